This is an optimization exercise on Yosys and OpenROAD, whose aim is small area, a short achievable clock period and few clock cycles per item, not a production implementation. Where RTL was checked, it was by simulation tests only, not by an equivalence proof against the original. Order is by start time. A run may have started before the one above it ended, and the first run may already hold edits. Some runs may be left out. An edit can pass the tests and still lose a function that they never use. Only the layout flow was run in runs 1 and 2; the RTL was not checked for function there. Power and IR drop assume default switching activity.

File: design/flow/config.mk
export PLATFORM = sky130hd
export DESIGN_NAME = curl_sponge
export DESIGN_NICKNAME = curl_sponge
export VERILOG_FILES = /design/flow/design.v
export SDC_FILE = /design/flow/constraint.sdc
export NUM_CORES = 4
export LEC_CHECK = 0
export CAP_MARGIN = 30
export CORE_MARGIN = 2
export CORE_UTILIZATION = 25
export SLEW_MARGIN = 30
File: design/flow/constraint.sdc
create_clock -name core_clock -period 7.5 [get_ports {clk}]
set_input_delay 1.5000 -clock core_clock [delete_from_list [all_inputs] [get_ports {clk}]]
set_output_delay 1.5000 -clock core_clock [all_outputs]
set_load 0.01 [all_outputs]
File: design/flow/design.v
module curl_sym2trits (
  input  wire [4:0] sym,
  output reg  [5:0] trits
);
  always @(*) begin
    case (sym)
      5'd0 : trits = 6'b00_00_00;   
      5'd1 : trits = 6'b00_00_01;   
      5'd2 : trits = 6'b00_01_10;   
      5'd3 : trits = 6'b00_01_00;   
      5'd4 : trits = 6'b00_01_01;   
      5'd5 : trits = 6'b01_10_10;   
      5'd6 : trits = 6'b01_10_00;   
      5'd7 : trits = 6'b01_10_01;   
      5'd8 : trits = 6'b01_00_10;   
      5'd9 : trits = 6'b01_00_00;   
      5'd10: trits = 6'b01_00_01;   
      5'd11: trits = 6'b01_01_10;   
      5'd12: trits = 6'b01_01_00;   
      5'd13: trits = 6'b01_01_01;   
      5'd14: trits = 6'b10_10_10;   
      5'd15: trits = 6'b10_10_00;   
      5'd16: trits = 6'b10_10_01;   
      5'd17: trits = 6'b10_00_10;   
      5'd18: trits = 6'b10_00_00;   
      5'd19: trits = 6'b10_00_01;   
      5'd20: trits = 6'b10_01_10;   
      5'd21: trits = 6'b10_01_00;   
      5'd22: trits = 6'b10_01_01;   
      5'd23: trits = 6'b00_10_10;   
      5'd24: trits = 6'b00_10_00;   
      5'd25: trits = 6'b00_10_01;   
      5'd26: trits = 6'b00_00_10;   
      default: trits = 6'b00_00_00;
    endcase
  end
endmodule
module curl_trits2sym (
  input  wire [5:0] trits,
  output reg  [4:0] sym
);
  always @(*) begin
    sym = 5'd0;
    if (trits == 6'b00_00_01) sym = 5'd1;   
    if (trits == 6'b00_01_10) sym = 5'd2;   
    if (trits == 6'b00_01_00) sym = 5'd3;   
    if (trits == 6'b00_01_01) sym = 5'd4;   
    if (trits == 6'b01_10_10) sym = 5'd5;   
    if (trits == 6'b01_10_00) sym = 5'd6;   
    if (trits == 6'b01_10_01) sym = 5'd7;   
    if (trits == 6'b01_00_10) sym = 5'd8;   
    if (trits == 6'b01_00_00) sym = 5'd9;   
    if (trits == 6'b01_00_01) sym = 5'd10;   
    if (trits == 6'b01_01_10) sym = 5'd11;   
    if (trits == 6'b01_01_00) sym = 5'd12;   
    if (trits == 6'b01_01_01) sym = 5'd13;   
    if (trits == 6'b10_10_10) sym = 5'd14;   
    if (trits == 6'b10_10_00) sym = 5'd15;   
    if (trits == 6'b10_10_01) sym = 5'd16;   
    if (trits == 6'b10_00_10) sym = 5'd17;   
    if (trits == 6'b10_00_00) sym = 5'd18;   
    if (trits == 6'b10_00_01) sym = 5'd19;   
    if (trits == 6'b10_01_10) sym = 5'd20;   
    if (trits == 6'b10_01_00) sym = 5'd21;   
    if (trits == 6'b10_01_01) sym = 5'd22;   
    if (trits == 6'b00_10_10) sym = 5'd23;   
    if (trits == 6'b00_10_00) sym = 5'd24;   
    if (trits == 6'b00_10_01) sym = 5'd25;   
    if (trits == 6'b00_00_10) sym = 5'd26;   
  end
endmodule
module curl_tmix (
  input  wire [1:0] x,
  input  wire [1:0] y,
  output wire [1:0] z
);
  wire x_pos = x[0], x_neg = x[1], x_zero = !x[0] && !x[1];
  wire y_pos = y[0], y_neg = y[1], y_zero = !y[0] && !y[1];
  assign z[0] = (x_neg  && y_neg)  || (x_neg  && y_zero) || (x_zero && y_pos);   
  assign z[1] = (x_pos  && y_neg)  || (x_zero && y_zero) || (x_neg  && y_pos);   
endmodule
module curl_round (
  input  wire [1457:0] old_state,
  output wire [1457:0] new_state
);
  curl_tmix u_t0 (
    .x(old_state[2*0 +: 2]),
    .y(old_state[2*364 +: 2]),
    .z(new_state[2*0 +: 2])
  );
  genvar i;
  generate
    for (i = 0; i < 364; i = i + 1) begin : g_pair
      curl_tmix u_odd (
        .x(old_state[2*(364 - i) +: 2]),
        .y(old_state[2*(728 - i) +: 2]),
        .z(new_state[2*(2*i + 1) +: 2])
      );
      curl_tmix u_even (
        .x(old_state[2*(728 - i) +: 2]),
        .y(old_state[2*(363 - i) +: 2]),
        .z(new_state[2*(2*i + 2) +: 2])
      );
    end
  endgenerate
endmodule
module curl_sponge (
  input  wire         clk,
  input  wire         rst,         
  input  wire         in_valid,
  input  wire         in_first,    
  input  wire [404:0] in_chunk,    
  output wire         in_ready,
  output reg          out_valid,
  output wire [404:0] out_digest   
);
  localparam STATE_BITS = 1458;    
  localparam SLOT_BITS  = 486;     
  localparam ROUNDS     = 27;
  reg  [STATE_BITS-1:0] state;
  reg                   busy;
  reg  [4:0]            round_cnt;
  wire [STATE_BITS-1:0] round_out;
  wire [SLOT_BITS-1:0]  chunk_trits;
  genvar k;
  generate
    for (k = 0; k < 81; k = k + 1) begin : g_dec
      curl_sym2trits u_dec (
        .sym  (in_chunk[5*k +: 5]),
        .trits(chunk_trits[6*k +: 6])
      );
    end
  endgenerate
  curl_round u_round (
    .old_state(state),
    .new_state(round_out)
  );
  assign in_ready = !busy;
  wire accept = in_valid && in_ready;
  always @(posedge clk) begin
    if (rst) begin
      state     <= {STATE_BITS{1'b0}};
      busy      <= 1'b0;
      round_cnt <= 5'd0;
      out_valid <= 1'b0;
    end else begin
      out_valid <= 1'b0;
      if (accept) begin
        state[SLOT_BITS-1:0] <= chunk_trits;
        if (in_first)
          state[STATE_BITS-1:SLOT_BITS] <= {(STATE_BITS-SLOT_BITS){1'b0}};
        busy      <= 1'b1;
        round_cnt <= 5'd0;
      end else if (busy) begin
        state     <= round_out;
        round_cnt <= round_cnt + 5'd1;
        if (round_cnt == ROUNDS - 1) begin
          busy      <= 1'b0;
          out_valid <= 1'b1;
        end
      end
    end
  end
  generate
    for (k = 0; k < 81; k = k + 1) begin : g_enc
      curl_trits2sym u_enc (
        .trits(state[6*k +: 6]),
        .sym  (out_digest[5*k +: 5])
      );
    end
  endgenerate
endmodule
File: design/flow/run.sh
#!/bin/bash
# synth_recipe.tcl (not shown) runs the flow's synth.tcl, then flattens the netlist and writes it again
# the make line also repeats each setting of config.mk as NAME=value (left out here)
make -C /OpenROAD-flow-scripts/flow DESIGN_CONFIG=/design/flow/config.mk WORK_HOME=/design/flow/orfs CLKGATE_MAP_FILE= SYNTH_SCRIPT=/design/flow/synth_recipe.tcl finish
==> results of run 1 <==
==> worst max path at each step <==
stage | end | depth (start not counted) | slack [ns] | from
2_1_floorplan | out_digest[72] | 4 | 4.58 | state[85]$_SDFFE_PP0P_
5_1_grt | out_digest[70] | 5 | 2.11 | state[89]$_SDFFE_PP0P_
3_3_place_gp | state[881]$_SDFFE_PP0P_ | 8 | 3.03 | rst
4_1_cts | out_digest[26] | 5 | 2.38 | state[35]$_SDFFE_PP0P_
3_5_place_dp | state[591]$_SDFFE_PP0P_ | 8 | 2.98 | rst
6_report | out_digest[377] | 4 | 2.32 | state[453]$_SDFFE_PP0P_
==> per-layer routing <==
layer	share of wire	wire [µm]
met3	0.11	63100
met2	0.43	252000
met5	0.0012	727
met1	0.40	235000
met4	0.065	38300
==> stage by stage <==
stage	cells	util	hold slack, ns	worst slack [ns]	cell area (µm²)
final	22900	0.290	0.509	2.32	137000
after global routing	22800	0.289	0.536	2.11	137000
after CTS	22800	0.289	0.509	2.38	136000
after detailed placement	22400	0.275	0.501	2.98	130000
after global placement	22400	0.275	0.486	3.03	130000
after floorplan	16700	-	0.466	4.58	119000
==> synth_stat cells, types with 326 or more instances <==
master / number
a21oi_1: 1539
a22o_1: 580
o22ai_1: 459
ha_1: 326
clkbuf_1: 1132
nand2_1: 1912
nor2b_1: 358
a22oi_1: 605
inv_1: 575
o21ai_0: 1645
nor2_1: 1365
dfxtp_1: 1465
nand2b_1: 873
==> power by group <==
part	switching, mW	total, mW	internal, mW
clock network	4.02	9.92	5.89
logic	5.74	9.44	3.70
registers	2.08	10.5	8.45
total	11.8	29.9	18.0
==> critical path, stage by stage, from the launching register on <==
cell,delay (ns)
dfxtp_1,0.71
nor2b_1,0.34
nand2_1,0.11
o311ai_0,0.95
clkdlybuf4s50_1,0.71
==> layout make-up <==
cell class	count	area share
multi-input combinational	13200	0.596
clock buffer	254	0.0394
clock inverter	83	0.00849
sequential	1465	0.215
inverter	578	0.0160
timing repair buffer	907	0.0664
antenna	111	0.00203
tap	6223	0.0570
==> sequential cells by signal, indices dropped and copies added, names as in the netlist <==
name       count
out_valid      1
busy           1
round_cnt      5
state       1458
==> kinds of logic after synthesis <==
family                     count (synthesis)  share of synthesized area
AOI/OAI and AO/OA                       6677                      0.370
xor gates and xnor gates                  79                    0.00584
adders and majority gates                326                     0.0344
buffers and inverters                   1996                     0.0669
DFF                                     1465                      0.247
muxes                                    389                     0.0344
and+or+nand+nor                         5770                      0.241
==> summary.md, run 1 <==
| Metric | Value |
|---|---|
| Status | timing/DRC/antenna clean |
| Commonest non-fill, non-tap cells in the layout | 1,911 x nand2_1, 1,645 x o21ai_0, 1,537 x a21oi_1 |
| Synthesized flop and latch total | between 1,000 and 1,500 |
| GR peak layer | met2 |
| PD cells | between 200 and 250 mW/mm² |
| Final Setup Violations | 0 |
| Seq/Total Area, Yosys | 0.247 |
| Slew @ Worst Pin | about 1.2 ns |
| Syn nets | 17,400 |
| Worst R2R Setup Slack | slightly below 4 ns |
| CP Class | register to primary output |
| Site Rows | 252 |
| Htree depth | 4 |
| Crit path max fanout | 15 |
| DR vias/cell | approximately 5.8 |
| Max Clock Skew | ~0.069 ns |
| Max-slew headroom | 0.210 |
| Worst flop-to-flop path endpoint | state[438]$_SDFFE_PP0P_ |
| Worst-case hold path end point | state[487]$_SDFFE_PP0P_ |
| Die Ht | 693 µm |
| Routing usage on met2 | 0.344 |
| Total Routing Usage GR | 0.230 |
| Syn avg cell area | roughly 7.1 µm² |
| Critical path arrival | about 3.7 ns |
| HP Class | register to register |
| Tmin final | 5.18 ns |
| CP required | ~6 ns |
| First-pass GRT wire length | 824,000 µm |
| Share of cells above drive strength 1 | 0.0534 |
| DIE AREA | ~0.48 mm² |
| WL/cell | 25.8 µm |
| Hold Path Depth | 2 |
| Vias | around 130k |
| Clock slew at the register clock pins of the worst setup and hold paths | 0.06 ns |
| Final Hold Fails | 0 |
| Gr ovfl total | 0 |
| Most common flop cell mapped by yosys | dfxtp_1 |
| Startpoint types | register |
| Period Utilization, post-route | 0.690 |
| Area growth from synthesis to final layout | 15.2% |
| HP Start | state[487]$_SDFFE_PP0P_ |
| Synthesized netlist cell count | 16,700 |
| # Post-CTS Setup Buffers | 0 |
| DIE WIDTH | just under 700 µm |
| Starting Density | 0.251 |
| Most common library cell in the layout ignoring fill and taps | nand2_1 |
| GPL Wtd Cong | around 0.96 |
| Fmax | ~190 MHz |
| Reg2reg path depth | 6 |
| Post-Synthesis Cell Area | around 0.12 mm² |
| DR iter-0 viols | ~16,000 |
| DR pass1 iterations | 6 |
| Antenna violations before repair | 234 |
| Met1 Usage GRT | 0.287 |
| Static Leak | about 47 nW |
| DRC Markers | 0 |
| Largest net degree at the start of global routing | 187 |
| VDD IR-drop max | 0.178 mV |
| Yosys warnings | 3 |
| Critical R2R Launch | busy$_SDFF_PP0_ |
| Final layout net count | 17,100 |
| Clk sinks | ~1,500 |
| CTS tree | built |
| Max Slew Vio Count | 0 |
| Unrepaired setup endpoints after global routing | no |
| Clock Latency Late Sink | around 0.91 ns |
| Share of the synthesized area in the top cell type | 0.247 |
| Largest area contributor in the netlist | dfxtp_1 |
| Synth unique cells | just over 80 |
| CTS Buf Count | 188 |
| Pwr Total | approximately 30 mW |
| Worst-case clock buffer depth | 4 |
| Hold-fix buffers, CTS | 0 |
| Port buffer count | 815 |
| Vias in the first global route | 113,000 |
| Total Wirelength | approximately 590,000 µm |
| CTS root buf | clkbuf_16 |
| Core area | about 0.47 mm² |
| Number of synthesized flops with an enable pin | 0 |
| Multi-input logic area | 0.0814 mm² |
| Top cells by area, synth | dfxtp_1 25%, o21ai_0 6.9%, a21oi_1 6.5% |
| Register area | 0.0293 mm² |
| DP HPWL | about 450,000 µm |
| Post-CTS resize count | 0 |
| MaxCap Viol Count | 0 |
| Total negative slack | 0 ns |
| Critical path capture point type | primary output |
| IO Pins | 816 |
| Fillers | 51,100 |
| Fraction of registers with async set/reset | 0 |
| Routed Antenna Nets | 0 |
| Met3 usage | 0.0742 |
==> inputs of run 2 (changes only) <==
==> design/flow/design.v (replaced) <==
module curl_sym2trits(sym, trits);
  input [4:0] sym;
  wire [4:0] sym;
  output [5:0] trits;
  wire [5:0] trits;
  wire _060_;
  wire _061_;
  wire _062_;
  wire _063_;
  wire _064_;
  wire _065_;
  wire _066_;
  wire _067_;
  wire _068_;
  wire _069_;
  wire _070_;
  wire _071_;
  wire _072_;
  wire _073_;
  wire _074_;
  wire _075_;
  wire _076_;
  wire _077_;
  wire _078_;
  wire _079_;
  wire _080_;
  wire _081_;
  wire _082_;
  wire _083_;
  wire _084_;
  wire _085_;
  wire _086_;
  wire _087_;
  wire _088_;
  wire _089_;
  wire _090_;
  wire _091_;
  wire _092_;
  wire _093_;
  wire _094_;
  wire _095_;
  wire _096_;
  wire _097_;
  wire _098_;
  wire _099_;
  wire _100_;
  wire _101_;
  wire _102_;
  wire _103_;
  wire _104_;
  wire _105_;
  wire _106_;
  wire _107_;
  wire _108_;
  wire _109_;
  wire _110_;
  wire _111_;
  wire _112_;
  wire _113_;
  wire _114_;
  wire _115_;
  wire _116_;
  wire _117_;
  wire _118_;
  wire _119_;
  wire _120_;
  wire _121_;
  wire _122_;
  wire _123_;
  wire _124_;
  wire _125_;
  wire _126_;
  wire _127_;
  wire _128_;
  wire _129_;
  wire _130_;
  wire _131_;
  wire _132_;
  wire _133_;
  wire _134_;
  wire _135_;
  wire _136_;
  wire _137_;
  wire _138_;
  wire _139_;
  wire _140_;
  wire _141_;
  wire _142_;
  wire _143_;
  wire _144_;
  wire _145_;
  wire _146_;
  wire _147_;
  wire _148_;
  wire _149_;
  wire _150_;
  wire _151_;
  wire _152_;
  wire _153_;
  wire _154_;
  wire _155_;
  wire _156_;
  wire _157_;
  wire _158_;
  wire _159_;
  wire _160_;
  wire _161_;
  wire _162_;
  wire _163_;
  wire _164_;
  wire _165_;
  wire \_27_.A ;
  wire \_27_.Y ;
  wire \_28_.A ;
  wire \_28_.Y ;
  wire \_29_.A ;
  wire \_29_.Y ;
  wire \_30_.A ;
  wire \_30_.Y ;
  wire \_31_.A ;
  wire \_31_.Y ;
  wire \_32_.A ;
  wire \_32_.B ;
  wire \_32_.Y ;
  wire \_33_.A1 ;
  wire \_33_.A2 ;
  wire \_33_.B1 ;
  wire \_33_.Y ;
  wire \_34_.A_N ;
  wire \_34_.B ;
  wire \_34_.Y ;
  wire \_35_.A ;
  wire \_35_.B ;
  wire \_35_.Y ;
  wire \_36_.A ;
  wire \_36_.B ;
  wire \_36_.Y ;
  wire \_37_.A1 ;
  wire \_37_.A2 ;
  wire \_37_.B1 ;
  wire \_37_.Y ;
  wire \_38_.A1 ;
  wire \_38_.A2 ;
  wire \_38_.B1 ;
  wire \_38_.Y ;
  wire \_39_.A ;
  wire \_39_.B ;
  wire \_39_.Y ;
  wire \_40_.A ;
  wire \_40_.B ;
  wire \_40_.Y ;
  wire \_41_.A1 ;
  wire \_41_.A2 ;
  wire \_41_.B1 ;
  wire \_41_.Y ;
  wire \_42_.A ;
  wire \_42_.B ;
  wire \_42_.Y ;
  wire \_43_.A ;
  wire \_43_.B ;
  wire \_43_.C ;
  wire \_43_.Y ;
  wire \_44_.A ;
  wire \_44_.Y ;
  wire \_45_.A ;
  wire \_45_.B ;
  wire \_45_.Y ;
  wire \_46_.A ;
  wire \_46_.Y ;
  wire \_47_.A ;
  wire \_47_.B ;
  wire \_47_.C ;
  wire \_47_.Y ;
  wire \_48_.A1 ;
  wire \_48_.A2 ;
  wire \_48_.B1_N ;
  wire \_48_.Y ;
  wire \_49_.A ;
  wire \_49_.B ;
  wire \_49_.Y ;
  wire \_50_.A ;
  wire \_50_.B ;
  wire \_50_.Y ;
  wire \_51_.A1 ;
  wire \_51_.A2 ;
  wire \_51_.B1 ;
  wire \_51_.Y ;
  wire \_52_.A1 ;
  wire \_52_.A2 ;
  wire \_52_.B1 ;
  wire \_52_.X ;
  wire \_53_.A1 ;
  wire \_53_.A2 ;
  wire \_53_.B1 ;
  wire \_53_.Y ;
  wire \_54_.A1 ;
  wire \_54_.A2 ;
  wire \_54_.B1 ;
  wire \_54_.B2 ;
  wire \_54_.Y ;
  wire \_55_.A1 ;
  wire \_55_.A2 ;
  wire \_55_.B1 ;
  wire \_55_.Y ;
  wire \_56_.A ;
  wire \_56_.B ;
  wire \_56_.Y ;
  wire \_57_.A1 ;
  wire \_57_.A2 ;
  wire \_57_.B1 ;
  wire \_57_.B2 ;
  wire \_57_.Y ;
  wire \_58_.A1 ;
  wire \_58_.A2 ;
  wire \_58_.B1 ;
  wire \_58_.B2 ;
  wire \_58_.C1 ;
  wire \_58_.Y ;
  wire \_59_.A1 ;
  wire \_59_.A2 ;
  wire \_59_.B1 ;
  wire \_59_.C1 ;
  wire \_59_.Y ;
  assign \_32_.A  = ~sym[0];
  assign \_35_.A  = ~sym[1];
  assign \_42_.A  = ~sym[2];
  assign \_34_.B  = ~sym[3];
  assign \_37_.A1  = ~sym[4];
  assign \_33_.B1  = _060_ & _061_;
  assign _060_ = ~\_32_.A ;
  assign _061_ = ~sym[1];
  assign _066_ = _062_ & _063_;
  assign _067_ = _064_ & _065_;
  assign \_34_.A_N  = _066_ | _067_;
  assign _062_ = ~\_32_.A ;
  assign _063_ = ~\_33_.B1 ;
  assign _064_ = ~sym[1];
  assign _065_ = ~\_33_.B1 ;
  assign \_35_.B  = \_34_.A_N  | _068_;
  assign _068_ = ~\_34_.B ;
  assign \_52_.A1  = _069_ | _070_;
  assign _069_ = ~\_35_.A ;
  assign _070_ = ~\_35_.B ;
  assign \_37_.A2  = _071_ & _072_;
  assign _071_ = ~\_32_.A ;
  assign _072_ = ~\_35_.A ;
  assign _076_ = _073_ & _074_;
  assign \_38_.B1  = _076_ | _075_;
  assign _073_ = ~\_37_.A1 ;
  assign _074_ = ~\_37_.A2 ;
  assign _075_ = ~sym[2];
  assign _081_ = _077_ & _078_;
  assign _082_ = _079_ & _080_;
  assign \_39_.B  = _081_ | _082_;
  assign _077_ = ~\_35_.A ;
  assign _078_ = ~\_38_.B1 ;
  assign _079_ = ~\_35_.B ;
  assign _080_ = ~\_38_.B1 ;
  assign \_40_.B  = _083_ & _084_;
  assign _083_ = ~sym[3];
  assign _084_ = ~\_39_.B ;
  assign \_41_.B1  = _085_ & _086_;
  assign _085_ = ~sym[4];
  assign _086_ = ~\_40_.B ;
  assign _091_ = _087_ & _088_;
  assign _092_ = _089_ & _090_;
  assign \_41_.Y  = _091_ | _092_;
  assign _087_ = ~sym[4];
  assign _088_ = ~\_41_.B1 ;
  assign _089_ = ~\_40_.B ;
  assign _090_ = ~\_41_.B1 ;
  assign \_48_.A2  = _093_ & _094_;
  assign _093_ = ~\_42_.A ;
  assign _094_ = ~sym[3];
  assign _098_ = _095_ & _096_;
  assign \_44_.A  = _098_ & _097_;
  assign _095_ = ~sym[0];
  assign _096_ = ~\_35_.A ;
  assign _097_ = ~sym[3];
  assign \_58_.A1  = ~\_44_.A ;
  assign \_46_.A  = _099_ & _100_;
  assign _099_ = ~sym[2];
  assign _100_ = ~sym[4];
  assign \_47_.B  = ~\_46_.A ;
  assign _104_ = _101_ & _102_;
  assign \_48_.B1_N  = _104_ & _103_;
  assign _101_ = ~\_37_.A2 ;
  assign _102_ = ~\_47_.B ;
  assign _103_ = ~\_44_.A ;
  assign _107_ = _105_ & _106_;
  assign \_49_.B  = _107_ | \_48_.B1_N ;
  assign _105_ = ~\_37_.A1 ;
  assign _106_ = ~\_48_.A2 ;
  assign \_49_.Y  = _108_ & _109_;
  assign _108_ = ~\_39_.B ;
  assign _109_ = ~\_49_.B ;
  assign \_54_.B2  = _110_ & _111_;
  assign _110_ = ~\_42_.A ;
  assign _111_ = ~\_37_.A1 ;
  assign _115_ = _112_ & _113_;
  assign \_52_.A2  = _115_ | _114_;
  assign _112_ = ~\_42_.A ;
  assign _113_ = ~\_37_.A1 ;
  assign _114_ = ~\_47_.B ;
  assign _116_ = \_52_.A1  & \_49_.B ;
  assign _117_ = \_52_.A2  & \_49_.B ;
  assign \_52_.X  = _116_ | _117_;
  assign _121_ = _118_ & _119_;
  assign \_55_.A2  = _121_ | _120_;
  assign _118_ = ~\_34_.B ;
  assign _119_ = ~\_33_.B1 ;
  assign _120_ = ~\_35_.B ;
  assign _130_ = _122_ & _123_;
  assign _131_ = _124_ & _125_;
  assign _132_ = _126_ & _127_;
  assign _133_ = _128_ & _129_;
  assign _134_ = _130_ | _131_;
  assign _135_ = _134_ | _132_;
  assign \_55_.B1  = _135_ | _133_;
  assign _122_ = ~\_52_.A1 ;
  assign _123_ = ~\_44_.A ;
  assign _124_ = ~\_52_.A1 ;
  assign _125_ = ~\_54_.B2 ;
  assign _126_ = ~\_48_.B1_N ;
  assign _127_ = ~\_44_.A ;
  assign _128_ = ~\_48_.B1_N ;
  assign _129_ = ~\_54_.B2 ;
  assign _139_ = _136_ & _137_;
  assign \_55_.Y  = _139_ | _138_;
  assign _136_ = ~\_52_.A2 ;
  assign _137_ = ~\_55_.A2 ;
  assign _138_ = ~\_55_.B1 ;
  assign \_57_.A2  = _140_ & _141_;
  assign _140_ = ~\_34_.B ;
  assign _141_ = ~\_46_.A ;
  assign _146_ = _142_ & _143_;
  assign _147_ = _144_ & _145_;
  assign \_58_.C1  = _146_ | _147_;
  assign _142_ = ~\_34_.A_N ;
  assign _143_ = ~\_54_.B2 ;
  assign _144_ = ~\_33_.B1 ;
  assign _145_ = ~\_57_.A2 ;
  assign _153_ = _148_ & _149_;
  assign _154_ = _150_ & _151_;
  assign _155_ = _153_ | _154_;
  assign \_58_.Y  = _155_ | _152_;
  assign _148_ = ~\_47_.B ;
  assign _149_ = ~\_55_.A2 ;
  assign _150_ = ~\_58_.A1 ;
  assign _151_ = ~\_52_.A2 ;
  assign _152_ = ~\_58_.C1 ;
  assign _162_ = _156_ & _157_;
  assign _163_ = _162_ & _158_;
  assign _164_ = _159_ & _160_;
  assign _165_ = _164_ & _161_;
  assign \_59_.Y  = _163_ | _165_;
  assign _156_ = ~sym[1];
  assign _157_ = ~sym[4];
  assign _158_ = ~\_40_.B ;
  assign _159_ = ~\_57_.A2 ;
  assign _160_ = ~sym[4];
  assign _161_ = ~\_40_.B ;
  assign \_54_.B1  = \_44_.A ;
  assign \_54_.Y  = \_55_.B1 ;
  assign \_53_.A1  = \_34_.B ;
  assign \_53_.A2  = \_33_.B1 ;
  assign \_53_.B1  = \_35_.B ;
  assign \_53_.Y  = \_55_.A2 ;
  assign \_52_.B1  = \_49_.B ;
  assign \_51_.A1  = \_42_.A ;
  assign \_51_.A2  = \_37_.A1 ;
  assign \_51_.B1  = \_47_.B ;
  assign \_51_.Y  = \_52_.A2 ;
  assign \_50_.A  = \_42_.A ;
  assign \_50_.B  = \_37_.A1 ;
  assign \_50_.Y  = \_54_.B2 ;
  assign \_49_.A  = \_39_.B ;
  assign \_55_.A1  = \_52_.A2 ;
  assign \_48_.A1  = \_37_.A1 ;
  assign \_48_.Y  = \_49_.B ;
  assign \_47_.A  = \_37_.A2 ;
  assign \_47_.C  = \_44_.A ;
  assign \_47_.Y  = \_48_.B1_N ;
  assign \_46_.Y  = \_47_.B ;
  assign \_45_.A  = sym[2];
  assign \_45_.B  = sym[4];
  assign \_45_.Y  = \_46_.A ;
  assign \_56_.Y  = \_57_.A2 ;
  assign \_44_.Y  = \_58_.A1 ;
  assign \_56_.B  = \_46_.A ;
  assign \_43_.A  = sym[0];
  assign \_43_.B  = \_35_.A ;
  assign \_43_.C  = sym[3];
  assign \_43_.Y  = \_44_.A ;
  assign \_56_.A  = \_34_.B ;
  assign \_42_.B  = sym[3];
  assign \_42_.Y  = \_48_.A2 ;
  assign \_41_.A1  = sym[4];
  assign \_41_.A2  = \_40_.B ;
  assign \_40_.A  = sym[4];
  assign \_40_.Y  = \_41_.B1 ;
  assign \_39_.A  = sym[3];
  assign \_39_.Y  = \_40_.B ;
  assign \_38_.A1  = \_35_.A ;
  assign \_38_.A2  = \_35_.B ;
  assign \_38_.Y  = \_39_.B ;
  assign \_37_.B1  = sym[2];
  assign \_37_.Y  = \_38_.B1 ;
  assign \_36_.A  = \_32_.A ;
  assign \_36_.B  = \_35_.A ;
  assign \_36_.Y  = \_37_.A2 ;
  assign \_35_.Y  = \_52_.A1 ;
  assign \_57_.Y  = \_58_.C1 ;
  assign \_34_.Y  = \_35_.B ;
  assign \_57_.B2  = \_54_.B2 ;
  assign \_33_.A1  = \_32_.A ;
  assign \_33_.A2  = sym[1];
  assign \_33_.Y  = \_34_.A_N ;
  assign \_57_.B1  = \_34_.A_N ;
  assign \_32_.B  = sym[1];
  assign \_32_.Y  = \_33_.B1 ;
  assign \_31_.A  = sym[4];
  assign \_31_.Y  = \_37_.A1 ;
  assign \_57_.A1  = \_33_.B1 ;
  assign \_30_.A  = sym[3];
  assign \_30_.Y  = \_34_.B ;
  assign \_54_.A1  = \_52_.A1 ;
  assign \_29_.A  = sym[2];
  assign \_29_.Y  = \_42_.A ;
  assign \_28_.A  = sym[1];
  assign \_28_.Y  = \_35_.A ;
  assign \_27_.A  = sym[0];
  assign \_27_.Y  = \_32_.A ;
  assign \_58_.B2  = \_55_.A2 ;
  assign \_58_.B1  = \_47_.B ;
  assign \_58_.A2  = \_52_.A2 ;
  assign \_54_.A2  = \_48_.B1_N ;
  assign \_59_.C1  = \_40_.B ;
  assign \_59_.B1  = sym[4];
  assign \_59_.A2  = \_57_.A2 ;
  assign \_59_.A1  = sym[1];
  assign trits = { \_59_.Y , \_41_.Y , \_49_.Y , \_52_.X , \_55_.Y , \_58_.Y  };
endmodule
module curl_trits2sym(trits, sym);
  input [5:0] trits;
  wire [5:0] trits;
  output [4:0] sym;
  wire [4:0] sym;
  wire _053_;
  wire _054_;
  wire _055_;
  wire _056_;
  wire _057_;
  wire _058_;
  wire _059_;
  wire _060_;
  wire _061_;
  wire _062_;
  wire _063_;
  wire _064_;
  wire _065_;
  wire _066_;
  wire _067_;
  wire _068_;
  wire _069_;
  wire _070_;
  wire _071_;
  wire _072_;
  wire _073_;
  wire _074_;
  wire _075_;
  wire _076_;
  wire _077_;
  wire _078_;
  wire _079_;
  wire _080_;
  wire _081_;
  wire _082_;
  wire _083_;
  wire _084_;
  wire _085_;
  wire _086_;
  wire _087_;
  wire _088_;
  wire _089_;
  wire _090_;
  wire _091_;
  wire _092_;
  wire _093_;
  wire _094_;
  wire _095_;
  wire _096_;
  wire _097_;
  wire _098_;
  wire _099_;
  wire _100_;
  wire _101_;
  wire _102_;
  wire _103_;
  wire _104_;
  wire _105_;
  wire _106_;
  wire _107_;
  wire _108_;
  wire _109_;
  wire _110_;
  wire _111_;
  wire _112_;
  wire _113_;
  wire _114_;
  wire _115_;
  wire _116_;
  wire _117_;
  wire _118_;
  wire _119_;
  wire _120_;
  wire _121_;
  wire _122_;
  wire _123_;
  wire _124_;
  wire _125_;
  wire _126_;
  wire _127_;
  wire _128_;
  wire _129_;
  wire _130_;
  wire \_24_.A ;
  wire \_24_.Y ;
  wire \_25_.A ;
  wire \_25_.Y ;
  wire \_26_.A ;
  wire \_26_.Y ;
  wire \_27_.A ;
  wire \_27_.Y ;
  wire \_28_.A ;
  wire \_28_.Y ;
  wire \_29_.A ;
  wire \_29_.B ;
  wire \_29_.Y ;
  wire \_30_.A1 ;
  wire \_30_.A2 ;
  wire \_30_.B1 ;
  wire \_30_.Y ;
  wire \_31_.A ;
  wire \_31_.Y ;
  wire \_32_.A1 ;
  wire \_32_.A2 ;
  wire \_32_.B1 ;
  wire \_32_.Y ;
  wire \_33_.A ;
  wire \_33_.B ;
  wire \_33_.Y ;
  wire \_34_.A ;
  wire \_34_.B ;
  wire \_34_.C ;
  wire \_34_.Y ;
  wire \_35_.A1 ;
  wire \_35_.A2 ;
  wire \_35_.B1_N ;
  wire \_35_.Y ;
  wire \_36_.A1 ;
  wire \_36_.A2 ;
  wire \_36_.B1 ;
  wire \_36_.Y ;
  wire \_37_.A ;
  wire \_37_.B ;
  wire \_37_.Y ;
  wire \_38_.A1 ;
  wire \_38_.A2 ;
  wire \_38_.B1 ;
  wire \_38_.Y ;
  wire \_39_.A ;
  wire \_39_.B ;
  wire \_39_.Y ;
  wire \_40_.A ;
  wire \_40_.B ;
  wire \_40_.Y ;
  wire \_41_.A ;
  wire \_41_.B ;
  wire \_41_.Y ;
  wire \_42_.A1 ;
  wire \_42_.A2 ;
  wire \_42_.B1 ;
  wire \_42_.Y ;
  wire \_43_.A ;
  wire \_43_.B ;
  wire \_43_.Y ;
  wire \_44_.A1 ;
  wire \_44_.A2 ;
  wire \_44_.B1 ;
  wire \_44_.Y ;
  wire \_45_.A ;
  wire \_45_.B_N ;
  wire \_45_.Y ;
  wire \_46_.A ;
  wire \_46_.B ;
  wire \_46_.C ;
  wire \_46_.X ;
  wire \_47_.A1 ;
  wire \_47_.A2 ;
  wire \_47_.B1 ;
  wire \_47_.X ;
  wire \_48_.A1 ;
  wire \_48_.A2 ;
  wire \_48_.A3 ;
  wire \_48_.B1 ;
  wire \_48_.Y ;
  wire \_49_.A1 ;
  wire \_49_.A2 ;
  wire \_49_.B1 ;
  wire \_49_.Y ;
  wire \_50_.A1 ;
  wire \_50_.A2 ;
  wire \_50_.B1 ;
  wire \_50_.X ;
  wire \_51_.A1 ;
  wire \_51_.A2 ;
  wire \_51_.B1 ;
  wire \_51_.Y ;
  wire \_52_.A1 ;
  wire \_52_.A2 ;
  wire \_52_.B1 ;
  wire \_52_.Y ;
  assign \_30_.B1  = ~trits[1];
  assign \_35_.A1  = ~trits[2];
  assign \_30_.A2  = ~trits[0];
  assign \_36_.A1  = ~trits[4];
  assign \_32_.B1  = ~trits[5];
  assign \_45_.A  = _053_ & _054_;
  assign _053_ = ~trits[2];
  assign _054_ = ~trits[3];
  assign _058_ = _055_ & _056_;
  assign \_31_.A  = _058_ | _057_;
  assign _055_ = ~trits[3];
  assign _056_ = ~\_30_.A2 ;
  assign _057_ = ~\_30_.B1 ;
  assign \_33_.A  = ~\_31_.A ;
  assign _062_ = _059_ & _060_;
  assign \_33_.B  = _062_ | _061_;
  assign _059_ = ~trits[1];
  assign _060_ = ~trits[4];
  assign _061_ = ~\_32_.B1 ;
  assign \_34_.C  = _063_ & _064_;
  assign _063_ = ~\_33_.A ;
  assign _064_ = ~\_33_.B ;
  assign _068_ = _065_ & _066_;
  assign \_37_.A  = _068_ & _067_;
  assign _065_ = ~trits[2];
  assign _066_ = ~trits[3];
  assign _067_ = ~\_34_.C ;
  assign _071_ = _069_ & _070_;
  assign \_36_.A2  = _071_ | trits[3];
  assign _069_ = ~\_35_.A1 ;
  assign _070_ = ~\_33_.A ;
  assign _075_ = _072_ & _073_;
  assign \_37_.B  = _075_ | _074_;
  assign _072_ = ~\_36_.A1 ;
  assign _073_ = ~\_36_.A2 ;
  assign _074_ = ~\_32_.B1 ;
  assign \_38_.B1  = _076_ & _077_;
  assign _076_ = ~\_37_.A ;
  assign _077_ = ~\_37_.B ;
  assign _082_ = _078_ & _079_;
  assign _083_ = _080_ & _081_;
  assign \_38_.Y  = _082_ | _083_;
  assign _078_ = ~\_37_.A ;
  assign _079_ = ~\_38_.B1 ;
  assign _080_ = ~\_37_.B ;
  assign _081_ = ~\_38_.B1 ;
  assign \_43_.A  = _084_ & _085_;
  assign _084_ = ~\_35_.A1 ;
  assign _085_ = ~trits[3];
  assign \_41_.B  = _086_ & _087_;
  assign _086_ = ~trits[1];
  assign _087_ = ~\_30_.A2 ;
  assign \_42_.B1  = _088_ & _089_;
  assign _088_ = ~\_37_.B ;
  assign _089_ = ~\_41_.B ;
  assign _094_ = _090_ & _091_;
  assign _095_ = _092_ & _093_;
  assign \_43_.B  = _094_ | _095_;
  assign _090_ = ~\_37_.B ;
  assign _091_ = ~\_42_.B1 ;
  assign _092_ = ~\_41_.B ;
  assign _093_ = ~\_42_.B1 ;
  assign \_44_.B1  = _096_ & _097_;
  assign _096_ = ~\_43_.A ;
  assign _097_ = ~\_43_.B ;
  assign _102_ = _098_ & _099_;
  assign _103_ = _100_ & _101_;
  assign \_45_.B_N  = _102_ | _103_;
  assign _098_ = ~\_43_.A ;
  assign _099_ = ~\_44_.B1 ;
  assign _100_ = ~\_43_.B ;
  assign _101_ = ~\_44_.B1 ;
  assign \_47_.A2  = _104_ & \_45_.B_N ;
  assign _104_ = ~\_45_.A ;
  assign _105_ = trits[4] | trits[5];
  assign \_47_.B1  = _105_ | \_45_.A ;
  assign _106_ = \_32_.B1  & \_47_.B1 ;
  assign _107_ = \_47_.A2  & \_47_.B1 ;
  assign \_49_.A2  = _106_ | _107_;
  assign _114_ = _108_ & _109_;
  assign _115_ = _110_ & _111_;
  assign _116_ = _112_ & _113_;
  assign _117_ = _114_ | _115_;
  assign \_49_.B1  = _117_ | _116_;
  assign _108_ = ~trits[5];
  assign _109_ = ~\_34_.C ;
  assign _110_ = ~\_31_.A ;
  assign _111_ = ~\_34_.C ;
  assign _112_ = ~\_47_.A2 ;
  assign _113_ = ~\_34_.C ;
  assign _121_ = _118_ & _119_;
  assign \_50_.A2  = _121_ | _120_;
  assign _118_ = ~\_31_.A ;
  assign _119_ = ~\_49_.A2 ;
  assign _120_ = ~\_49_.B1 ;
  assign _122_ = trits[3] & \_50_.A2 ;
  assign \_50_.X  = _122_ | \_37_.A ;
  assign _126_ = _123_ & _124_;
  assign \_51_.Y  = _126_ | _125_;
  assign _123_ = ~\_30_.B1 ;
  assign _124_ = ~\_47_.B1 ;
  assign _125_ = ~\_50_.A2 ;
  assign _130_ = _127_ & _128_;
  assign \_52_.Y  = _130_ | _129_;
  assign _127_ = ~\_33_.B ;
  assign _128_ = ~\_36_.A2 ;
  assign _129_ = ~\_47_.B1 ;
  assign \_46_.A  = trits[4];
  assign \_46_.B  = trits[5];
  assign \_46_.C  = \_45_.A ;
  assign \_46_.X  = \_47_.B1 ;
  assign \_45_.Y  = \_47_.A2 ;
  assign \_44_.A1  = \_43_.A ;
  assign \_44_.A2  = \_43_.B ;
  assign \_44_.Y  = \_45_.B_N ;
  assign \_43_.Y  = \_44_.B1 ;
  assign \_42_.A1  = \_37_.B ;
  assign \_42_.A2  = \_41_.B ;
  assign \_42_.Y  = \_43_.B ;
  assign \_41_.A  = \_37_.B ;
  assign \_41_.Y  = \_42_.B1 ;
  assign \_40_.A  = trits[1];
  assign \_40_.B  = \_30_.A2 ;
  assign \_40_.Y  = \_41_.B ;
  assign \_39_.A  = \_35_.A1 ;
  assign \_39_.B  = trits[3];
  assign \_39_.Y  = \_43_.A ;
  assign \_38_.A1  = \_37_.A ;
  assign \_38_.A2  = \_37_.B ;
  assign \_37_.Y  = \_38_.B1 ;
  assign \_48_.Y  = \_49_.B1 ;
  assign \_36_.B1  = \_32_.B1 ;
  assign \_36_.Y  = \_37_.B ;
  assign \_48_.B1  = \_34_.C ;
  assign \_35_.A2  = \_33_.A ;
  assign \_35_.B1_N  = trits[3];
  assign \_35_.Y  = \_36_.A2 ;
  assign \_48_.A3  = \_47_.A2 ;
  assign \_34_.A  = trits[2];
  assign \_34_.B  = trits[3];
  assign \_34_.Y  = \_37_.A ;
  assign \_48_.A2  = \_31_.A ;
  assign \_33_.Y  = \_34_.C ;
  assign \_48_.A1  = trits[5];
  assign \_32_.A1  = trits[1];
  assign \_32_.A2  = trits[4];
  assign \_32_.Y  = \_33_.B ;
  assign \_47_.A1  = \_32_.B1 ;
  assign \_31_.Y  = \_33_.A ;
  assign \_30_.A1  = trits[3];
  assign \_30_.Y  = \_31_.A ;
  assign \_29_.A  = trits[2];
  assign \_29_.B  = trits[3];
  assign \_29_.Y  = \_45_.A ;
  assign \_28_.A  = trits[5];
  assign \_28_.Y  = \_32_.B1 ;
  assign \_27_.A  = trits[4];
  assign \_27_.Y  = \_36_.A1 ;
  assign \_49_.Y  = \_50_.A2 ;
  assign \_26_.A  = trits[0];
  assign \_26_.Y  = \_30_.A2 ;
  assign \_25_.A  = trits[2];
  assign \_25_.Y  = \_35_.A1 ;
  assign \_24_.A  = trits[1];
  assign \_24_.Y  = \_30_.B1 ;
  assign \_49_.A1  = \_31_.A ;
  assign \_50_.B1  = \_37_.A ;
  assign \_50_.A1  = trits[3];
  assign \_51_.B1  = \_50_.A2 ;
  assign \_51_.A2  = \_47_.B1 ;
  assign \_51_.A1  = \_30_.B1 ;
  assign \_47_.X  = \_49_.A2 ;
  assign \_52_.B1  = \_47_.B1 ;
  assign \_52_.A2  = \_36_.A2 ;
  assign \_52_.A1  = \_33_.B ;
  assign sym = { \_52_.Y , \_38_.Y , \_50_.X , \_51_.Y , \_45_.B_N  };
endmodule
module curl_tmix_012_312 (
  input  wire [1:0] x,
  input  wire [1:0] y,
  output wire [1:0] z
);
  assign z[1] = ((~(x[0])&~(y[1])&~(y[0])) | (~(x[1])&~(((~(y[1])&~(y[0]))))));
  assign z[0] = ((~(x[0])&~(((~(x[1])&~(x[0])&~(y[1]))))) | (~(y[1])&~(((~(x[1])&~(x[0])&~(y[1]))))));
endmodule
module curl_tmix_312_012 (
  input  wire [1:0] x,
  input  wire [1:0] y,
  output wire [1:0] z
);
  assign z[1] = ((~(x[1])&~(y[0])) | (~(((~(x[1])) | (~(x[0])) | (~(y[0]))))));
  assign z[0] = ((~(x[1])&~(x[0])) | (~(x[1])&~(((~(y[1])) | (~(y[0]))))) | (~(y[1])&~(x[0])) | (~(y[0])&~(x[0])) | (~(y[1])&~(((~(y[1])) | (~(y[0]))))) | (~(y[0])&~(((~(y[1])) | (~(y[0]))))));
endmodule
module curl_tmix_312_312 (
  input  wire [1:0] x,
  input  wire [1:0] y,
  output wire [1:0] z
);
  assign z[1] = (((x[1])&(y[1])&(y[0])) | ((x[0])&(((~(y[1])) | (~(y[0]))))));
  assign z[0] = ((~(x[1])&~(((~(x[1])&~(y[0]))))) | (~(x[0])&~(((~(x[1])&~(y[0]))))) | (~(y[0])&~(((~(x[1])&~(y[0]))))));
endmodule
module curl_round_012_312 (
  input  wire [1457:0] old_state,
  output wire [1457:0] new_state
);
  curl_tmix_012_312 u_t0 (.x(old_state[0 +: 2]), .y(old_state[2*364 +: 2]), .z(new_state[0 +: 2]));
  genvar i;
  generate
    for (i = 0; i < 364; i = i + 1) begin : g_pair
      curl_tmix_012_312 u_odd  (.x(old_state[2*(364 - i) +: 2]), .y(old_state[2*(728 - i) +: 2]), .z(new_state[2*(2*i + 1) +: 2]));
      curl_tmix_012_312 u_even (.x(old_state[2*(728 - i) +: 2]), .y(old_state[2*(363 - i) +: 2]), .z(new_state[2*(2*i + 2) +: 2]));
    end
  endgenerate
endmodule
module curl_round_312_012 (
  input  wire [1457:0] old_state,
  output wire [1457:0] new_state
);
  curl_tmix_312_012 u_t0 (.x(old_state[0 +: 2]), .y(old_state[2*364 +: 2]), .z(new_state[0 +: 2]));
  genvar i;
  generate
    for (i = 0; i < 364; i = i + 1) begin : g_pair
      curl_tmix_312_012 u_odd  (.x(old_state[2*(364 - i) +: 2]), .y(old_state[2*(728 - i) +: 2]), .z(new_state[2*(2*i + 1) +: 2]));
      curl_tmix_312_012 u_even (.x(old_state[2*(728 - i) +: 2]), .y(old_state[2*(363 - i) +: 2]), .z(new_state[2*(2*i + 2) +: 2]));
    end
  endgenerate
endmodule
module curl_round_312_312 (
  input  wire [1457:0] old_state,
  output wire [1457:0] new_state
);
  curl_tmix_312_312 u_t0 (.x(old_state[0 +: 2]), .y(old_state[2*364 +: 2]), .z(new_state[0 +: 2]));
  genvar i;
  generate
    for (i = 0; i < 364; i = i + 1) begin : g_pair
      curl_tmix_312_312 u_odd  (.x(old_state[2*(364 - i) +: 2]), .y(old_state[2*(728 - i) +: 2]), .z(new_state[2*(2*i + 1) +: 2]));
      curl_tmix_312_312 u_even (.x(old_state[2*(728 - i) +: 2]), .y(old_state[2*(363 - i) +: 2]), .z(new_state[2*(2*i + 2) +: 2]));
    end
  endgenerate
endmodule
module curl_sponge (
  input  wire         clk,
  input  wire         rst,         
  input  wire         in_valid,
  input  wire         in_first,    
  input  wire [404:0] in_chunk,    
  output wire         in_ready,
  output reg          out_valid,
  output wire [404:0] out_digest   
);
  localparam STATE_BITS = 1458;    
  localparam SLOT_BITS  = 486;     
  localparam CYCLES     = 9;   
  reg  [STATE_BITS-1:0] state;
  reg  [404:0]          out_q;
  reg                   busy;      
  reg                   open_;     
  reg                   zero_up;   
  reg  [3:0]            cyc;
  wire [SLOT_BITS-1:0]  chunk_trits;
  wire [404:0]          digest;
  wire [STATE_BITS-1:0] rs [0:3];
  genvar k;
  generate
    for (k = 0; k < 81; k = k + 1) begin : g_dec
      curl_sym2trits u_dec (
        .sym  (in_chunk[5*k +: 5]),
        .trits(chunk_trits[6*k +: 6])
      );
    end
  endgenerate
  assign rs[0] = state;
  curl_round_012_312 u_r0 (.old_state(rs[0]), .new_state(rs[1]));
  curl_round_312_312 u_r1 (.old_state(rs[1]), .new_state(rs[2]));
  curl_round_312_012 u_r2 (.old_state(rs[2]), .new_state(rs[3]));
  assign in_ready = open_;
  wire accept = in_valid && open_;
  wire last   = busy && (cyc == CYCLES - 1);
  wire clear  = (zero_up && !busy) || (accept && in_first);
  always @(posedge clk) begin
    if (open_)
      state[SLOT_BITS-1:0] <= chunk_trits;
    else
      state[SLOT_BITS-1:0] <= rs[3][SLOT_BITS-1:0];
  end
  genvar u;
  generate
    for (u = SLOT_BITS / 2; u < STATE_BITS / 2; u = u + 1) begin : g_up
      always @(posedge clk) begin
        if (clear)
          state[2*u +: 2] <= 2'b01;
        else if (busy)
          state[2*u +: 2] <= rs[3][2*u +: 2];
      end
    end
    for (k = 0; k < 81; k = k + 1) begin : g_enc
      curl_trits2sym u_enc (
        .trits(rs[3][6*k +: 6]),
        .sym  (digest[5*k +: 5])
      );
    end
  endgenerate
  always @(posedge clk)
    out_q <= digest;
  assign out_digest = out_q;
  always @(posedge clk) begin
    if (rst) begin
      busy      <= 1'b0;
      open_     <= 1'b1;
      zero_up   <= 1'b1;
      cyc       <= 4'd0;
      out_valid <= 1'b0;
    end else begin
      out_valid <= last;
      if (!busy) zero_up <= 1'b0;
      if (accept) begin
        busy  <= 1'b1;
        open_ <= (CYCLES == 1);
        cyc   <= 4'd0;
      end else if (last) begin
        busy  <= 1'b0;
        open_ <= 1'b1;
      end else if (busy) begin
        cyc   <= cyc + 4'd1;
        open_ <= (cyc == CYCLES - 2);
      end
    end
  end
endmodule
==> design/flow/flow/run.sh (new file) <==
#!/bin/bash
# Own layout flow: the standard layout (standard.sh), except that synthesis
# maps the logic with other ABC scripts (flow/procs.tcl). Registers, their
# names and cell types are those of the standard synthesis.
set -euo pipefail
W=$(pwd)
F=$W/flow
export MY_ABC_DEEP=$F/deep.abc MY_ABC_AREA=$F/area.abc
export MY_DEEP_MODULES="curl_tmix_* curl_sym2trits curl_trits2sym"
export MY_AREA_MODULES="curl_sponge curl_round_*"
cat "$F/procs.tcl" "$W/synth_recipe.tcl" > "$W/own_synth.tcl"
sed "s#SYNTH_SCRIPT=[^ ]*#SYNTH_SCRIPT=$W/own_synth.tcl#" "$W/standard.sh" > "$W/own_synth.sh"
bash "$W/own_synth.sh" synth > "$W/synth.log" 2>&1
bash "$W/standard.sh" > "$W/layout.log" 2>&1
==> design/flow/flow/area.abc (new file) <==
strash
&get -n
&st
&dch
&nf -a
&put
==> design/flow/flow/deep.abc (new file) <==
strash
&get -n
&deepsyn -T 20
&put
amap
==> design/flow/flow/procs.tcl (new file) <==
proc abc {args} {
  set i [lsearch -exact $args -script]
  set deep $args
  lset deep [expr {$i + 1}] $::env(MY_ABC_DEEP)
  set area $args
  lset area [expr {$i + 1}] $::env(MY_ABC_AREA)
  yosys abc {*}$deep {*}$::env(MY_DEEP_MODULES)
  yosys abc {*}$area {*}$::env(MY_AREA_MODULES)
}
proc extract_fa {args} { puts "extract_fa skipped" }
==> design/flow/standard.sh (new file) <==
#!/bin/bash
# synth_recipe.tcl (not shown) runs the flow's synth.tcl, then flattens the netlist and writes it again
# the make line also repeats each setting of config.mk as NAME=value (left out here)
make -C /OpenROAD-flow-scripts/flow DESIGN_CONFIG=/design/flow/config.mk WORK_HOME=/design/flow/orfs CLKGATE_MAP_FILE= SYNTH_SCRIPT=/design/flow/synth_recipe.tcl "${@:-finish}"
==> design/flow/config.mk (replaced) <==
export PLATFORM = sky130hd
export DESIGN_NAME = curl_sponge
export DESIGN_NICKNAME = curl_sponge
export VERILOG_FILES = /design/flow/design.v
export SDC_FILE = /design/flow/constraint.sdc
export NUM_CORES = 4
export LEC_CHECK = 0
export CAP_MARGIN = 20
export CORE_MARGIN = 2
export CORE_UTILIZATION = 40
export SETUP_SLACK_MARGIN = 4
export SLEW_MARGIN = 20
export SYNTH_HIERARCHICAL = 1
export SYNTH_MINIMUM_KEEP_SIZE = 0
removed: design/flow/run.sh
==> run 2 against run 1 <==
Now fails the layout checks on slew limit. Flip-flop and latch count rose by 406. Core utilization rose by 19 points. Worst hold slack improved by 0.026 ns. First-iteration DRC count rose by 29%. Die area fell by 28%. Design area rose by 20%. Sequential share of layout area rose by 1.7 points. Routed wire length rose by 17%. Critical path type is now register to register. Largest cell class unchanged.
==> summary.md, run 2 <==
| Metric | Value |
|---|---|
| Fraction of registers with async set/reset | 0 (unchanged) |
| Period Utilization, post-route | 0.474 (-0.216) |
| Share of the synthesized area in the top cell type | 0.275 (+0.0272) |
| Antenna violations before repair | 91 (-61%) |
| HP Class | register to register |
| IO Pins | 816 (unchanged) |
| Startpoint types | register |
| Slew @ Worst Pin | 1.58 ns (+0.393 ns) |
| Worst flop-to-flop path endpoint | state[544]$_SDFFE_PP1P_ |
| Final Hold Fails | 0 (unchanged) |
| Final instance area | 0.164 mm² (+20%) |
| Vias | 152,000 (+15%) |
| Largest area contributor in the netlist | dfxtp_1 |
| Starting Density | 0.402 (+0.150) |
| Clock slew at the register clock pins of the worst setup and hold paths | 0.07 ns (about the same) |
| Routed Antenna Nets | 0 (unchanged) |
| First-pass GRT wire length | 926,000 µm (+12%) |
| Total Routing Usage GR | 0.372 (+0.142) |
| Final layout net count | 19,500 (+14%) |
| Crit path max fanout | 6 (-9) |
| Synthesized netlist cell count | 18,500 (+11%) |
| DRC Markers | 0 (unchanged) |
| Worst-case clock buffer depth | 4 (unchanged) |
| Port buffer count | 815 (unchanged) |
| Total Wirelength | 692,000 µm (+17%) |
| DR pass1 iterations | 10 (+4) |
| CTS Buf Count | 231 (+23%) |
| CP required | 8.39 ns (+2.39 ns) |
| Fin util | 0.484 (+0.195) |
| Syn avg cell area | 7.37 µm² (+3.9%) |
| Area growth from synthesis to final layout | 20.5% |
| Vias in the first global route | 122,000 (+8.3%) |
| Top-count cell post-synth | nor2_1 |
| Top cells by area, synth | dfxtp_1 27%, nor2_1 8.0%, mux2i_1 7.1% |
| Syn nets | 18,900 (+8.5%) |
| Top reg by flops | state |
| Commonest non-fill, non-tap cells in the layout | 2,918 x nor2_1, 2,270 x nand2_1, 1,473 x dfxtp_1 |
| CP Class | register to register |
| Max Clock Skew | 0.0592 ns (-0.0100 ns) |
| MaxCap Viol Count | 0 (unchanged) |
| Synth unique cells | 35 (-58%) |
| CTS root buf | clkbuf_16 |
| DR iter-0 viols | 20,400 (+29%) |
| Fmax | 281 MHz (+46%) |
| Share of cells above drive strength 1 | 0.111 (+0.0573) |
| Yosys warnings | 7 (+4) |
| Setup crit end | state[544]$_SDFFE_PP1P_ |
| Max Slew Vio Count | 2 (+2) |
| Htree depth | 4 (unchanged) |
| Seq/Total Area, Yosys | 0.275 (+0.0272) |
| Synthesized flop and latch total | 1,871 (+28%) |
| Largest net degree at the start of global routing | 136 (-27%) |
| Site Rows | 214 (-15%) |
| Final Setup Violations | 0 (unchanged) |
| GPL Wtd Cong | 1.06 (+10%) |
| Clk sinks | 1,871 (+28%) |
| DR vias/cell | 6.33 (+9.9%) |
| Most common flop cell mapped by yosys | dfxtp_1 |
| Unrepaired setup endpoints after global routing | yes |
| Critical path arrival | 4.45 ns (+0.77 ns) |
| HP Start | cyc[3]$_SDFFE_PP0P_ |
| Total negative slack | 0 ns (unchanged) |
| Critical path capture point type | register |
| Max-slew headroom | -0.0523 (-0.262) |
| DIE WIDTH | 588 µm (-15%) |
| Tmin final | 3.55 ns (-1.62 ns) |
| Status | failed layout checks |
| DIE AREA | 0.346 mm² (-28%) |
| Most frequent cells after synthesis | 2,918 x nor2_1, 2,270 x nand2_1, 1,871 x dfxtp_1 |
| Reg2reg path depth | 7 (+1) |
| Gr ovfl total | 0 (unchanged) |
| DP HPWL | 561,000 µm (+25%) |
| Critical R2R Launch | state[114]$_DFF_P_ |
| Core area | 0.340 mm² (-28%) |
| Fail Reasons | slew limit |
| Crit path from | state[114]$_DFF_P_ |
| Largest registers | state (1458), out_q (405), cyc (4) |
| Die Ht | 588 µm (-15%) |
| Number of synthesized flops with an enable pin | 0 (unchanged) |
| Clock Latency Late Sink | 1.01 ns (+0.10 ns) |
| Post-Synthesis Cell Area | 0.136 mm² (+15%) |
| Number of flip-flops in the largest register | 1,458 (unchanged) |
| Worst R2R Setup Slack | 3.95 ns (about the same) |
| Post-DP Area | 0.145 mm² (+12%) |
| Most common library cell in the layout ignoring fill and taps | nor2_1 |
| CTS tree | built |
| WL/cell | 28.9 µm (+12%) |
[run 2: cell count changes in the layout (fill, tap and decap cells not counted), moves of 523 or more]
cell	change
a21oi_1	-885
a22o_1	-580
a22oi_1	-523
a32o_1	+677
a32oi_1	+570
clkinv_1	+893
inv_1	-575
mux2i_1	+727
nand2b_1	-871
nand3_1	+555
nor2_1	+1556
nor3_1	+573
[run 2: cell type report]
| type | count | area, µm² |
|---|---|---|
| Antenna cell | 129 | 323 |
| Multi-Input combinational cell | 14800 | 97100 |
| Sequential cell | 1871 | 38000 |
| Clock inverter | 112 | 1570 |
| Fill cell | 33200 | 175000 |
| Clock buffer | 312 | 6580 |
| Inverter | 893 | 3350 |
| Tap cell | 4536 | 5680 |
| Timing Repair Buffer | 1258 | 11800 |
[run 2: logic make-up after synthesis]
logic type / share of synthesized area
buffers and inverters: 0.0736
AND/OR/NAND/NOR: 0.211
XOR/XNOR: 0.00533
flip-flops: 0.275
AO/OA/AOI/OAI: 0.324
multiplexers: 0.111
[run 2: what timing repair did]
action,CTS,global route
endpoints found under the setup margin,306,259
hold buffers,0,0
setup buffers,10,230
resized for setup,632,1170
endpoints found under the hold margin,0,0
pin swaps,2,13
[run 2: Yosys stat by module (local to each module, per instance), a selection]
module / times used / flip-flops and latches / cells inside / cell area (µm²)
curl_sponge: 1 / 1871 / 4327 / 56500
curl_sym2trits: 81 / 0 / 37 / 203
curl_trits2sym: 81 / 0 / 30 / 165
curl_tmix_312_312: 729 / 0 / 4 / 23.8
curl_tmix_012_312: 729 / 0 / 4 / 22.5
curl_tmix_312_012: 729 / 0 / 4 / 22.5
[run 2: critical path, stage by stage, from the launching register on]
cell and delay, ns:
dfxtp_1 0.49, o32ai_1 0.68, nor2_1 0.11, a31oi_1 0.73, nand2_1 0.12, a32oi_1 1.00, mux2i_1 0.18, nand2_1 0.12
[run 2: how the worst min path moves through the flow]
stage | end | slack, ns | cells past startpoint
detailed placement | cyc[3]$_SDFFE_PP0P_ | 0.52 | 2
finish | cyc[3]$_SDFFE_PP0P_ | 0.53 | 2
global placement | cyc[3]$_SDFFE_PP0P_ | 0.52 | 2
global route | cyc[3]$_SDFFE_PP0P_ | 0.56 | 2
CTS | cyc[3]$_SDFFE_PP0P_ | 0.54 | 2
floorplan | zero_up$_SDFFE_PP1N_ | 0.48 | 1
[run 2: through the flow]
step / worst slack, ns / std cells / hold slack (ns)
after floorplan: -55.88 / 18500 / 0.484
after global placement: 2.81 / 23200 / 0.516
after detailed placement: 2.94 / 23200 / 0.519
after CTS: 3.82 / 23600 / 0.537
after global routing: 3.82 / 23900 / 0.561
final: 3.95 / 24000 / 0.535
[run 2: layer usage]
metal	track usage	routed length, µm
met5	0	265
met4	0.253	56700
met3	0.0886	78000
met1	0.492	279000
met2	0.532	278000
Power of run 2 is not shown: default switching activity piles up to over one toggle a cycle in this logic, so the estimate is an artifact.
==> inputs of run 3 (changes only) <==
--- a/design/flow/design.v
+++ b/design/flow/design.v
@@ -446,26 +446,6 @@
   wire [5:0] trits;
   output [4:0] sym;
   wire [4:0] sym;
-  wire _053_;
-  wire _054_;
-  wire _055_;
-  wire _056_;
-  wire _057_;
-  wire _058_;
-  wire _059_;
-  wire _060_;
-  wire _061_;
-  wire _062_;
-  wire _063_;
-  wire _064_;
-  wire _065_;
-  wire _066_;
-  wire _067_;
-  wire _068_;
-  wire _069_;
-  wire _070_;
-  wire _071_;
-  wire _072_;
   wire _073_;
   wire _074_;
   wire _075_;
@@ -524,85 +504,136 @@
   wire _128_;
   wire _129_;
   wire _130_;
-  wire \_24_.A ;
-  wire \_24_.Y ;
-  wire \_25_.A ;
-  wire \_25_.Y ;
-  wire \_26_.A ;
-  wire \_26_.Y ;
-  wire \_27_.A ;
-  wire \_27_.Y ;
-  wire \_28_.A ;
-  wire \_28_.Y ;
-  wire \_29_.A ;
-  wire \_29_.B ;
-  wire \_29_.Y ;
-  wire \_30_.A1 ;
-  wire \_30_.A2 ;
-  wire \_30_.B1 ;
-  wire \_30_.Y ;
-  wire \_31_.A ;
-  wire \_31_.Y ;
-  wire \_32_.A1 ;
-  wire \_32_.A2 ;
-  wire \_32_.B1 ;
-  wire \_32_.Y ;
-  wire \_33_.A ;
-  wire \_33_.B ;
-  wire \_33_.Y ;
+  wire _131_;
+  wire _132_;
+  wire _133_;
+  wire _134_;
+  wire _135_;
+  wire _136_;
+  wire _137_;
+  wire _138_;
+  wire _139_;
+  wire _140_;
+  wire _141_;
+  wire _142_;
+  wire _143_;
+  wire _144_;
+  wire _145_;
+  wire _146_;
+  wire _147_;
+  wire _148_;
+  wire _149_;
+  wire _150_;
+  wire _151_;
+  wire _152_;
+  wire _153_;
+  wire _154_;
+  wire _155_;
+  wire _156_;
+  wire _157_;
+  wire _158_;
+  wire _159_;
+  wire _160_;
+  wire _161_;
+  wire _162_;
+  wire _163_;
+  wire _164_;
+  wire _165_;
+  wire _166_;
+  wire _167_;
+  wire _168_;
+  wire _169_;
+  wire _170_;
+  wire _171_;
+  wire _172_;
+  wire _173_;
+  wire _174_;
+  wire _175_;
+  wire _176_;
+  wire _177_;
+  wire _178_;
+  wire _179_;
+  wire _180_;
+  wire _181_;
+  wire _182_;
+  wire _183_;
+  wire _184_;
+  wire _185_;
+  wire _186_;
+  wire _187_;
+  wire _188_;
+  wire _189_;
+  wire _190_;
+  wire _191_;
+  wire _192_;
+  wire _193_;
+  wire _194_;
+  wire _195_;
+  wire _196_;
+  wire _197_;
+  wire _198_;
+  wire _199_;
+  wire _200_;
+  wire _201_;
+  wire _202_;
+  wire _203_;
+  wire _204_;
+  wire _205_;
+  wire _206_;
+  wire _207_;
+  wire _208_;
+  wire _209_;
+  wire _210_;
+  wire _211_;
+  wire _212_;
   wire \_34_.A ;
-  wire \_34_.B ;
-  wire \_34_.C ;
   wire \_34_.Y ;
-  wire \_35_.A1 ;
-  wire \_35_.A2 ;
-  wire \_35_.B1_N ;
+  wire \_35_.A ;
   wire \_35_.Y ;
   wire \_36_.A1 ;
   wire \_36_.A2 ;
   wire \_36_.B1 ;
   wire \_36_.Y ;
   wire \_37_.A ;
-  wire \_37_.B ;
   wire \_37_.Y ;
-  wire \_38_.A1 ;
-  wire \_38_.A2 ;
-  wire \_38_.B1 ;
+  wire \_38_.A ;
+  wire \_38_.B ;
   wire \_38_.Y ;
   wire \_39_.A ;
   wire \_39_.B ;
+  wire \_39_.C ;
   wire \_39_.Y ;
   wire \_40_.A ;
   wire \_40_.B ;
+  wire \_40_.C ;
+  wire \_40_.D ;
   wire \_40_.Y ;
   wire \_41_.A ;
-  wire \_41_.B ;
   wire \_41_.Y ;
-  wire \_42_.A1 ;
-  wire \_42_.A2 ;
-  wire \_42_.B1 ;
+  wire \_42_.A ;
+  wire \_42_.B ;
   wire \_42_.Y ;
   wire \_43_.A ;
   wire \_43_.B ;
+  wire \_43_.C ;
   wire \_43_.Y ;
-  wire \_44_.A1 ;
-  wire \_44_.A2 ;
-  wire \_44_.B1 ;
+  wire \_44_.A ;
+  wire \_44_.B ;
+  wire \_44_.C ;
   wire \_44_.Y ;
-  wire \_45_.A ;
-  wire \_45_.B_N ;
+  wire \_45_.A1 ;
+  wire \_45_.A2 ;
+  wire \_45_.A3 ;
+  wire \_45_.B1 ;
   wire \_45_.Y ;
   wire \_46_.A ;
   wire \_46_.B ;
-  wire \_46_.C ;
-  wire \_46_.X ;
-  wire \_47_.A1 ;
-  wire \_47_.A2 ;
-  wire \_47_.B1 ;
-  wire \_47_.X ;
+  wire \_46_.Y ;
+  wire \_47_.A ;
+  wire \_47_.B ;
+  wire \_47_.Y ;
   wire \_48_.A1 ;
   wire \_48_.A2 ;
-  wire \_48_.A3 ;
   wire \_48_.B1 ;
   wire \_48_.Y ;
   wire \_49_.A1 ;
@@ -612,7 +643,7 @@
   wire \_50_.A1 ;
   wire \_50_.A2 ;
   wire \_50_.B1 ;
-  wire \_50_.X ;
+  wire \_50_.Y ;
   wire \_51_.A1 ;
   wire \_51_.A2 ;
   wire \_51_.B1 ;
@@ -620,183 +651,362 @@
   wire \_52_.A1 ;
   wire \_52_.A2 ;
   wire \_52_.B1 ;
+  wire \_52_.C1 ;
   wire \_52_.Y ;
-  assign \_30_.B1  = ~trits[1];
-  assign \_35_.A1  = ~trits[2];
-  assign \_30_.A2  = ~trits[0];
-  assign \_36_.A1  = ~trits[4];
-  assign \_32_.B1  = ~trits[5];
-  assign \_45_.A  = _053_ & _054_;
-  assign _053_ = ~trits[2];
-  assign _054_ = ~trits[3];
-  assign _058_ = _055_ & _056_;
-  assign \_31_.A  = _058_ | _057_;
-  assign _055_ = ~trits[3];
-  assign _056_ = ~\_30_.A2 ;
-  assign _057_ = ~\_30_.B1 ;
-  assign \_33_.A  = ~\_31_.A ;
-  assign _062_ = _059_ & _060_;
-  assign \_33_.B  = _062_ | _061_;
-  assign _059_ = ~trits[1];
-  assign _060_ = ~trits[4];
-  assign _061_ = ~\_32_.B1 ;
-  assign \_34_.C  = _063_ & _064_;
-  assign _063_ = ~\_33_.A ;
-  assign _064_ = ~\_33_.B ;
-  assign _068_ = _065_ & _066_;
-  assign \_37_.A  = _068_ & _067_;
-  assign _065_ = ~trits[2];
-  assign _066_ = ~trits[3];
-  assign _067_ = ~\_34_.C ;
-  assign _071_ = _069_ & _070_;
-  assign \_36_.A2  = _071_ | trits[3];
-  assign _069_ = ~\_35_.A1 ;
-  assign _070_ = ~\_33_.A ;
-  assign _075_ = _072_ & _073_;
-  assign \_37_.B  = _075_ | _074_;
-  assign _072_ = ~\_36_.A1 ;
-  assign _073_ = ~\_36_.A2 ;
-  assign _074_ = ~\_32_.B1 ;
-  assign \_38_.B1  = _076_ & _077_;
-  assign _076_ = ~\_37_.A ;
-  assign _077_ = ~\_37_.B ;
-  assign _082_ = _078_ & _079_;
-  assign _083_ = _080_ & _081_;
-  assign \_38_.Y  = _082_ | _083_;
-  assign _078_ = ~\_37_.A ;
-  assign _079_ = ~\_38_.B1 ;
-  assign _080_ = ~\_37_.B ;
-  assign _081_ = ~\_38_.B1 ;
-  assign \_43_.A  = _084_ & _085_;
-  assign _084_ = ~\_35_.A1 ;
-  assign _085_ = ~trits[3];
-  assign \_41_.B  = _086_ & _087_;
-  assign _086_ = ~trits[1];
-  assign _087_ = ~\_30_.A2 ;
-  assign \_42_.B1  = _088_ & _089_;
-  assign _088_ = ~\_37_.B ;
-  assign _089_ = ~\_41_.B ;
-  assign _094_ = _090_ & _091_;
-  assign _095_ = _092_ & _093_;
-  assign \_43_.B  = _094_ | _095_;
-  assign _090_ = ~\_37_.B ;
-  assign _091_ = ~\_42_.B1 ;
-  assign _092_ = ~\_41_.B ;
-  assign _093_ = ~\_42_.B1 ;
-  assign \_44_.B1  = _096_ & _097_;
-  assign _096_ = ~\_43_.A ;
-  assign _097_ = ~\_43_.B ;
-  assign _102_ = _098_ & _099_;
-  assign _103_ = _100_ & _101_;
-  assign \_45_.B_N  = _102_ | _103_;
-  assign _098_ = ~\_43_.A ;
-  assign _099_ = ~\_44_.B1 ;
-  assign _100_ = ~\_43_.B ;
-  assign _101_ = ~\_44_.B1 ;
-  assign \_47_.A2  = _104_ & \_45_.B_N ;
-  assign _104_ = ~\_45_.A ;
-  assign _105_ = trits[4] | trits[5];
-  assign \_47_.B1  = _105_ | \_45_.A ;
-  assign _106_ = \_32_.B1  & \_47_.B1 ;
-  assign _107_ = \_47_.A2  & \_47_.B1 ;
-  assign \_49_.A2  = _106_ | _107_;
-  assign _114_ = _108_ & _109_;
-  assign _115_ = _110_ & _111_;
-  assign _116_ = _112_ & _113_;
-  assign _117_ = _114_ | _115_;
-  assign \_49_.B1  = _117_ | _116_;
-  assign _108_ = ~trits[5];
-  assign _109_ = ~\_34_.C ;
-  assign _110_ = ~\_31_.A ;
-  assign _111_ = ~\_34_.C ;
-  assign _112_ = ~\_47_.A2 ;
-  assign _113_ = ~\_34_.C ;
-  assign _121_ = _118_ & _119_;
-  assign \_50_.A2  = _121_ | _120_;
-  assign _118_ = ~\_31_.A ;
-  assign _119_ = ~\_49_.A2 ;
-  assign _120_ = ~\_49_.B1 ;
-  assign _122_ = trits[3] & \_50_.A2 ;
-  assign \_50_.X  = _122_ | \_37_.A ;
+  wire \_53_.A ;
+  wire \_53_.Y ;
+  wire \_54_.A ;
+  wire \_54_.B ;
+  wire \_54_.Y ;
+  wire \_55_.A1 ;
+  wire \_55_.A2 ;
+  wire \_55_.B1 ;
+  wire \_55_.C1 ;
+  wire \_55_.Y ;
+  wire \_56_.A1 ;
+  wire \_56_.A2 ;
+  wire \_56_.B1 ;
+  wire \_56_.Y ;
+  wire \_57_.A ;
+  wire \_57_.B ;
+  wire \_57_.Y ;
+  wire \_58_.A1 ;
+  wire \_58_.A2 ;
+  wire \_58_.B1 ;
+  wire \_58_.Y ;
+  wire \_59_.A1 ;
+  wire \_59_.A2 ;
+  wire \_59_.B1 ;
+  wire \_59_.Y ;
+  wire \_60_.A1 ;
+  wire \_60_.A2 ;
+  wire \_60_.B1 ;
+  wire \_60_.B2 ;
+  wire \_60_.Y ;
+  wire \_61_.A ;
+  wire \_61_.B ;
+  wire \_61_.C ;
+  wire \_61_.Y ;
+  wire \_62_.A1 ;
+  wire \_62_.A2 ;
+  wire \_62_.B1 ;
+  wire \_62_.C1 ;
+  wire \_62_.Y ;
+  wire \_63_.A ;
+  wire \_63_.B ;
+  wire \_63_.Y ;
+  wire \_64_.A ;
+  wire \_64_.B ;
+  wire \_64_.C ;
+  wire \_64_.Y ;
+  wire \_65_.A ;
+  wire \_65_.B ;
+  wire \_65_.Y ;
+  wire \_66_.A ;
+  wire \_66_.B ;
+  wire \_66_.C ;
+  wire \_66_.Y ;
+  wire \_67_.A ;
+  wire \_67_.B ;
+  wire \_67_.Y ;
+  wire \_68_.A ;
+  wire \_68_.B ;
+  wire \_68_.C ;
+  wire \_68_.Y ;
+  wire \_69_.A ;
+  wire \_69_.B ;
+  wire \_69_.Y ;
+  wire \_70_.A ;
+  wire \_70_.B ;
+  wire \_70_.Y ;
+  wire \_71_.A1 ;
+  wire \_71_.A2 ;
+  wire \_71_.B1 ;
+  wire \_71_.Y ;
+  wire \_72_.A ;
+  wire \_72_.B ;
+  wire \_72_.Y ;
+  assign \_44_.C  = ~trits[5];
+  assign \_39_.C  = ~trits[3];
+  assign _076_ = _073_ & _074_;
+  assign \_40_.D  = _076_ | _075_;
+  assign _073_ = ~trits[1];
+  assign _074_ = ~trits[0];
+  assign _075_ = ~trits[2];
+  assign \_39_.B  = ~trits[2];
+  assign \_39_.A  = _077_ & _078_;
+  assign _077_ = ~trits[1];
+  assign _078_ = ~trits[0];
+  assign _082_ = _079_ | _080_;
+  assign \_40_.A  = _082_ | _081_;
+  assign _079_ = ~\_39_.A ;
+  assign _080_ = ~\_39_.B ;
+  assign _081_ = ~\_39_.C ;
+  assign _087_ = _083_ | _084_;
+  assign _088_ = _087_ | _085_;
+  assign \_45_.A1  = _088_ | _086_;
+  assign _083_ = ~\_40_.A ;
+  assign _084_ = ~\_39_.C ;
+  assign _085_ = ~trits[4];
+  assign _086_ = ~\_40_.D ;
+  assign \_43_.C  = ~trits[4];
+  assign \_43_.A  = _089_ & _090_;
+  assign _089_ = ~trits[1];
+  assign _090_ = ~trits[2];
+  assign _094_ = _091_ | _092_;
+  assign \_45_.A3  = _094_ | _093_;
+  assign _091_ = ~\_43_.A ;
+  assign _092_ = ~\_39_.C ;
+  assign _093_ = ~\_43_.C ;
+  assign _098_ = _095_ & _096_;
+  assign \_45_.B1  = _098_ & _097_;
+  assign _095_ = ~trits[2];
+  assign _096_ = ~trits[3];
+  assign _097_ = ~\_44_.C ;
+  assign _105_ = _099_ & _100_;
+  assign _106_ = _101_ & _102_;
+  assign _107_ = _103_ & _104_;
+  assign _108_ = _105_ | _106_;
+  assign \_45_.Y  = _108_ | _107_;
+  assign _099_ = ~\_45_.A1 ;
+  assign _100_ = ~\_45_.B1 ;
+  assign _101_ = ~\_44_.C ;
+  assign _102_ = ~\_45_.B1 ;
+  assign _103_ = ~\_45_.A3 ;
+  assign _104_ = ~\_45_.B1 ;
+  assign \_47_.B  = _109_ & _110_;
+  assign _109_ = ~trits[1];
+  assign _110_ = ~\_43_.C ;
+  assign \_48_.B1  = _111_ | _112_;
+  assign _111_ = ~\_40_.A ;
+  assign _112_ = ~\_47_.B ;
+  assign _116_ = _113_ & _114_;
+  assign \_51_.A1  = _116_ | _115_;
+  assign _113_ = ~trits[3];
+  assign _114_ = ~\_43_.A ;
+  assign _115_ = ~\_48_.B1 ;
+  assign _120_ = _117_ & _118_;
+  assign \_50_.B1  = _120_ | _119_;
+  assign _117_ = ~\_39_.C ;
+  assign _118_ = ~\_39_.A ;
+  assign _119_ = ~trits[5];
+  assign _125_ = _121_ & _122_;
   assign _126_ = _123_ & _124_;
-  assign \_51_.Y  = _126_ | _125_;
-  assign _123_ = ~\_30_.B1 ;
-  assign _124_ = ~\_47_.B1 ;
-  assign _125_ = ~\_50_.A2 ;
-  assign _130_ = _127_ & _128_;
-  assign \_52_.Y  = _130_ | _129_;
-  assign _127_ = ~\_33_.B ;
-  assign _128_ = ~\_36_.A2 ;
-  assign _129_ = ~\_47_.B1 ;
-  assign \_46_.A  = trits[4];
-  assign \_46_.B  = trits[5];
-  assign \_46_.C  = \_45_.A ;
-  assign \_46_.X  = \_47_.B1 ;
-  assign \_45_.Y  = \_47_.A2 ;
-  assign \_44_.A1  = \_43_.A ;
-  assign \_44_.A2  = \_43_.B ;
-  assign \_44_.Y  = \_45_.B_N ;
-  assign \_43_.Y  = \_44_.B1 ;
-  assign \_42_.A1  = \_37_.B ;
-  assign \_42_.A2  = \_41_.B ;
-  assign \_42_.Y  = \_43_.B ;
-  assign \_41_.A  = \_37_.B ;
-  assign \_41_.Y  = \_42_.B1 ;
-  assign \_40_.A  = trits[1];
-  assign \_40_.B  = \_30_.A2 ;
-  assign \_40_.Y  = \_41_.B ;
-  assign \_39_.A  = \_35_.A1 ;
-  assign \_39_.B  = trits[3];
-  assign \_39_.Y  = \_43_.A ;
-  assign \_38_.A1  = \_37_.A ;
-  assign \_38_.A2  = \_37_.B ;
-  assign \_37_.Y  = \_38_.B1 ;
-  assign \_48_.Y  = \_49_.B1 ;
-  assign \_36_.B1  = \_32_.B1 ;
-  assign \_36_.Y  = \_37_.B ;
-  assign \_48_.B1  = \_34_.C ;
-  assign \_35_.A2  = \_33_.A ;
-  assign \_35_.B1_N  = trits[3];
-  assign \_35_.Y  = \_36_.A2 ;
-  assign \_48_.A3  = \_47_.A2 ;
-  assign \_34_.A  = trits[2];
-  assign \_34_.B  = trits[3];
-  assign \_34_.Y  = \_37_.A ;
-  assign \_48_.A2  = \_31_.A ;
-  assign \_33_.Y  = \_34_.C ;
-  assign \_48_.A1  = trits[5];
-  assign \_32_.A1  = trits[1];
-  assign \_32_.A2  = trits[4];
-  assign \_32_.Y  = \_33_.B ;
-  assign \_47_.A1  = \_32_.B1 ;
-  assign \_31_.Y  = \_33_.A ;
-  assign \_30_.A1  = trits[3];
-  assign \_30_.Y  = \_31_.A ;
-  assign \_29_.A  = trits[2];
-  assign \_29_.B  = trits[3];
-  assign \_29_.Y  = \_45_.A ;
-  assign \_28_.A  = trits[5];
-  assign \_28_.Y  = \_32_.B1 ;
-  assign \_27_.A  = trits[4];
-  assign \_27_.Y  = \_36_.A1 ;
-  assign \_49_.Y  = \_50_.A2 ;
-  assign \_26_.A  = trits[0];
-  assign \_26_.Y  = \_30_.A2 ;
-  assign \_25_.A  = trits[2];
-  assign \_25_.Y  = \_35_.A1 ;
-  assign \_24_.A  = trits[1];
-  assign \_24_.Y  = \_30_.B1 ;
-  assign \_49_.A1  = \_31_.A ;
-  assign \_50_.B1  = \_37_.A ;
-  assign \_50_.A1  = trits[3];
-  assign \_51_.B1  = \_50_.A2 ;
-  assign \_51_.A2  = \_47_.B1 ;
-  assign \_51_.A1  = \_30_.B1 ;
-  assign \_47_.X  = \_49_.A2 ;
-  assign \_52_.B1  = \_47_.B1 ;
-  assign \_52_.A2  = \_36_.A2 ;
-  assign \_52_.A1  = \_33_.B ;
-  assign sym = { \_52_.Y , \_38_.Y , \_50_.X , \_51_.Y , \_45_.B_N  };
+  assign \_51_.B1  = _125_ | _126_;
+  assign _121_ = ~\_39_.B ;
+  assign _122_ = ~\_50_.B1 ;
+  assign _123_ = ~\_39_.C ;
+  assign _124_ = ~\_50_.B1 ;
+  assign _131_ = _127_ & _128_;
+  assign _132_ = _129_ & _130_;
+  assign \_51_.Y  = _131_ | _132_;
+  assign _127_ = ~\_51_.A1 ;
+  assign _128_ = ~\_51_.B1 ;
+  assign _129_ = ~\_44_.C ;
+  assign _130_ = ~\_51_.B1 ;
+  assign _139_ = _133_ & _134_;
+  assign _140_ = _139_ & _135_;
+  assign _141_ = _136_ & _137_;
+  assign _142_ = _141_ & _138_;
+  assign \_60_.A2  = _140_ | _142_;
+  assign _133_ = ~\_39_.B ;
+  assign _134_ = ~trits[1];
+  assign _135_ = ~trits[3];
+  assign _136_ = ~trits[0];
+  assign _137_ = ~trits[1];
+  assign _138_ = ~trits[3];
+  assign \_54_.A  = ~trits[1];
+  assign \_56_.A2  = _143_ | _144_;
+  assign _143_ = ~\_54_.A ;
+  assign _144_ = ~trits[3];
+  assign _149_ = _145_ & _146_;
+  assign _150_ = _149_ | _147_;
+  assign \_56_.A1  = _150_ | _148_;
+  assign _145_ = ~trits[1];
+  assign _146_ = ~trits[2];
+  assign _147_ = ~\_39_.C ;
+  assign _148_ = ~\_40_.D ;
+  assign _155_ = _151_ & _152_;
+  assign _156_ = _153_ & _154_;
+  assign \_60_.B2  = _155_ | _156_;
+  assign _151_ = ~\_56_.A1 ;
+  assign _152_ = ~trits[4];
+  assign _153_ = ~\_56_.A2 ;
+  assign _154_ = ~trits[4];
+  assign \_59_.A2  = _157_ & _158_;
+  assign _157_ = ~trits[1];
+  assign _158_ = ~\_39_.C ;
+  assign _162_ = _159_ & _160_;
+  assign \_59_.A1  = _162_ | _161_;
+  assign _159_ = ~trits[1];
+  assign _160_ = ~trits[0];
+  assign _161_ = ~trits[4];
+  assign _166_ = _163_ & _164_;
+  assign \_60_.B1  = _166_ | _165_;
+  assign _163_ = ~\_59_.A1 ;
+  assign _164_ = ~\_59_.A2 ;
+  assign _165_ = ~\_44_.C ;
+  assign _171_ = _167_ & _168_;
+  assign _172_ = _169_ & _170_;
+  assign \_60_.Y  = _171_ | _172_;
+  assign _167_ = ~\_60_.B1 ;
+  assign _168_ = ~\_60_.B2 ;
+  assign _169_ = ~\_50_.B1 ;
+  assign _170_ = ~\_60_.A2 ;
+  assign _176_ = _173_ | _174_;
+  assign \_66_.C  = _176_ | _175_;
+  assign _173_ = ~\_40_.D ;
+  assign _174_ = ~\_39_.C ;
+  assign _175_ = ~trits[4];
+  assign _181_ = _177_ & _178_;
+  assign _182_ = _181_ | _179_;
+  assign \_65_.B  = _182_ | _180_;
+  assign _177_ = ~trits[3];
+  assign _178_ = ~\_39_.B ;
+  assign _179_ = ~\_54_.A ;
+  assign _180_ = ~trits[0];
+  assign \_64_.A  = _183_ | _184_;
+  assign _183_ = ~\_54_.A ;
+  assign _184_ = ~trits[0];
+  assign _188_ = _185_ | _186_;
+  assign \_65_.A  = _188_ | _187_;
+  assign _185_ = ~\_64_.A ;
+  assign _186_ = ~trits[2];
+  assign _187_ = ~\_39_.C ;
+  assign \_66_.A  = _189_ | _190_;
+  assign _189_ = ~\_65_.A ;
+  assign _190_ = ~\_65_.B ;
+  assign _194_ = _191_ | _192_;
+  assign \_69_.A  = _194_ | _193_;
+  assign _191_ = ~\_66_.A ;
+  assign _192_ = ~\_44_.C ;
+  assign _193_ = ~\_66_.C ;
+  assign \_68_.A  = _195_ | _196_;
+  assign _195_ = ~\_66_.C ;
+  assign _196_ = ~\_44_.C ;
+  assign _200_ = _197_ | _198_;
+  assign \_69_.B  = _200_ | _199_;
+  assign _197_ = ~\_68_.A ;
+  assign _198_ = ~\_65_.B ;
+  assign _199_ = ~\_65_.A ;
+  assign \_69_.Y  = _201_ | _202_;
+  assign _201_ = ~\_69_.A ;
+  assign _202_ = ~\_69_.B ;
+  assign \_72_.B  = _203_ | _204_;
+  assign _203_ = ~\_45_.A3 ;
+  assign _204_ = ~\_44_.C ;
+  assign _209_ = _205_ & _206_;
+  assign _210_ = _207_ & _208_;
+  assign \_72_.A  = _209_ | _210_;
+  assign _205_ = ~\_40_.D ;
+  assign _206_ = ~\_43_.C ;
+  assign _207_ = ~\_39_.C ;
+  assign _208_ = ~\_43_.C ;
+  assign \_72_.Y  = _211_ & _212_;
+  assign _211_ = ~\_72_.A ;
+  assign _212_ = ~\_72_.B ;
+  assign \_62_.A1  = trits[3];
+  assign \_62_.A2  = \_39_.B ;
+  assign \_62_.B1  = \_54_.A ;
+  assign \_62_.C1  = trits[0];
+  assign \_62_.Y  = \_65_.B ;
+  assign \_64_.Y  = \_65_.A ;
+  assign \_61_.A  = \_40_.D ;
+  assign \_61_.B  = \_39_.C ;
+  assign \_61_.C  = trits[4];
+  assign \_61_.Y  = \_66_.C ;
+  assign \_64_.C  = \_39_.C ;
+  assign \_60_.A1  = \_50_.B1 ;
+  assign \_64_.B  = trits[2];
+  assign \_59_.B1  = \_44_.C ;
+  assign \_59_.Y  = \_60_.B1 ;
+  assign \_58_.A1  = trits[1];
+  assign \_58_.A2  = trits[0];
+  assign \_58_.B1  = trits[4];
+  assign \_58_.Y  = \_59_.A1 ;
+  assign \_57_.A  = trits[1];
+  assign \_57_.B  = \_39_.C ;
+  assign \_57_.Y  = \_59_.A2 ;
+  assign \_56_.B1  = trits[4];
+  assign \_56_.Y  = \_60_.B2 ;
+  assign \_55_.A1  = trits[1];
+  assign \_55_.A2  = trits[2];
+  assign \_55_.B1  = \_39_.C ;
+  assign \_55_.C1  = \_40_.D ;
+  assign \_55_.Y  = \_56_.A1 ;
+  assign \_65_.Y  = \_66_.A ;
+  assign \_54_.B  = trits[3];
+  assign \_54_.Y  = \_56_.A2 ;
+  assign \_53_.A  = trits[1];
+  assign \_53_.Y  = \_54_.A ;
+  assign \_52_.A1  = \_39_.B ;
+  assign \_52_.A2  = trits[0];
+  assign \_52_.B1  = trits[1];
+  assign \_52_.C1  = trits[3];
+  assign \_52_.Y  = \_60_.A2 ;
+  assign \_51_.A2  = \_44_.C ;
+  assign \_50_.A1  = \_39_.B ;
+  assign \_50_.A2  = \_39_.C ;
+  assign \_50_.Y  = \_51_.B1 ;
+  assign \_49_.A1  = \_39_.C ;
+  assign \_49_.A2  = \_39_.A ;
+  assign \_49_.B1  = trits[5];
+  assign \_49_.Y  = \_50_.B1 ;
+  assign \_48_.A1  = trits[3];
+  assign \_48_.A2  = \_43_.A ;
+  assign \_48_.Y  = \_51_.A1 ;
+  assign \_47_.A  = \_40_.A ;
+  assign \_47_.Y  = \_48_.B1 ;
+  assign \_66_.Y  = \_69_.A ;
+  assign \_46_.A  = trits[1];
+  assign \_46_.B  = \_43_.C ;
+  assign \_46_.Y  = \_47_.B ;
+  assign \_45_.A2  = \_44_.C ;
+  assign \_66_.B  = \_44_.C ;
+  assign \_44_.A  = trits[2];
+  assign \_44_.B  = trits[3];
+  assign \_44_.Y  = \_45_.B1 ;
+  assign \_43_.B  = \_39_.C ;
+  assign \_43_.Y  = \_45_.A3 ;
+  assign \_42_.A  = trits[1];
+  assign \_42_.B  = trits[2];
+  assign \_42_.Y  = \_43_.A ;
+  assign \_41_.A  = trits[4];
+  assign \_41_.Y  = \_43_.C ;
+  assign \_40_.B  = \_39_.C ;
+  assign \_40_.C  = trits[4];
+  assign \_40_.Y  = \_45_.A1 ;
+  assign \_67_.Y  = \_68_.A ;
+  assign \_39_.Y  = \_40_.A ;
+  assign \_67_.B  = \_44_.C ;
+  assign \_38_.A  = trits[1];
+  assign \_38_.B  = trits[0];
+  assign \_38_.Y  = \_39_.A ;
+  assign \_67_.A  = \_66_.C ;
+  assign \_37_.A  = trits[2];
+  assign \_37_.Y  = \_39_.B ;
+  assign \_63_.A  = \_54_.A ;
+  assign \_36_.A1  = trits[1];
+  assign \_36_.A2  = trits[0];
+  assign \_36_.B1  = trits[2];
+  assign \_36_.Y  = \_40_.D ;
+  assign \_35_.A  = trits[3];
+  assign \_35_.Y  = \_39_.C ;
+  assign \_34_.A  = trits[5];
+  assign \_34_.Y  = \_44_.C ;
+  assign \_68_.Y  = \_69_.B ;
+  assign \_68_.C  = \_65_.A ;
+  assign \_68_.B  = \_65_.B ;
+  assign \_63_.B  = trits[0];
+  assign \_63_.Y  = \_64_.A ;
+  assign \_70_.Y  = \_72_.B ;
+  assign \_70_.B  = \_44_.C ;
+  assign \_70_.A  = \_45_.A3 ;
+  assign \_71_.Y  = \_72_.A ;
+  assign \_71_.B1  = \_43_.C ;
+  assign \_71_.A2  = \_39_.C ;
+  assign \_71_.A1  = \_40_.D ;
+  assign sym = { \_72_.Y , \_45_.Y , \_51_.Y , \_60_.Y , \_69_.Y  };
 endmodule
 module curl_tmix_012_312 (
   input  wire [1:0] x,
==> design/flow/flow/run.sh (replaced) <==
#!/bin/bash
# Own layout flow: the standard layout (standard.sh), except that synthesis
# maps the logic with other ABC scripts (flow/procs.tcl). Registers, their
# names and cell types are those of the standard synthesis.
set -euo pipefail
W=$(pwd)
export MY_FLOW=$W/flow
export MY_ABC_GROUPS="deep.abc=curl_tmix_*;codec.abc=curl_sym2trits curl_trits2sym;area.abc=curl_sponge curl_round_*"
cat "$MY_FLOW/procs.tcl" "$W/synth_recipe.tcl" > "$W/own_synth.tcl"
sed "s#SYNTH_SCRIPT=[^ ]*#SYNTH_SCRIPT=$W/own_synth.tcl#" "$W/standard.sh" > "$W/own_synth.sh"
bash "$W/own_synth.sh" synth > "$W/synth.log" 2>&1
bash "$W/standard.sh" > "$W/layout.log" 2>&1
==> design/flow/flow/codec.abc (new file) <==
strash
dch
amap
==> design/flow/flow/procs.tcl (replaced) <==
proc abc {args} {
  set i [lsearch -exact $args -script]
  foreach group [split $::env(MY_ABC_GROUPS) ";"] {
    lassign [split $group "="] script mods
    set a $args
    lset a [expr {$i + 1}] $::env(MY_FLOW)/$script
    yosys abc {*}$a {*}$mods
  }
}
proc extract_fa {args} { puts "extract_fa skipped" }
==> design/flow/config.mk (replaced) <==
export PLATFORM = sky130hd
export DESIGN_NAME = curl_sponge
export DESIGN_NICKNAME = curl_sponge
export VERILOG_FILES = /design/flow/design.v
export SDC_FILE = /design/flow/constraint.sdc
export NUM_CORES = 4
export LEC_CHECK = 0
export CAP_MARGIN = 30
export CORE_MARGIN = 2
export CORE_UTILIZATION = 35
export SETUP_SLACK_MARGIN = 4
export SLEW_MARGIN = 30
export SYNTH_HIERARCHICAL = 1
export SYNTH_MINIMUM_KEEP_SIZE = 0
==> run 3 against run 2 <==
Flip-flop and latch count did not move. Now clean on timing, DRC and antenna. Die area is 17% higher. Non-clock buffer count shrank 201. Worst setup slack worse by 0.052 ns. Clock skew rose by 0.062 ns. Cell count up 6.2%. Routed wire length is 6.2% higher. Worst hold slack gained 0.0021 ns.
==> summary.md, run 3 <==
| Metric | Value |
|---|---|
| Synthesized flop and latch total | 1,871 (unchanged) |
| Reg2reg path depth | 11 (+4) |
| Synthesized netlist cell count | 19,500 (+5.3%) |
| Final Hold Fails | 0 (unchanged) |
| Max incr delay on CP | 0.88 ns (-0.12 ns) |
| Most common library cell in the layout ignoring fill and taps | nor2_1 |
| Critical path arrival | 4.55 ns (+0.10 ns) |
| Site Rows | 232 (+8.4%) |
| DIE AREA | 0.405 mm² (+17%) |
| Startpoint types | register |
| Top cells by area, synth | dfxtp_1 27%, nor2_1 9.8%, mux2i_1 7.0% |
| Levels on crit path | 11 (+4) |
| DRC Markers | 0 (unchanged) |
| Largest registers | state (1458), out_q (405), cyc (4) |
| Yosys warnings | 7 (unchanged) |
| Clk sinks | 1,871 (unchanged) |
| Most frequent CP cell | nor2_1 |
| Core area | 0.399 mm² (+17%) |
| Final Setup Violations | 0 (unchanged) |
| CP Buf/Inv Count | 0 (unchanged) |
| Largest net degree at the start of global routing | 137 (+0.74%) |
| Hold Path Depth | 2 (unchanged) |
| Hold-fix buffers, CTS | 0 (unchanged) |
| Routed Antenna Nets | 0 (unchanged) |
| Top reg by flops | state |
| Period Utilization, post-route | 0.481 (+0.00689) |
| Share of cells above drive strength 1 | 0.0520 (-0.0588) |
| Critical path capture point type | register |
| Crit path max-delay family | compound AO/OA/AOI/OAI gates |
| Largest area contributor in the netlist | dfxtp_1 |
| HP Class | register to register |
| Htree depth | 4 (unchanged) |
| Status | timing/DRC/antenna clean |
| Crit-path cells | o32ai_1 > nor2_1 > a31oi_2 > nand3_1 > o21ai_1 > nor2_1 > nor2_1 > nor2_1 > nor2_1 > nor2_1 > o31ai_1 |
| Total negative slack | 0 ns (unchanged) |
| Die Ht | 636 µm (+8.2%) |
| Number of synthesized flops with an enable pin | 0 (unchanged) |
| Fin util | 0.405 (-0.0795) |
| Most frequent cells after synthesis | 3,647 x nor2_1, 2,270 x nand2_1, 1,871 x dfxtp_1 |
| DR vias/cell | 6.15 (-2.7%) |
| CTS tree | built |
| Area growth from synthesis to final layout | 15.3% |
| Share of the synthesized area in the top cell type | 0.268 (-0.00696) |
| Post-Synthesis Cell Area | 0.140 mm² (+2.6%) |
| Most common flop cell mapped by yosys | dfxtp_1 |
| WL/cell | 28.9 µm (about the same) |
| Gr ovfl total | 0 (unchanged) |
| Max Slew Vio Count | 0 (-2) |
| Port buffer count | 815 (unchanged) |
| Total Routing Usage GR | 0.340 (-0.0318) |
| Crit path max fanout | 7 (+1) |
| Starting Density | 0.351 (-0.0509) |
| CP required | 8.44 ns (+0.05 ns) |
| Vias | 157,000 (+3.3%) |
| Fmax | 277 MHz (-1.4%) |
| Total Wirelength | 735,000 µm (+6.2%) |
| Unrepaired setup endpoints after global routing | yes |
| Fraction of registers with async set/reset | 0 (unchanged) |
| MaxCap Viol Count | 0 (unchanged) |
| CTS root buf | clkbuf_16 |
| Vias in the first global route | 128,000 (+4.2%) |
| GPL Wtd Cong | 1.09 (+2.6%) |
| Antenna violations before repair | 77 (-15%) |
| Synth unique cells | 33 (-5.7%) |
| CTS Buf Count | 240 (+3.9%) |
| Clock slew at the register clock pins of the worst setup and hold paths | 0.06 ns (about the same) |
| Syn nets | 19,900 (+5.1%) |
| Tmin final | 3.60 ns (+0.0517 ns) |
| Max-slew headroom | 0.170 (+0.222) |
| Max Clock Skew | 0.121 ns (+0.0619 ns) |
| Commonest non-fill, non-tap cells in the layout | 3,647 x nor2_1, 2,270 x nand2_1, 1,851 x dfxtp_1 |
| Final layout net count | 20,300 (+4.0%) |
| Slowest CP cell | o32ai_1 |
| Top-count cell post-synth | nor2_1 |
| Worst-case clock buffer depth | 4 (unchanged) |
| IO Pins | 816 (unchanged) |
| Clock Latency Late Sink | 1.11 ns (+0.10 ns) |
| Syn avg cell area | 7.19 µm² (-2.5%) |
| DIE WIDTH | 636 µm (+8.2%) |
| CP Class | register to register |
| DR pass1 iterations | 10 (unchanged) |
| Seq/Total Area, Yosys | 0.268 (-0.00696) |
| First-pass GRT wire length | 984,000 µm (+6.3%) |
| DR iter-0 viols | 21,300 (+4.4%) |
| Slew @ Worst Pin | 1.25 ns (-0.333 ns) |
| DP HPWL | 608,000 µm (+8.4%) |
| Number of flip-flops in the largest register | 1,458 (unchanged) |
-- run 3: cell types whose count changed in the layout (fill, tap and decap cells not counted), moves of 338 or more --
cell	before	now
nor2_1	2918	3647
a21oi_1	652	1241
o21ai_0	1312	834
dfxtp_1	1473	1851
dfxtp_2	370	15
a31oi_1	490	828
-- run 3: routing by layer --
metal / vias up / track usage / share of wire
met5: - / 0 / 0.00043
met4: 44 / 0.242 / 0.086
met3: 1439 / 0.0855 / 0.11
met2: 8164 / 0.498 / 0.41
met1: 72600 / 0.434 / 0.39
li1: 74300 / - / -
-- run 3: worst reg2reg max path, delay by kind of cell, from the launching register on --
family	cells	cell delay (ns)
AO/OA/AOI/OAI	4	2.21
flip-flops	1	0.42
AND/OR/NAND/NOR	7	0.90
-- run 3: final cells by class --
cell class / count / area, µm²
Clock buffer: 318 / 6720
Clock inverter: 129 / 1860
Timing Repair Buffer: 1057 / 10200
Fill cell: 40800 / 237000
Multi-Input combinational cell: 15700 / 94400
Antenna cell: 88 / 220
Sequential cell: 1871 / 37500
Inverter: 1055 / 3960
Tap cell: 5265 / 6590
-- run 3: what timing repair did --
action | CTS | global route
setup buffers | 3 | 0
endpoints found under the setup margin | 93 | 234
gates cloned | 0 | 0
resized for setup | 80 | 210
-- run 3: final timing paths --
kind,start,endpoint,slack (ns)
hold / removal,cyc[3]$_SDFFE_PP0P_,cyc[3]$_SDFFE_PP0P_,0.54
hold reg to reg,cyc[3]$_SDFFE_PP0P_,cyc[3]$_SDFFE_PP0P_,0.54
setup reg to reg,state[539]$_SDFFE_PP0P_,out_q[51]$_DFF_P_,3.90
setup / recovery,state[539]$_SDFFE_PP0P_,out_q[51]$_DFF_P_,3.90
-- run 3: modules after synthesis, one instance, submodules excluded, excerpt --
| module | copies in the design | flip-flops and latches | area, µm² |
|---|---|---|---|
| curl_sponge | 1 | 1871 | 56500 |
| curl_tmix_312_312 | 729 | 0 | 23.8 |
| curl_tmix_312_012 | 729 | 0 | 22.5 |
| curl_trits2sym | 81 | 0 | 204 |
| curl_tmix_012_312 | 729 | 0 | 22.5 |
| curl_sym2trits | 81 | 0 | 208 |
-- run 3: kinds of logic after synthesis --
group                  Yosys count  synth area share
AO/OA/AOI/OAI                 6328             0.317
XOR/XNOR                        83           0.00519
buffers and inverters         1946            0.0761
flip-flops                    1871             0.268
multiplexers                  1458             0.109
AND/OR/NAND/NOR               7788             0.226
-- run 3: stage by stage --
step                hold slack [ns]  instance area, µm²  cells  setup slack [ns]
finish                        0.537              161000  25400              3.90
global route                  0.595              161000  25400              3.82
CTS                           0.546              160000  25300              3.75
detailed placement            0.531              151000  24900              3.31
global placement              0.522              150000  24900              2.87
floorplan                     0.484              140000  19500            -55.88
Testbench counts for the RTL of run 3, summed over its fixed seeds: cycles 8,648, items 960.
Power of run 3 is left out for the same reason.
==> inputs of run 4 (changes only) <==
==> design/flow/flow/run.sh (replaced) <==
#!/bin/bash
# Own layout flow: the standard layout (standard.sh), except that synthesis
# maps the logic with other ABC scripts (flow/procs.tcl). Registers, their
# names and cell types are those of the standard synthesis. Every port still
# gets a buffer, but a plain buf_1 rather than the delay cell buffer_ports picks.
set -euo pipefail
W=$(pwd)
export MY_FLOW=$W/flow
export MY_ABC_GROUPS="deep.abc=curl_tmix_*;codec.abc=curl_sym2trits curl_trits2sym;area.abc=curl_sponge curl_round_*"
cat "$MY_FLOW/procs.tcl" "$W/synth_recipe.tcl" > "$W/own_synth.tcl"
sed "s#SYNTH_SCRIPT=[^ ]*#SYNTH_SCRIPT=$W/own_synth.tcl#" "$W/standard.sh" > "$W/own_synth.sh"
bash "$W/own_synth.sh" synth > "$W/synth.log" 2>&1
export BUFFER_PORTS_ARGS="-buffer_cell sky130_fd_sc_hd__buf_1"
bash "$W/standard.sh" > "$W/layout.log" 2>&1
--- a/design/flow/config.mk
+++ b/design/flow/config.mk
@@ -7,7 +7,7 @@
 export LEC_CHECK = 0
 export CAP_MARGIN = 30
 export CORE_MARGIN = 2
-export CORE_UTILIZATION = 35
+export CORE_UTILIZATION = 40
 export SETUP_SLACK_MARGIN = 4
 export SLEW_MARGIN = 30
 export SYNTH_HIERARCHICAL = 1
==> run 4 against run 3 <==
Non-clock buffer count rose by 16. Count of clock-buffer cells in the layout fell by 23. Synthesized cell count did not move. Die area fell by 12%. Cell count fell by 2.6%. Critical path type unchanged. Largest cell class unchanged.
==> summary.md, run 4 <==
| Metric | Value |
|---|---|
| Status | timing/DRC/antenna clean |
| Number of flip-flops in the largest register | 1,458 (unchanged) |
| Most frequent cells after synthesis | 3,647 x nor2_1, 2,270 x nand2_1, 1,871 x dfxtp_1 |
| HP Class | register to register |
| Final Setup Violations | 0 (unchanged) |
| Reg2reg path depth | 7 (-4) |
| Top-count cell post-synth | nor2_1 |
| Final layout net count | 20,300 (+0.049%) |
| CTS root buf | clkbuf_16 |
| Crit path max fanout | 6 (-1) |
| DRC Markers | 0 (unchanged) |
| Period Utilization, post-route | 0.490 (+0.00905) |
| WL/cell | 29.3 µm (+1.5%) |
| Xor and xnor area share after synthesis | 0.00519 (unchanged) |
| GPL Wtd Cong | 1.07 (-1.6%) |
| Port buffer count | 815 (unchanged) |
| Area growth from synthesis to final layout | 10.7% |
| Main combinational cell family by area after synthesis | compound AO/OA/AOI/OAI gates |
| Share of cells above drive strength 1 | 0.0484 (-0.00357) |
| Core area | 0.349 mm² (-13%) |
| Starting Density | 0.401 (+0.0502) |
| Number of synthesized flops with an enable pin | 0 (unchanged) |
| Vias in the first global route | 127,000 (-0.23%) |
| Fraction of registers with async set/reset | 0 (unchanged) |
| Top cells by area, synth | dfxtp_1 27%, nor2_1 9.8%, mux2i_1 7.0% |
| Clock Latency Late Sink | 1.04 ns (-0.07 ns) |
| Hold-fix buffers, CTS | 0 (unchanged) |
| Fmax | 272 MHz (-1.8%) |
| Synthesized flop and latch total | 1,871 (unchanged) |
| Synthesized netlist cell count | 19,500 (unchanged) |
| Critical path arrival | 4.57 ns (+0.02 ns) |
| Critical path capture point type | register |
| Max Clock Skew | 0.0949 ns (-0.0262 ns) |
| Syn avg cell area | 7.19 µm² (unchanged) |
| CP Class | register to register |
| Routed Antenna Nets | 0 (unchanged) |
| Htree depth | 4 (unchanged) |
| Compound-cell area share of the yosys netlist | 0.317 (unchanged) |
| Largest registers | state (1458), out_q (405), cyc (4) |
| Clock slew at the register clock pins of the worst setup and hold paths | 0.07 ns (about the same) |
| Clk sinks | 1,871 (unchanged) |
| Largest area contributor in the netlist | dfxtp_1 |
| Vias | 158,000 (+0.87%) |
| Yosys warnings | 7 (unchanged) |
| Simple-gate share of the synthesized area | 0.226 (unchanged) |
| DIE WIDTH | 596 µm (-6.4%) |
| Antenna violations before repair | 92 (+19%) |
| Commonest non-fill, non-tap cells in the layout | 3,647 x nor2_1, 2,270 x nand2_1, 1,861 x dfxtp_1 |
| Post-Synthesis Cell Area | 0.140 mm² (unchanged) |
| Site Rows | 217 (-6.5%) |
| Gr ovfl total | 0 (unchanged) |
| CTS tree | built |
| CTS Buf Count | 234 (-2.5%) |
| Max-slew headroom | 0.144 (-0.0258) |
| Unrepaired setup endpoints after global routing | yes |
| Seq/Total Area, Yosys | 0.268 (unchanged) |
| Startpoint types | register |
| IO Pins | 816 (unchanged) |
| Adder and majority cell fraction of the synthesized area | 0 (unchanged) |
| Synth unique cells | 33 (unchanged) |
| Largest net degree at the start of global routing | 146 (+6.6%) |
| CP required | 8.40 ns (-0.04 ns) |
| MaxCap Viol Count | 0 (unchanged) |
| DP HPWL | 601,000 µm (-1.2%) |
| First-pass GRT wire length | 975,000 µm (-0.90%) |
| Post-synthesis mux area share | 0.109 (unchanged) |
| Total negative slack | 0 ns (unchanged) |
| Top reg by flops | state |
| Hold Path Depth | 2 (unchanged) |
| Syn nets | 19,900 (unchanged) |
| Worst-case clock buffer depth | 4 (unchanged) |
| Total Wirelength | 726,000 µm (-1.1%) |
| DR pass1 iterations | 10 (unchanged) |
| DR vias/cell | 6.37 (+3.6%) |
| Final Hold Fails | 0 (unchanged) |
| Tmin final | 3.67 ns (+0.0679 ns) |
| # Post-CTS Setup Buffers | 0 (-3) |
| Most common library cell in the layout ignoring fill and taps | nor2_1 |
| Share of the synthesized area in the top cell type | 0.268 (unchanged) |
| Slew @ Worst Pin | 1.27 ns (+0.0252 ns) |
| DIE AREA | 0.355 mm² (-12%) |
| Total Routing Usage GR | 0.385 (+0.0447) |
| Max Slew Vio Count | 0 (unchanged) |
| DR iter-0 viols | 23,200 (+8.7%) |
| Most common flop cell mapped by yosys | dfxtp_1 |
| Die Ht | 596 µm (-6.4%) |
[run 4: routing by layer]
| layer | share of wire | global-route usage | up-vias |
|---|---|---|---|
| met4 | 0.079 | 0.251 | 68 |
| met5 | 0.00064 | 0 | - |
| met1 | 0.40 | 0.504 | 73300 |
| li1 | - | - | 74400 |
| met3 | 0.12 | 0.0980 | 1433 |
| met2 | 0.40 | 0.558 | 8667 |
[run 4: worst paths after layout]
check / startpoint / to / slack [ns]
worst max-delay path: state[7]$_DFF_P_ / state[1407]$_SDFFE_PP0P_ / 3.83
worst min-delay path: cyc[1]$_SDFFE_PP0P_ / cyc[1]$_SDFFE_PP0P_ / 0.56
worst max register to register: state[7]$_DFF_P_ / state[1407]$_SDFFE_PP0P_ / 3.83
worst min register to register: cyc[1]$_SDFFE_PP0P_ / cyc[1]$_SDFFE_PP0P_ / 0.56
[run 4: repair_timing]
item                                    4_1_cts  5_1_grt
cloned                                        0        0
endpoints found under the setup margin       20      182
resized for setup                            11      153
endpoints found under the hold margin         0        0
[run 4: kinds of logic after synthesis]
logic type,Yosys count
compound gates,6328
xor+xnor,83
buf+inv,1946
flops,1871
mux,1458
simple gates,7788
[run 4: per-module statistics from Yosys, one instance, submodules excluded, a selection]
| module | copies in the design | flops+latches | cells | area, µm² |
|---|---|---|---|---|
| curl_tmix_312_012 | 729 | 0 | 4 | 22.5 |
| curl_tmix_312_312 | 729 | 0 | 4 | 23.8 |
| curl_trits2sym | 81 | 0 | 39 | 204 |
| curl_sponge | 1 | 1871 | 4327 | 56500 |
| curl_tmix_012_312 | 729 | 0 | 4 | 22.5 |
| curl_sym2trits | 81 | 0 | 40 | 208 |
[run 4: through the flow]
step | area [µm²] | cells | setup slack (ns) | utilization | hold slack (ns)
3_5_place_dp | 145000 | 24200 | 3.79 | 0.416 | 0.546
2_1_floorplan | 140000 | 19500 | -55.88 | - | 0.484
6_report | 155000 | 24800 | 3.83 | 0.444 | 0.556
5_1_grt | 155000 | 24700 | 3.94 | 0.444 | 0.603
4_1_cts | 154000 | 24700 | 4.00 | 0.440 | 0.558
3_3_place_gp | 144000 | 24200 | 3.23 | 0.414 | 0.528
[run 4: critical path, cell delays in order (launching register included)]
cell,delay [ns]
dfxtp_1,0.71
nor3_1,0.13
a21oi_1,0.86
nand2_1,0.11
a32o_1,0.46
o21ai_0,1.00
mux2i_1,0.17
nor2_1,0.13
[run 4: cell type report]
type                    instances  area (µm²)
diodes                         92         230
well taps                    4599        5750
clock inverters               132        1890
flip-flops and latches       1871       37500
repair buffers               1073        5240
fillers                     35300      194000
multi-input cells           15700       93900
clock buffers                 295        6500
inverters                    1055        3960
Power of run 4 is left out for the same reason.

-- what the ideal ports hide --
The flow's constraints put no driver on any port. The routed layouts listed below were extracted and timed again, unchanged, in two steps.
Step 1 assumes that a clkbuf_16 drives the clock port and a buf_2 every other input.
Step 2, shift: input delay + t, output delay - t, t = (earliest + latest rising clock arrival at the registers) / 2. This alone moves slack from input paths to output paths.
a / b / c = no drivers / after step 1 / after step 2; a / b = the first two.
run | t, ns | setup WS [ns] | worst hold slack (ns) | clock arrival spread, ns
run 1 | 0.989 | 2.324 / 2.212 / 2.863 | 0.509 / 0.509 / 0.509 | 0.071 / 0.072
run 2 | 1.098 | 3.947 / 3.895 / 3.182 | 0.535 / 0.535 / 0.535 | 0.062 / 0.062
run 3 | 1.149 | 3.896 / 3.896 / 3.293 | 0.537 / 0.537 / 0.537 | 0.128 / 0.128
run 4 | 1.112 | 3.828 / 3.828 / 3.660 | 0.556 / 0.556 / 0.556 | 0.099 / 0.098
For run 2, which loses most, drivers alone change the setup slack by -0.052 ns; drivers and shift together by -0.765 ns.
